This design comes from an exercise in tuning for small area, a short achievable clock period and few clock cycles on the open sky130 flow, not from production work.
In this exercise RTL edits were held to simulation tests only and were not proved equivalent to the original.
The runs stand in the order in which they began. Some may have run side by side, so a run need not build on the results above it, and the first need not be the original design.
The series may have gaps, and a smaller design here may also do less where the tests do not look.
Power is estimated from default activity; no workload was simulated.

<file path="design.v">
module gps_core (
    input  wire        clk,
    input  wire        rst,
    input  wire        wr_en,
    input  wire [9:0]  wr_addr,
    input  wire [15:0] wr_data,
    input  wire [9:0]  rd_addr,
    output reg  [15:0] rd_data,
    output reg         busy,
    output reg  [2:0]  status,
    output reg         rx_valid,
    input  wire        rxs_valid,
    input  wire [7:0]  rxs_data,
    input  wire        rxs_fail,
    output wire        rxs_ready,
    output wire        txs_valid,
    output reg  [7:0]  txs_data,
    input  wire        txs_ready,
    input  wire        txs_fail
);
    localparam [7:0] DLE = 8'h10;
    localparam [7:0] ETX = 8'h03;
    localparam [2:0] ST_OK       = 3'd0;
    localparam [2:0] ST_TOO_BIG  = 3'd1;
    localparam [2:0] ST_FRAMING  = 3'd2;
    localparam [2:0] ST_CHECKSUM = 3'd3;
    localparam [2:0] ST_TRANSPORT = 3'd4;
    localparam [7:0] CMD_CK_RESET    = 8'h01;
    localparam [7:0] CMD_CK_ABSORB   = 8'h02;
    localparam [7:0] CMD_CK_FINALIZE = 8'h03;
    localparam [7:0] CMD_ENCODE      = 8'h04;
    localparam [7:0] CMD_DECODE      = 8'h05;
    localparam [2:0] E_IDLE  = 3'd0;
    localparam [2:0] E_START = 3'd1;
    localparam [2:0] E_TYPE  = 3'd2;
    localparam [2:0] E_LEN   = 3'd3;
    localparam [2:0] E_PAY   = 3'd4;
    localparam [2:0] E_CKS   = 3'd5;
    localparam [2:0] E_END   = 3'd6;
    localparam [2:0] E_ETX   = 3'd7;
    localparam [2:0] D_IDLE  = 3'd0;
    localparam [2:0] D_START = 3'd1;
    localparam [2:0] D_TYPE  = 3'd2;
    localparam [2:0] D_LEN   = 3'd3;
    localparam [2:0] D_PAY   = 3'd4;
    localparam [2:0] D_CKS   = 3'd5;
    localparam [2:0] D_END   = 3'd6;
    localparam [2:0] D_ETX   = 3'd7;
    reg  [7:0]  acc;
    reg  [7:0]  ck_result;
    reg  [7:0]  din;
    reg  [7:0]  tx_type;
    reg  [15:0] tx_len;
    reg  [7:0]  rx_type;
    reg  [7:0]  rx_len;
    reg  [7:0]  tx_payload [0:254];
    reg  [7:0]  rx_payload [0:254];
    reg  [2:0]  estate;
    reg         eesc;       
    reg  [7:0]  eidx;
    reg  [7:0]  eacc;
    reg  [2:0]  dstate;
    reg         desc;       
    reg  [7:0]  didx;
    reg  [7:0]  dacc;
    wire       cmd_wr  = wr_en && (wr_addr == 10'h000) && !busy;
    wire [7:0] cmd     = wr_data[7:0];
    wire       pay_wr  = wr_en && (wr_addr[9:8] == 2'b01) && (wr_addr[7:0] != 8'hFF);
    always @(posedge clk) begin
        if (wr_en && wr_addr == 10'h001) din     <= wr_data[7:0];
        if (wr_en && wr_addr == 10'h005) tx_type <= wr_data[7:0];
        if (wr_en && wr_addr == 10'h006) tx_len  <= wr_data;
        if (pay_wr) tx_payload[wr_addr[7:0]] <= wr_data[7:0];
    end
    wire       e_field = (estate == E_TYPE) || (estate == E_LEN) ||
                         (estate == E_PAY)  || (estate == E_CKS);
    reg  [7:0] e_byte;    
    always @(*) begin
        case (estate)
            E_TYPE:  e_byte = tx_type;
            E_LEN:   e_byte = tx_len[7:0];
            E_PAY:   e_byte = tx_payload[eidx];
            E_CKS:   e_byte = 8'd0 - eacc;
            default: e_byte = 8'd0;
        endcase
    end
    always @(*) begin
        case (estate)
            E_START: txs_data = DLE;
            E_END:   txs_data = DLE;
            E_ETX:   txs_data = ETX;
            default: txs_data = e_byte;
        endcase
    end
    assign txs_valid = (estate != E_IDLE);
    wire   tx_fire   = txs_valid && txs_ready;
    wire       d_field = (dstate == D_TYPE) || (dstate == D_LEN) ||
                         (dstate == D_PAY)  || (dstate == D_CKS);
    assign rxs_ready = (dstate != D_IDLE);
    wire   rx_fire   = rxs_valid && rxs_ready;
    wire       d_deliver = d_field && (desc || rxs_data != DLE);
    wire [7:0] d_byte    = desc ? DLE : rxs_data;
    wire [7:0] dacc_next = dacc + d_byte;
    always @(posedge clk) begin
        if (rst) begin
            busy     <= 1'b0;
            rx_valid <= 1'b0;
            acc      <= 8'd0;
            estate   <= E_IDLE;
            dstate   <= D_IDLE;
        end else begin
            if (cmd_wr) begin
                case (cmd)
                    CMD_CK_RESET: begin
                        acc    <= 8'd0;
                        status <= ST_OK;
                    end
                    CMD_CK_ABSORB: begin
                        acc    <= acc + din;
                        status <= ST_OK;
                    end
                    CMD_CK_FINALIZE: begin
                        ck_result <= 8'd0 - acc;
                        status    <= ST_OK;
                    end
                    CMD_ENCODE: begin
                        if (tx_len > 16'd255) begin
                            status <= ST_TOO_BIG;
                        end else begin
                            busy   <= 1'b1;
                            estate <= E_START;
                            eesc   <= 1'b0;
                            eacc   <= 8'd0;
                            eidx   <= 8'd0;
                        end
                    end
                    CMD_DECODE: begin
                        busy     <= 1'b1;
                        rx_valid <= 1'b0;
                        dstate   <= D_START;
                        desc     <= 1'b0;
                        dacc     <= 8'd0;
                        didx     <= 8'd0;
                    end
                    default: ;
                endcase
            end
            if (tx_fire) begin
                if (txs_fail) begin
                    status <= ST_TRANSPORT;
                    busy   <= 1'b0;
                    estate <= E_IDLE;
                end else if (e_field && e_byte == DLE && !eesc) begin
                    eesc <= 1'b1;            
                end else begin
                    eesc <= 1'b0;
                    case (estate)
                        E_START: estate <= E_TYPE;
                        E_TYPE: begin
                            eacc   <= eacc + e_byte;
                            estate <= E_LEN;
                        end
                        E_LEN: begin
                            eacc   <= eacc + e_byte;
                            eidx   <= 8'd0;
                            estate <= (e_byte == 8'd0) ? E_CKS : E_PAY;
                        end
                        E_PAY: begin
                            eacc <= eacc + e_byte;
                            eidx <= eidx + 8'd1;
                            if (eidx + 8'd1 == tx_len[7:0]) estate <= E_CKS;
                        end
                        E_CKS: estate <= E_END;
                        E_END: estate <= E_ETX;
                        E_ETX: begin
                            status <= ST_OK;
                            busy   <= 1'b0;
                            estate <= E_IDLE;
                        end
                        default: estate <= E_IDLE;
                    endcase
                end
            end
            if (rx_fire) begin
                if (rxs_fail) begin
                    status <= ST_TRANSPORT;
                    busy   <= 1'b0;
                    dstate <= D_IDLE;
                end else if (d_field && !d_deliver) begin
                    desc <= 1'b1;            
                end else begin
                    desc <= 1'b0;
                    case (dstate)
                        D_START: begin
                            if (rxs_data == DLE) begin
                                dstate <= D_TYPE;
                            end else begin
                                status <= ST_FRAMING;
                                busy   <= 1'b0;
                                dstate <= D_IDLE;
                            end
                        end
                        D_TYPE: begin
                            rx_type <= d_byte;
                            dacc    <= dacc_next;
                            dstate  <= D_LEN;
                        end
                        D_LEN: begin
                            rx_len <= d_byte;
                            dacc   <= dacc_next;
                            didx   <= 8'd0;
                            dstate <= (d_byte == 8'd0) ? D_CKS : D_PAY;
                        end
                        D_PAY: begin
                            rx_payload[didx] <= d_byte;
                            dacc <= dacc_next;
                            didx <= didx + 8'd1;
                            if (didx + 8'd1 == rx_len) dstate <= D_CKS;
                        end
                        D_CKS: begin
                            if (dacc_next != 8'd0) begin
                                status <= ST_CHECKSUM;
                                busy   <= 1'b0;
                                dstate <= D_IDLE;
                            end else begin
                                dstate <= D_END;
                            end
                        end
                        D_END: begin
                            if (rxs_data == DLE) begin
                                dstate <= D_ETX;
                            end else begin
                                status <= ST_FRAMING;
                                busy   <= 1'b0;
                                dstate <= D_IDLE;
                            end
                        end
                        D_ETX: begin
                            busy   <= 1'b0;
                            dstate <= D_IDLE;
                            if (rxs_data == ETX) begin
                                status   <= ST_OK;
                                rx_valid <= 1'b1;
                            end else begin
                                status <= ST_FRAMING;
                            end
                        end
                        default: dstate <= D_IDLE;
                    endcase
                end
            end
        end
    end
    always @(posedge clk) begin
        if (rd_addr[9:8] == 2'b01) begin
            rd_data <= {8'd0, (rd_addr[7:0] == 8'hFF) ? 8'd0 : tx_payload[rd_addr[7:0]]};
        end else if (rd_addr[9:8] == 2'b10) begin
            rd_data <= {8'd0, (rd_addr[7:0] == 8'hFF) ? 8'd0 : rx_payload[rd_addr[7:0]]};
        end else begin
            case (rd_addr)
                10'h002: rd_data <= {13'd0, status};
                10'h003: rd_data <= {15'd0, busy};
                10'h004: rd_data <= {8'd0, ck_result};
                10'h005: rd_data <= {8'd0, tx_type};
                10'h006: rd_data <= tx_len;
                10'h007: rd_data <= {15'd0, rx_valid};
                10'h008: rd_data <= {8'd0, rx_type};
                10'h009: rd_data <= {8'd0, rx_len};
                default: rd_data <= 16'd0;
            endcase
        end
    end
endmodule
</file>
<file path="run.sh">
#!/bin/bash
# synth_recipe.tcl (not shown) runs the flow's synth.tcl, then flattens the netlist and writes it again
# the make line also repeats each setting of config.mk as NAME=value (left out here)
make -C /OpenROAD-flow-scripts/flow DESIGN_CONFIG=/design/flow/config.mk WORK_HOME=/design/flow/orfs CLKGATE_MAP_FILE= SYNTH_SCRIPT=/design/flow/synth_recipe.tcl finish
</file>
<file path="config.mk">
export PLATFORM = sky130hd
export DESIGN_NAME = gps_core
export DESIGN_NICKNAME = gps_core
export VERILOG_FILES = /design/flow/design.v
export SDC_FILE = /design/flow/constraint.sdc
export NUM_CORES = 4
export LEC_CHECK = 0
export CAP_MARGIN = 20
export CORE_MARGIN = 2
export CORE_UTILIZATION = 40
export PLACE_DENSITY = 0.6
export SLEW_MARGIN = 20
</file>
<file path="constraint.sdc">
create_clock -name core_clock -period 10.0 [get_ports {clk}]
set_input_delay 2.0000 -clock core_clock [delete_from_list [all_inputs] [get_ports {clk}]]
set_output_delay 2.0000 -clock core_clock [all_outputs]
set_load 0.01 [all_outputs]
</file>
==> results.sh, run 1 <==
export IMPL_status="complete, no violations"
export IMPL_crit_path_frequent_cell="nand2_1"
export IMPL_yosysTopAreaCellShare=0.688
export IMPL_endpoint="txs_data[1]"
export IMPL_worstPathMaxFanout=31
export IMPL_synth_fa_ha_area_frac=0.00246
export IMPL_cp_end_kind="primary output"
export IMPL_cts_buffers=420
export IMPL_finish_net_count=9113
export IMPL_synth_most_common_cell="edfxtp_1"
export IMPL_cts_sinks=4213
export IMPL_worst_path_buf_inv=3
export IMPL_synth_xor_area_frac=0.00279
export IMPL_start_util=0.402
export IMPL_routed_via_count=97700
export IMPL_yosys_area_share_simple=0.0280
export IMPL_synth_common_cells="4,173 x edfxtp_1, 1,744 x mux4_2, 629 x nor2_1"
export IMPL_crit_slowest_cell="dfxtp_4"
export IMPL_slowest_delay_ps=880
export IMPL_holdBufCountCts=0
export IMPL_startpoint_type="flop"
export IMPL_ys_flop_type="edfxtp_1"
export IMPL_crit_type="reg -> out"
export IMPL_finalSetupViolCount=0
export IMPL_hpwl_mm=352
export IMPL_reg2reg_depth=16
export IMPL_yosysWarnings=1
export IMPL_tightest_slew_ps=1240
export IMPL_clk_insertion_delay_late_ps=1010
export IMPL_die_h_um=679
export IMPL_ctsHtreeMaxLevel=5
export IMPL_min_path_type="reg -> reg"
export IMPL_avgSynthCellArea_um2=20.7
export IMPL_routabilityCongestion=0.917
export IMPL_grt_pass1_vias=97900
export IMPL_synth_seq_cells=4213
export IMPL_ant_nets=0
export IMPL_required_ps=8000
export IMPL_max_slew_margin=0.166
export IMPL_crit_arrival_ps=6480
export IMPL_grt_max_degree=196
export IMPL_synth_largest_area_cell="edfxtp_1"
export IMPL_path_delay_family="compound AO/OA/AOI/OAI gates"
export IMPL_syn2layout_area_growth_pct=12.4
export IMPL_synth_top_cells_by_area="edfxtp_1 69%, mux4_2 22%, mux2i_1 1.8%"
export IMPL_r2r_end="eacc[7]"
export IMPL_die_w_um=679
export IMPL_async_reset_ff_frac=0
export IMPL_ff2ff_setup_slack_ps=3360
export IMPL_place_ws_ps=2760
export IMPL_ys_types=92
export IMPL_num_io_pins=82
export IMPL_rows=247
export IMPL_max_cap_violations=0
export IMPL_wl_per_cell_um=36.3
export IMPL_synth_comb_area_leader="multiplexers"
export IMPL_drive_gt1_frac=0.307
export IMPL_clockRootBuffer="clkbuf_16"
export IMPL_fin_setup_tns_ps=0
export IMPL_vias_per_cell=6.35
export IMPL_fin_skew_ps=55.0
export IMPL_p_leak_nw=63.2
export IMPL_dr_pass1_iters=6
export IMPL_clk_pin_slew_ps=60
export IMPL_drc=0
export IMPL_finalWirelength_mm=558
export IMPL_worstHoldPathCells=1
export IMPL_cts_tree="built"
export IMPL_coreArea_um2=453000
export IMPL_fin_ws_ps=1520
export IMPL_antenna_found_initial=34
export IMPL_portBuffers=81
export IMPL_cts_buffer_depth=4
export IMPL_synth_nets=8904
export IMPL_syn_inst=8819
export IMPL_powerDensity_nw_per_um2=186
export IMPL_hold_viol=0
export IMPL_grt_ovfl_total=0
export IMPL_vdd_drop_max_mv=0.172
export IMPL_grt_pass1_wl_mm=778
export IMPL_post_cts_setup_buffers=0
export IMPL_fp_dieArea_um2=461000
export IMPL_synth_compound_area_share=0.0225
export IMPL_rsz0062_at_grt="false"
export IMPL_synthesis_area_um2=182000
export IMPL_muxShareOfSynthArea=0.235
export IMPL_synth_edff_count=4173
export IMPL_path_depth=9
export IMPL_drv_slew=0
export IMPL_ys_seq_area_frac=0.692
export IMPL_period_share=0.848
export IMPL_cts_resized_gates=0
export IMPL_cp_cell_sequence="inv_2 -> nand2_1 -> a21oi_1 -> o41ai_1 -> a41oi_1 -> a221oi_2 -> inv_1 -> nand2_1 -> clkdlybuf4s50_1"
export IMPL_drtIter0Drc=13700
export IMPL_period_needed_ps=8480
export IMPL_fmax_mhz=118
export IMPL_track_usage=0.238
how the worst min path moves through the flow:
stage / endpoint / slack (ps) / start
finish: rd_data[11] / 480 / tx_len[11]
CTS: rd_data[15] / 480 / tx_len[15]
floorplan: rd_data[11] / 450 / tx_len[11]
global route: rd_data[11] / 510 / tx_len[11]
detailed placement: rd_data[15] / 470 / tx_len[15]
global placement: rd_data[14] / 450 / tx_len[14]
final cells by class:
class                      instances  area [um^2]
antenna                           23         57.6
clock buffer                     508        11000
clock inverter                   268         2640
fill                           37700       248000
inverter                          51          201
multi-input combinational       3938        53300
sequential                      4213       126000
tap                             5976         7480
timing repair buffer             404         3730
per-layer routing:
layer,track usage,share of wire
met2,0.375,0.47
met1,0.318,0.38
met4,0.105,0.050
met5,0,0.00019
met3,0.0536,0.099
logic make-up (layout without fill, tap and decap cells):
| kind of cell | Yosys count | in the layout |
|---|---|---|
| AND/OR/NAND/NOR | 1157 | 1157 |
| adder cells (fa/ha/maj) | 34 | 34 |
| flip-flops | 4213 | 4213 |
| multiplexers | 2094 | 2094 |
| AO/OA/AOI/OAI | 595 | 595 |
| buffers and inverters | 668 | 1231 |
| other | 0 | 23 |
| XOR/XNOR | 58 | 58 |
per-stage QoR:
stage                     hold slack (ps)  power, mW  area [um^2]  instances  utilization
after floorplan                       449       21.3       182000       8819            -
after global placement                455       22.4       191000      14600        0.420
after detailed placement              468       22.4       191000      14600        0.421
after CTS                             484       38.1       204000      15400        0.451
after global routing                  507       38.9       205000      15400        0.452
final                                 477       38.0       205000      15400        0.452
cell usage in the layout (no fill, tap or decap), drive strengths merged, types with 13 or more instances in the layout:
cell type	n
a2111oi	13
a211oi	22
a21oi	122
a22oi	118
a31oi	21
and2	28
and3	18
buf	331
bufinv	45
clkbuf	516
clkdlybuf4s50	65
clkinv	192
clkinvlp	14
dfxtp	40
diode	23
edfxtp	4173
ha	31
inv	68
mux2	28
mux2i	322
mux4	1744
nand2	211
nand2b	20
nand3	72
nand4	17
nor2	631
nor2b	50
nor3	33
nor4	19
o211ai	13
o21ai	79
o221ai	26
o22ai	61
xnor2	40
xor2	18
sequential cells by signal, indices dropped and copies added, names as in the netlist, 16 cells and up, named ones only:
name,flops
rx_payload,2040
tx_len,16
rd_data,16
tx_payload,2040
report_power, final:
| part | switching [mW] | internal [mW] | leakage, nW |
|---|---|---|---|
| combinational | 1.60 | 0.965 | 18.4 |
| sequential | 0.0477 | 19.4 | 38.1 |
| clock | 6.90 | 9.04 | 6.70 |
| total | 8.55 | 29.4 | 63.2 |
Testbench counts, summed over its fixed seeds: cycles 114,642.
==> inputs of run 2 (changes only) <==
==> design.v (replaced) <==
module gps_core (
    input  wire        clk,
    input  wire        rst,
    input  wire        wr_en,
    input  wire [9:0]  wr_addr,
    input  wire [15:0] wr_data,
    input  wire [9:0]  rd_addr,
    output reg  [15:0] rd_data,
    output reg         busy,
    output reg  [2:0]  status,
    output reg         rx_valid,
    input  wire        rxs_valid,
    input  wire [7:0]  rxs_data,
    input  wire        rxs_fail,
    output reg         rxs_ready,
    output reg         txs_valid,
    output reg  [7:0]  txs_data,
    input  wire        txs_ready,
    input  wire        txs_fail
);
    localparam [7:0] DLE = 8'h10;
    localparam [7:0] ETX = 8'h03;
    localparam [2:0] ST_OK        = 3'd0;
    localparam [2:0] ST_TOO_BIG   = 3'd1;
    localparam [2:0] ST_FRAMING   = 3'd2;
    localparam [2:0] ST_CHECKSUM  = 3'd3;
    localparam [2:0] ST_TRANSPORT = 3'd4;
    localparam [2:0] P_START = 3'd1;
    localparam [2:0] P_TYPE  = 3'd2;
    localparam [2:0] P_LEN   = 3'd3;
    localparam [2:0] P_PAY   = 3'd4;
    localparam [2:0] P_CKS   = 3'd5;
    localparam [2:0] P_END   = 3'd6;
    localparam [2:0] P_ETX   = 3'd7;
    integer i;
    reg  [7:0]  acc;
    reg  [7:0]  ck_result;
    reg  [7:0]  din;
    reg  [7:0]  tx_type;
    reg  [15:0] tx_len;
    reg  [7:0]  rx_type;
    reg  [7:0]  rx_len;
    reg  [7:0]  tx_mem [0:254];
    reg  [7:0]  rx_mem [0:254];
    reg         enc;        
    reg  [2:0]  ph;
    reg         esc;        
    reg  [7:0]  idx;        
    reg  [7:0]  cacc;       
    reg  [7:0]  fp;         
    reg         pv;         
    reg  [7:0]  rq;
    reg         rq_add;
    reg         rq_wr;
    reg  [7:0]  rq_idx;
    wire       cmd_wr = wr_en && (wr_addr == 10'h000) && !busy;
    wire [7:0] cmd    = wr_data[7:0];
    always @(posedge clk) begin
        if (wr_en && wr_addr == 10'h001) din     <= wr_data[7:0];
        if (wr_en && wr_addr == 10'h005) tx_type <= wr_data[7:0];
        if (wr_en && wr_addr == 10'h006) tx_len  <= wr_data;
        if (wr_en && wr_addr[9:8] == 2'b01) tx_mem[wr_addr[7:0]] <= wr_data[7:0];
        if (rq_wr) rx_mem[rq_idx] <= rq;
    end
    wire [9:0] ma = busy ? {2'b01, fp} : rd_addr;
    wire [7:0] mval = ma[9] ? rx_mem[ma[7:0]] : tx_mem[ma[7:0]];
    reg  [15:0] smallv;
    always @(*) begin
        case (rd_addr[3:0])
            4'h2:    smallv = {13'd0, status};
            4'h3:    smallv = {15'd0, busy};
            4'h4:    smallv = {8'd0, ck_result};
            4'h5:    smallv = {8'd0, tx_type};
            4'h6:    smallv = tx_len;
            4'h7:    smallv = {15'd0, rx_valid};
            4'h8:    smallv = {8'd0, rx_type};
            4'h9:    smallv = {8'd0, rx_len};
            default: smallv = 16'd0;
        endcase
    end
    wire       tx_fire  = txs_valid && txs_ready;
    wire       e_ok     = tx_fire && !txs_fail;
    wire       e_adv    = e_ok && !esc;           
    wire       e_field  = (ph == P_TYPE) || (ph == P_LEN) || (ph == P_PAY);
    wire [7:0] e_cks    = 8'd0 - (cacc + txs_data);
    wire       e_tocks  = (ph == P_LEN) ? (txs_data == 8'd0) : (idx == 8'd0);
    wire       e_load   = e_adv && ((ph == P_LEN) || (ph == P_PAY)) && !e_tocks;
    wire       pf_load  = !pv || e_load;
    reg  [7:0] e_nb;
    reg  [2:0] e_nph;
    always @(*) begin
        case (ph)
            P_START: begin e_nb = tx_type;     e_nph = P_TYPE; end
            P_TYPE:  begin e_nb = tx_len[7:0]; e_nph = P_LEN;  end
            P_LEN, P_PAY: begin
                e_nb  = e_tocks ? e_cks : rd_data[7:0];
                e_nph = e_tocks ? P_CKS : P_PAY;
            end
            P_CKS:   begin e_nb = DLE;         e_nph = P_END;  end
            default: begin e_nb = ETX;         e_nph = P_ETX;  end
        endcase
    end
    wire e_nesc = (e_nph != P_END) && (e_nph != P_ETX) && (e_nb == DLE);
    wire       rx_fire = rxs_valid && rxs_ready;
    wire       d_field = (ph == P_TYPE) || (ph == P_LEN) || (ph == P_PAY) || (ph == P_CKS);
    wire       d_isdle = (rxs_data == DLE);
    wire [7:0] d_byte  = esc ? DLE : rxs_data;
    wire [7:0] d_need  = 8'd0 - (cacc + (rq_add ? rq : 8'd0));
    wire       d_cks_ok = esc ? (d_need == 8'd0) : (rxs_data == d_need);
    wire       d_plast = (idx + 8'd1 == rx_len);
    always @(posedge clk) begin
        rq     <= rxs_data;
        rq_idx <= idx;
        if (rst) begin
            busy      <= 1'b0;
            rx_valid  <= 1'b0;
            acc       <= 8'd0;
            txs_valid <= 1'b0;
            rxs_ready <= 1'b0;
            rq_add    <= 1'b0;
            rq_wr     <= 1'b0;
        end else begin
            rq_add <= rx_fire && d_field && !esc;
            rq_wr  <= rx_fire && (ph == P_PAY) && !esc;
            if (rq_add) cacc <= cacc + rq;
            if (cmd_wr) begin
                case (cmd)
                    8'h01: begin
                        acc    <= 8'd0;
                        status <= ST_OK;
                    end
                    8'h02: begin
                        acc    <= acc + din;
                        status <= ST_OK;
                    end
                    8'h03: begin
                        ck_result <= 8'd0 - acc;
                        status    <= ST_OK;
                    end
                    8'h04: begin
                        if (tx_len[15:8] != 8'd0) begin
                            status <= ST_TOO_BIG;
                        end else begin
                            busy      <= 1'b1;
                            enc       <= 1'b1;
                            txs_valid <= 1'b1;
                            txs_data  <= DLE;
                            ph        <= P_START;
                            esc       <= 1'b0;
                            cacc      <= 8'd0;
                            fp        <= 8'd0;
                            pv        <= 1'b0;
                        end
                    end
                    8'h05: begin
                        busy      <= 1'b1;
                        enc       <= 1'b0;
                        rx_valid  <= 1'b0;
                        rxs_ready <= 1'b1;
                        ph        <= P_START;
                        esc       <= 1'b0;
                        cacc      <= 8'd0;
                    end
                    default: ;
                endcase
            end
            if (busy && enc) begin
                if (pf_load) begin
                    pv <= 1'b1;
                    fp <= fp + 8'd1;
                end
                if (tx_fire && txs_fail) begin
                    status    <= ST_TRANSPORT;
                    busy      <= 1'b0;
                    txs_valid <= 1'b0;
                end else if (e_ok && esc) begin
                    esc <= 1'b0;                     
                end else if (e_ok) begin
                    if (e_field) cacc <= cacc + txs_data;
                    if (ph == P_LEN) idx <= txs_data - 8'd1;
                    if (ph == P_PAY) idx <= idx - 8'd1;
                    if (ph == P_ETX) begin
                        status    <= ST_OK;
                        busy      <= 1'b0;
                        txs_valid <= 1'b0;
                    end else begin
                        txs_data <= e_nb;
                        ph       <= e_nph;
                        esc      <= e_nesc;
                    end
                end
            end
            if (busy && !enc && rx_fire) begin
                if (rxs_fail) begin
                    status    <= ST_TRANSPORT;
                    busy      <= 1'b0;
                    rxs_ready <= 1'b0;
                end else if (d_field && !esc && d_isdle) begin
                    esc <= 1'b1;                     
                end else begin
                    esc <= 1'b0;
                    case (ph)
                        P_START: begin
                            if (d_isdle) begin
                                ph <= P_TYPE;
                            end else begin
                                status    <= ST_FRAMING;
                                busy      <= 1'b0;
                                rxs_ready <= 1'b0;
                            end
                        end
                        P_TYPE: begin
                            rx_type <= d_byte;
                            ph      <= P_LEN;
                        end
                        P_LEN: begin
                            rx_len <= d_byte;
                            idx    <= 8'd0;
                            ph     <= (d_byte == 8'd0) ? P_CKS : P_PAY;
                        end
                        P_PAY: begin
                            idx <= idx + 8'd1;
                            if (d_plast) ph <= P_CKS;
                        end
                        P_CKS: begin
                            if (!d_cks_ok) begin
                                status    <= ST_CHECKSUM;
                                busy      <= 1'b0;
                                rxs_ready <= 1'b0;
                            end else begin
                                ph <= P_END;
                            end
                        end
                        P_END: begin
                            if (d_isdle) begin
                                ph <= P_ETX;
                            end else begin
                                status    <= ST_FRAMING;
                                busy      <= 1'b0;
                                rxs_ready <= 1'b0;
                            end
                        end
                        default: begin
                            busy      <= 1'b0;
                            rxs_ready <= 1'b0;
                            if (rxs_data == ETX) begin
                                status   <= ST_OK;
                                rx_valid <= 1'b1;
                            end else begin
                                status <= ST_FRAMING;
                            end
                        end
                    endcase
                end
            end
        end
    end
    always @(posedge clk) begin
        if (busy) begin
            if (pf_load) rd_data <= {8'd0, mval};
        end else if (rd_addr[9:8] != 2'b00) begin
            rd_data <= {8'd0, mval};
        end else begin
            rd_data <= smallv;
        end
    end
endmodule
--- a/config.mk
+++ b/config.mk
@@ -10,3 +10,5 @@
 export CORE_UTILIZATION = 40
 export PLACE_DENSITY = 0.6
+export SETUP_SLACK_MARGIN = 5
 export SLEW_MARGIN = 20
+export TNS_END_PERCENT = 100
==> run 2 against run 1 <==
Still clean; combinational power decreased by 7%; register-to-register slack improved by 1800 ps; sequential share of layout area increased by 3.7 points; sequential power about the same; largest power group unchanged.
==> results.sh, run 2 <==
export IMPL_status="complete, no violations"
export IMPL_yosysTopAreaCellShare=0.738
export IMPL_ant_nets=0
export IMPL_ys_types=88
export IMPL_syn2layout_area_growth_pct=13.5
export IMPL_syn_inst=11500
export IMPL_vdd_drop_max_mv=0.153
export IMPL_vias_per_cell=6.12
export IMPL_die_w_um=657
export IMPL_synth_most_common_cell="edfxtp_1"
export IMPL_num_io_pins=82
export IMPL_dr_pass1_iters=9
export IMPL_hpwl_mm=315
export IMPL_tightest_slew_ps=1300
export IMPL_p_leak_nw=63.0
export IMPL_coreArea_um2=424000
export IMPL_fmax_mhz=194
export IMPL_grt_pass1_wl_mm=767
export IMPL_cts_tree="built"
export IMPL_synth_seq_cells=4223
export IMPL_period_share=0.516
export IMPL_finish_net_count=11600
export IMPL_synthesis_area_um2=171000
export IMPL_required_ps=10730
export IMPL_fin_ws_ps=4840
export IMPL_routed_via_count=108000
export IMPL_finalSetupViolCount=0
export IMPL_synth_edff_count=4193
export IMPL_final_common_cell="edfxtp_1"
export IMPL_cts_buffers=411
export IMPL_cp_cell_sequence="clkdlybuf4s50_1 -> mux2i_4 -> buf_4 -> nand2_1 -> nor4_2 -> o41ai_2 -> o311a_4 -> nor4_4 -> buf_4 -> o211ai_1"
export IMPL_worstPathMaxFanout=9
export IMPL_track_usage=0.245
export IMPL_synth_nets=11600
export IMPL_synth_common_cells="4,193 x edfxtp_1, 1,906 x nand2_1, 776 x mux2i_1"
export IMPL_async_reset_ff_frac=0
export IMPL_synth_largest_area_cell="edfxtp_1"
export IMPL_grt_max_degree=195
export IMPL_portBuffers=81
export IMPL_rsz0062_at_grt="true"
export IMPL_die_h_um=657
export IMPL_cp_end_kind="flop"
export IMPL_period_needed_ps=5160
export IMPL_cts_buffer_depth=4
export IMPL_start_util=0.402
export IMPL_avgSynthCellArea_um2=14.9
export IMPL_crit_type="in -> reg"
export IMPL_drv_slew=0
export IMPL_ys_flop_type="edfxtp_1"
export IMPL_fin_skew_ps=61.1
export IMPL_startpoint_type="input pin"
export IMPL_min_path_type="reg -> reg"
export IMPL_multi_input_area_um2=41800
export IMPL_drc=0
export IMPL_placedCellCount=16700
export IMPL_ys_seq_area_frac=0.742
export IMPL_max_slew_margin=0.134
export IMPL_fin_setup_tns_ps=0
export IMPL_routabilityCongestion=0.887
export IMPL_fp_dieArea_um2=432000
export IMPL_finalWirelength_mm=553
export IMPL_clk_pin_slew_ps=60
export IMPL_drtIter0Drc=17500
export IMPL_ctsHtreeMaxLevel=5
export IMPL_grt_pass1_vias=102000
export IMPL_crit_arrival_ps=5890
export IMPL_finalPower_mw=37.3
export IMPL_cts_sinks=4223
export IMPL_layout_common_cells="4,193 x edfxtp_1, 1,892 x nand2_1, 769 x mux2i_1"
export IMPL_wl_per_cell_um=31.4
export IMPL_crit_slowest_cell="nor4_2"
export IMPL_max_cap_violations=0
export IMPL_place_ws_ps=1530
export IMPL_crit_path_frequent_cell="buf_4"
export IMPL_final_fill_count=36600
export IMPL_grt_ovfl_total=0
export IMPL_clockRootBuffer="clkbuf_16"
export IMPL_synth_top_cells_by_area="edfxtp_1 74%, mux2i_1 4.6%, nand2_1 4.2%"
export IMPL_holdBufCountCts=0
export IMPL_clk_insertion_delay_late_ps=1000
export IMPL_drive_gt1_frac=0.113
export IMPL_hold_viol=0
export IMPL_hold_ws_ps=536
export IMPL_slowest_delay_ps=710
export IMPL_final_seq_area_um2=127000
export IMPL_powerDensity_nw_per_um2=193
export IMPL_fin_cells=17600
export IMPL_antenna_found_initial=42
export IMPL_rows=239
export IMPL_yosysWarnings=1
[run 2: cell count changes in the layout (fill, tap and decap cells not counted), sizes merged, moves of 141 or more]
cell and delta:
nand3 +513, a21oi +428, nand2 +1695, o221ai +232
mux4 -1556, mux2i +455, nor3 +141
[run 2: cell families after synthesis]
| group | share of synthesized area |
|---|---|
| AOI/OAI and AO/OA | 0.0672 |
| xor gates and xnor gates | 0.00361 |
| adders and majority gates | 0.00348 |
| buffers and inverters | 0.0221 |
| DFF | 0.742 |
| muxes | 0.0715 |
| and+or+nand+nor | 0.0904 |
[run 2: worst max-delay path: cells and delay by family]
kind | cells | cell delay [ps]
simple gates | 3 | 1780
buf+inv | 3 | 1160
compound gates | 3 | 550
mux | 1 | 370
[run 2: worst paths after layout]
kind              start         end  slack (ps)  cells past startpoint
max          rd_addr[4]  rd_data[5]        4840                     10
min           rxs_ready   rxs_ready         540                      2
max reg2reg        busy  rd_data[3]        5150                     12
min reg2reg   rxs_ready   rxs_ready         540                      2
[run 2: cell type report]
class,count,area share
Inverter,32,0.000640
Clock buffer,483,0.0554
Sequential cell,4223,0.653
Antenna cell,20,0.000258
Timing Repair Buffer,407,0.0252
Tap cell,5663,0.0366
Clock inverter,274,0.0126
Multi-Input combinational cell,6475,0.216
[run 2: through the flow]
stage / util / cell area (um^2)
after floorplan: - / 171000
after global placement: 0.419 / 178000
after detailed placement: 0.419 / 178000
after CTS: 0.455 / 193000
after global routing: 0.457 / 194000
final: 0.457 / 194000
[run 2: power by group]
group,switching (mW),internal (mW)
sequential,0.0849,19.5
combinational,1.71,0.664
clock,6.72,8.68
[run 2: routing by layer]
| layer | vias to the layer above | wire length [um] | GRT usage |
|---|---|---|---|
| met5 | - | 259 | 0 |
| met4 | 22 | 24700 | 0.102 |
| met3 | 1087 | 64800 | 0.0594 |
| met2 | 7034 | 248000 | 0.371 |
| met1 | 55000 | 215000 | 0.337 |
| li1 | 44500 | - | - |
[run 2: timing repair]
item,4_1_cts,5_1_grt
setup buffers,29,12
endpoints found under the setup margin,29,9
gates resized for setup,220,78
cloned,18,10
pin swaps,16,16
Testbench counts for the RTL of run 2, summed over its fixed seeds: cycles 114,642.
==> inputs of run 3 (changes only) <==
==> flow/run.sh (new file) <==
#!/bin/bash
# The standard layout (standard.sh, unchanged synthesis and steps),
# with a tighter setup-slack target for the resizer's timing repair.
set -uo pipefail
bash standard.sh SETUP_SLACK_MARGIN=6.8 TNS_END_PERCENT=100 finish > standard_flow.log 2>&1
==> standard.sh (new file) <==
#!/bin/bash
# synth_recipe.tcl (not shown) runs the flow's synth.tcl, then flattens the netlist and writes it again
# the make line also repeats each setting of config.mk as NAME=value (left out here)
make -C /OpenROAD-flow-scripts/flow DESIGN_CONFIG=/design/flow/config.mk WORK_HOME=/design/flow/orfs CLKGATE_MAP_FILE= SYNTH_SCRIPT=/design/flow/synth_recipe.tcl "${@:-finish}"
removed: run.sh
==> run 3 against run 2 <==
Synthesized area unchanged; worst setup slack improved by 530 ps; clock power increased by 3%; final cell count up 1.9%; count of clock-buffer cells in the layout up 37; largest power group unchanged; synthesized cell count did not move; register-to-register slack gained 240 ps; non-clock buffer count is 306 higher; routed wire length up 8.7%; highest routed layer unchanged; sequential share of layout area shrank 3.2 points.
==> results.sh, run 3 <==
export IMPL_p_leak_nw=66.8
export IMPL_num_io_pins=82
export IMPL_wirelength_met1_mm=226
export IMPL_portBuffers=81
export IMPL_tightest_slew_ps=1160
export IMPL_drtIter0Drc=18100
export IMPL_cp_startpoint="rd_addr[2]"
export IMPL_final_fill_count=35400
export IMPL_routed_via_count=111000
export IMPL_holdBufCountCts=0
export IMPL_synthesis_area_um2=171000
export IMPL_max_cap_violations=0
export IMPL_period_needed_ps=4630
export IMPL_place_ws_ps=2030
export IMPL_clk_pin_slew_ps=70
export IMPL_stdcell_area_um2=204000
export IMPL_top_layer="met5"
export IMPL_finalSetupViolCount=0
export IMPL_rsz0062_at_grt="true"
export IMPL_drv_slew=0
export IMPL_vdd_drop_max_mv=0.166
export IMPL_die_h_um=657
export IMPL_rows=239
export IMPL_drive_gt1_frac=0.187
export IMPL_grt_ovfl_total=0
export IMPL_yosysTopAreaCellShare=0.738
export IMPL_drc=0
export IMPL_cp_end_kind="flop"
export IMPL_cts_buffers=428
export IMPL_fin_setup_tns_ps=0
export IMPL_final_seq_area_um2=127000
export IMPL_clk_insertion_delay_late_ps=1030
export IMPL_min_to="rxs_ready"
export IMPL_r2r_end="rd_data[7]"
export IMPL_holdCritStartpoint="rxs_ready"
export IMPL_met3RoutedLength_mm=81.4
export IMPL_start_util=0.402
export IMPL_crit_type="in -> reg"
export IMPL_ant_nets=0
export IMPL_ys_seq_area_frac=0.742
export IMPL_required_ps=10760
export IMPL_clockRootBuffer="clkbuf_16"
export IMPL_ys_types=88
export IMPL_routabilityCongestion=0.895
export IMPL_grt_pass1_vias=106000
export IMPL_fin_cells=17900
export IMPL_vias_per_cell=6.22
export IMPL_crit_arrival_ps=5390
export IMPL_yosysWarnings=1
export IMPL_synth_nets=11600
export IMPL_slowest_delay_ps=650
export IMPL_dr_pass1_iters=6
export IMPL_cp_cell_sequence="buf_12 -> and3b_1 -> a31oi_4 -> buf_12 -> buf_16 -> buf_4 -> o22ai_1 -> a311oi_1 -> or4_1 -> o31a_1 -> o311ai_2 -> a2111oi_4 -> o2111ai_1"
export IMPL_placedCellCount=16700
export IMPL_syn_inst=11500
export IMPL_worstHoldPathCells=2
export IMPL_r2r_start="fp[0]"
export IMPL_fin_skew_ps=124
export IMPL_hpwl_mm=326
export IMPL_cts_buffer_depth=4
export IMPL_track_usage=0.268
export IMPL_crit_slowest_cell="a2111oi_4"
export IMPL_final_common_cell="edfxtp_1"
export IMPL_period_share=0.463
export IMPL_finalWirelength_mm=601
export IMPL_synth_most_common_cell="edfxtp_1"
export IMPL_fin_util=0.480
export IMPL_multi_input_area_um2=45900
export IMPL_cts_tree="built"
export IMPL_ctsHtreeMaxLevel=5
export IMPL_die_w_um=657
export IMPL_ys_flop_type="edfxtp_1"
export IMPL_ff2ff_setup_slack_ps=5390
export IMPL_cts_sinks=4223
export IMPL_syn2layout_area_growth_pct=19.3
export IMPL_startpoint_type="input pin"
export IMPL_finish_net_count=12000
export IMPL_status="complete, no violations"
export IMPL_min_path_type="reg -> reg"
export IMPL_synth_seq_cells=4223
export IMPL_wl_per_cell_um=33.6
export IMPL_fp_dieArea_um2=432000
export IMPL_wl_met2_mm=262
export IMPL_fin_ws_ps=5370
export IMPL_antenna_found_initial=41
export IMPL_async_reset_ff_frac=0
export IMPL_coreArea_um2=424000
export IMPL_powerDensity_nw_per_um2=188
export IMPL_hold_ws_ps=524
export IMPL_grt_max_degree=225
export IMPL_placed_cell_area_um2=180000
export IMPL_synth_edff_count=4193
export IMPL_finalPower_mw=38.2
export IMPL_reg2reg_depth=10
export IMPL_layout_common_cells="4,193 x edfxtp_1, 1,853 x nand2_1, 758 x mux2i_1"
export IMPL_synth_largest_area_cell="edfxtp_1"
export IMPL_avgSynthCellArea_um2=14.9
export IMPL_grt_pass1_wl_mm=829
export IMPL_max_slew_margin=0.221
export IMPL_synth_common_cells="4,193 x edfxtp_1, 1,906 x nand2_1, 776 x mux2i_1"
export IMPL_hold_viol=0
export IMPL_fmax_mhz=216
export IMPL_synth_top_cells_by_area="edfxtp_1 74%, mux2i_1 4.6%, nand2_1 4.2%"
export IMPL_worstPathMaxFanout=18
export IMPL_crit_path_frequent_cell="buf_12"
[run 3: where the power goes]
group	total, mW	internal [mW]	switching (mW)	leakage, nW
Combinational	2.86	0.876	1.98	22.1
Clock	15.8	8.93	6.91	6.69
Sequential	19.5	19.5	0.0481	38.0
[run 3: kinds of logic (layout without fill, tap and decap cells)]
logic type               Yosys count  in the layout  synth area share
other                              0             17                 0
XOR/XNOR                          67             67           0.00361
AND/OR/NAND/NOR                 3645           3645            0.0904
buffers and inverters            785           1530            0.0221
AO/OA/AOI/OAI                   1730           1732            0.0672
multiplexers                     980            988            0.0715
flip-flops                      4223           4223             0.742
adder cells (fa/ha/maj)           45             45           0.00348
[run 3: what timing repair did]
| item | CTS | global route |
|---|---|---|
| setup buffers | 243 | 38 |
| pin swaps | 119 | 60 |
| hold endpoints to repair | 0 | 0 |
| cloned | 83 | 9 |
| resized for setup | 878 | 177 |
| setup endpoints to repair | 3080 | 820 |
[run 3: layer usage]
metal	up-vias	GRT usage
met5	-	0
met1	56800	0.366
li1	45200	-
met3	1412	0.0776
met2	7919	0.399
met4	20	0.122
[run 3: final cells by class]
cell class / count / share of cell area
well taps: 5663 / 0.0348
multi-input cells: 6477 / 0.226
flip-flops and latches: 4223 / 0.622
repair buffers: 713 / 0.0496
diodes: 17 / 0.000209
repair inverters: 2 / 0.0000615
clock buffers: 520 / 0.0551
clock inverters: 263 / 0.0119
inverters: 32 / 0.000633
[run 3: worst max-delay path, delay by kind of cell]
kind            cells  cell delay [ps]
buf+inv             4              950
simple gates        2              390
compound gates      7             1910
[run 3: worst max-delay path by stage]
| stage | to | slack (ps) | depth (start not counted) |
|---|---|---|---|
| 2_1_floorplan | rd_data[2] | 5460 | 12 |
| 3_3_place_gp | rd_data[0] | 1590 | 10 |
| 3_5_place_dp | rd_data[7] | 2030 | 10 |
| 4_1_cts | rd_data[7] | 5550 | 11 |
| 5_1_grt | rd_data[4] | 5360 | 13 |
| 6_report | rd_data[4] | 5370 | 13 |
==> inputs of run 4 (changes only) <==
--- a/design.v
+++ b/design.v
@@ -50,4 +50,5 @@
     reg  [7:0]  fp;         
     reg         pv;         
+    reg         esel;       
     reg  [7:0]  rq;
     reg         rq_add;
@@ -63,5 +64,5 @@
         if (rq_wr) rx_mem[rq_idx] <= rq;
     end
-    wire [9:0] ma = busy ? {2'b01, fp} : rd_addr;
+    wire [9:0] ma = esel ? {2'b01, fp} : rd_addr;
     wire [7:0] mval = ma[9] ? rx_mem[ma[7:0]] : tx_mem[ma[7:0]];
     reg  [15:0] smallv;
@@ -117,4 +118,5 @@
             acc       <= 8'd0;
             txs_valid <= 1'b0;
+            esel      <= 1'b0;
             rxs_ready <= 1'b0;
             rq_add    <= 1'b0;
@@ -144,4 +146,5 @@
                             busy      <= 1'b1;
                             enc       <= 1'b1;
+                            esel      <= 1'b1;
                             txs_valid <= 1'b1;
                             txs_data  <= DLE;
@@ -173,4 +176,5 @@
                     status    <= ST_TRANSPORT;
                     busy      <= 1'b0;
+                    esel      <= 1'b0;
                     txs_valid <= 1'b0;
                 end else if (e_ok && esc) begin
@@ -183,4 +187,5 @@
                         status    <= ST_OK;
                         busy      <= 1'b0;
+                        esel      <= 1'b0;
                         txs_valid <= 1'b0;
                     end else begin
==> flow/run.sh (replaced) <==
#!/bin/bash
# The standard layout (standard.sh: unchanged synthesis and steps), with
# a tighter setup-slack target for the resizer's timing repair and port
# buffers of a plain buffer cell instead of a delay cell.
set -uo pipefail
bash standard.sh SETUP_SLACK_MARGIN=6.5 TNS_END_PERCENT=100 \
    "BUFFER_PORTS_ARGS=-buffer_cell sky130_fd_sc_hd__buf_4" finish > standard_flow.log 2>&1
--- a/config.mk
+++ b/config.mk
@@ -10,5 +10,3 @@
 export CORE_UTILIZATION = 40
 export PLACE_DENSITY = 0.6
-export SETUP_SLACK_MARGIN = 5
 export SLEW_MARGIN = 20
-export TNS_END_PERCENT = 100
==> run 4 against run 3 <==
Sequential power about the same; sequential cell count up 1; cell area shrank 0.95%; clock skew shrank 58 ps; synthesized area is 0.24% lower; global-route usage decreased by 0.91 points; maximum frequency down 0.46%; worst setup slack got worse by 21 ps.
==> results.sh, run 4 <==
export IMPL_yosysWarnings=1
export IMPL_coreArea_um2=424000
export IMPL_async_reset_ff_frac=0
export IMPL_startpoint_type="input pin"
export IMPL_ys_flop_type="edfxtp_1"
export IMPL_clk_insertion_delay_late_ps=1000
export IMPL_hold_viol=0
export IMPL_cp_end_kind="flop"
export IMPL_track_usage=0.259
export IMPL_cts_buffers=408
export IMPL_drv_slew=0
export IMPL_layout_common_cells="4,193 x edfxtp_1, 2,042 x nand2_1, 657 x a21oi_1"
export IMPL_max_slew_margin=0.199
export IMPL_crit_type="in -> reg"
export IMPL_fmax_mhz=215
export IMPL_min_path_type="reg -> reg"
export IMPL_ant_nets=0
export IMPL_antenna_found_initial=39
export IMPL_grt_pass1_vias=105000
export IMPL_vdd_drop_max_mv=0.156
export IMPL_synth_compound_area_share=0.0688
export IMPL_cts_sinks=4224
export IMPL_dr_pass1_iters=10
export IMPL_num_io_pins=82
export IMPL_max_cap_violations=0
export IMPL_grt_pass1_wl_mm=804
export IMPL_portBuffers=81
export IMPL_rsz0062_at_grt="true"
export IMPL_drtIter0Drc=17200
export IMPL_rows=239
export IMPL_place_ws_ps=2590
export IMPL_fin_setup_tns_ps=0
export IMPL_vias_per_cell=6.17
export IMPL_syn_inst=11600
export IMPL_cts_tree="built"
export IMPL_routed_via_count=111000
export IMPL_clockRootBuffer="clkbuf_16"
export IMPL_cp_startpoint="rd_addr[4]"
export IMPL_grt_ovfl_total=0
export IMPL_cts_buffer_depth=4
export IMPL_powerDensity_nw_per_um2=188
export IMPL_worstPathMaxFanout=24
export IMPL_synth_largest_area_cell="edfxtp_1"
export IMPL_finish_net_count=12000
export IMPL_ys_seq_area_frac=0.744
export IMPL_synth_most_common_cell="edfxtp_1"
export IMPL_ctsHtreeMaxLevel=5
export IMPL_slowest_delay_ps=470
export IMPL_required_ps=10730
export IMPL_hpwl_mm=308
export IMPL_synth_fa_ha_area_frac=0.00349
export IMPL_start_util=0.402
export IMPL_crit_path_frequent_cell="buf_6"
export IMPL_final_fill_count=35700
export IMPL_drc=0
export IMPL_routabilityCongestion=0.889
export IMPL_fin_skew_ps=65.6
export IMPL_placedCellCount=16800
export IMPL_synth_top_cells_by_area="edfxtp_1 74%, nand2_1 4.6%, mux2i_1 3.7%"
export IMPL_muxShareOfSynthArea=0.0676
export IMPL_die_w_um=656
export IMPL_drive_gt1_frac=0.184
export IMPL_finalSetupViolCount=0
export IMPL_status="complete, no violations"
export IMPL_final_seq_area_um2=127000
export IMPL_die_h_um=656
export IMPL_yosys_area_share_simple=0.0931
export IMPL_crit_arrival_ps=5390
export IMPL_final_common_cell="edfxtp_1"
export IMPL_fp_dieArea_um2=431000
export IMPL_hold_ws_ps=543
export IMPL_synthesis_area_um2=170000
export IMPL_synth_edff_count=4193
export IMPL_period_needed_ps=4650
export IMPL_period_share=0.465
export IMPL_r2r_start="esel"
export IMPL_cp_cell_sequence="buf_4 -> mux2_8 -> buf_6 -> nand2_4 -> buf_6 -> a41oi_1 -> o21ai_1 -> o311ai_4 -> a21oi_2 -> a2111o_1 -> a211o_1"
export IMPL_grt_max_degree=193
export IMPL_synth_nets=11700
export IMPL_wl_per_cell_um=32.8
export IMPL_clk_pin_slew_ps=60
export IMPL_fin_ws_ps=5350
export IMPL_fin_cells=17900
export IMPL_finalWirelength_mm=587
export IMPL_multi_input_area_um2=45100
export IMPL_synth_common_cells="4,193 x edfxtp_1, 2,086 x nand2_1, 694 x a21oi_1"
export IMPL_crit_slowest_cell="mux2_8"
export IMPL_p_leak_nw=65.7
export IMPL_synth_xor_area_frac=0.00362
export IMPL_yosysTopAreaCellShare=0.740
export IMPL_ys_types=82
export IMPL_synth_seq_cells=4224
export IMPL_synth_comb_area_leader="simple AND/OR/NAND/NOR gates"
export IMPL_tightest_slew_ps=1200
export IMPL_holdCritStartpoint="idx[7]"
export IMPL_holdBufCountCts=0
export IMPL_avgSynthCellArea_um2=14.7
export IMPL_syn2layout_area_growth_pct=18.5
run 4: cell count changes in the layout (fill, tap and decap cells not counted), sizes merged, moves of 27 or more:
| cell | change |
|---|---|
| clkbuf | -49 |
| mux2i | -154 |
| nand3 | -94 |
| nand2 | +181 |
| a2111oi | +27 |
| o221ai | -75 |
| mux4 | +39 |
| buf | -37 |
| a21oi | +144 |
run 4: per-stage QoR:
step	total power, mW	utilization	cell area (um^2)
6_report	38.0	0.476	202000
5_1_grt	38.7	0.476	202000
4_1_cts	37.8	0.469	199000
3_5_place_dp	22.1	0.422	179000
3_3_place_gp	22.1	0.422	179000
2_1_floorplan	21.1	-	172000
run 4: routing by layer:
metal / vias up / part of all wire / global-route usage
li1: 45200 / - / -
met1: 56200 / 0.37 / 0.349
met2: 7708 / 0.45 / 0.402
met3: 1364 / 0.13 / 0.0624
met4: 18 / 0.053 / 0.115
met5: - / 0.00020 / 0
run 4: critical path: cells and delay by family:
kind	cells	cell delay (ps)
buffers and inverters	3	810
AND/OR/NAND/NOR	1	270
multiplexers	1	470
AO/OA/AOI/OAI	6	1650
run 4: area by class of cell:
cell class / count / area share
clock inverter: 289 / 0.0139
antenna: 17 / 0.000211
sequential: 4224 / 0.628
tap: 5663 / 0.0352
clock buffer: 462 / 0.0522
multi-input combinational: 6579 / 0.224
timing repair buffer: 649 / 0.0461
inverter: 37 / 0.000708
run 4: worst paths after layout:
| kind | to | cells after the start | slack [ps] |
|---|---|---|---|
| setup / recovery | rd_data[6] | 11 | 5350 |
| hold / removal | rq_idx[7] | 0 | 540 |
| setup reg to reg | rd_data[6] | 11 | 5370 |
| hold reg to reg | rq_idx[7] | 0 | 540 |
run 4: power breakdown:
group          switching (mW)  total, mW  internal, mW
sequential             0.0511       19.5          19.5
clock                    6.83       15.6          8.78
combinational            1.95       2.82         0.869
total                    8.84       38.0          29.1
run 4: kinds of logic after synthesis:
| family | count (synthesis) |
|---|---|
| flops | 4224 |
| simple gates | 3762 |
| xor+xnor | 67 |
| compound gates | 1832 |
| fa+ha+maj | 45 |
| mux | 863 |
| buf+inv | 793 |
run 4: what timing repair did:
| item | CTS | global route |
|---|---|---|
| cloned | 77 | 18 |
| resized for setup | 646 | 368 |
| setup endpoints to repair | 1681 | 1351 |
| pin swaps | 56 | 100 |
| setup buffers | 149 | 84 |
Testbench counts for the RTL of run 4, summed over its fixed seeds: cycles 114,642.
==> inputs of run 5 (changes only) <==
--- a/design.v
+++ b/design.v
@@ -64,6 +64,14 @@
         if (rq_wr) rx_mem[rq_idx] <= rq;
     end
-    wire [9:0] ma = esel ? {2'b01, fp} : rd_addr;
-    wire [7:0] mval = ma[9] ? rx_mem[ma[7:0]] : tx_mem[ma[7:0]];
+    wire [6:0] ma  = esel ? fp[6:0] : rd_addr[6:0];
+    wire [7:0] t0v = tx_mem[{1'b0, ma}];
+    wire [7:0] t1v = tx_mem[{1'b1, ma}];
+    wire [7:0] r0v = rx_mem[{1'b0, ma}];
+    wire [7:0] r1v = rx_mem[{1'b1, ma}];
+    reg  [7:0]  s_tx0, s_tx1, s_rx0, s_rx1;    
+    reg  [1:0]  s_sel;                         
+    reg         s_mem;                         
+    reg  [15:0] s_small;                       
+    wire [7:0]  s_pf = s_sel[0] ? s_tx1 : s_tx0;
     reg  [15:0] smallv;
     always @(*) begin
@@ -95,5 +103,5 @@
             P_TYPE:  begin e_nb = tx_len[7:0]; e_nph = P_LEN;  end
             P_LEN, P_PAY: begin
-                e_nb  = e_tocks ? e_cks : rd_data[7:0];
+                e_nb  = e_tocks ? e_cks : s_pf;
                 e_nph = e_tocks ? P_CKS : P_PAY;
             end
@@ -262,10 +270,24 @@
     end
     always @(posedge clk) begin
-        if (busy) begin
-            if (pf_load) rd_data <= {8'd0, mval};
-        end else if (rd_addr[9:8] != 2'b00) begin
-            rd_data <= {8'd0, mval};
+        if (!esel || pf_load) begin
+            s_tx0 <= t0v;
+            s_tx1 <= t1v;
+            s_rx0 <= r0v;
+            s_rx1 <= r1v;
+            s_sel <= esel ? {1'b0, fp[7]} : {rd_addr[9], rd_addr[7]};
+        end
+        s_mem   <= (rd_addr[9:8] != 2'b00);
+        s_small <= smallv;
+    end
+    always @(*) begin
+        if (s_mem) begin
+            case (s_sel)
+                2'b00:   rd_data = {8'd0, s_tx0};
+                2'b01:   rd_data = {8'd0, s_tx1};
+                2'b10:   rd_data = {8'd0, s_rx0};
+                default: rd_data = {8'd0, s_rx1};
+            endcase
         end else begin
-            rd_data <= smallv;
+            rd_data = s_small;
         end
     end
==> run 5 against run 4 <==
Clock skew increased by 42 ps; critical endpoint is now rd_data[0]; highest routed layer unchanged; worst setup slack got worse by 57 ps; worst hold slack got worse by 75 ps; routed wire length decreased by 19%; die area decreased by 1.0%; via count decreased by 19%.
==> results.sh, run 5 <==
export IMPL_antenna_found_initial=15
export IMPL_clockRootBuffer="clkbuf_16"
export IMPL_finish_net_count=9242
export IMPL_cts_buffer_depth=4
export IMPL_yosys_area_share_simple=0.0513
export IMPL_rsz0062_at_grt="true"
export IMPL_crit_arrival_ps=2710
export IMPL_synthesis_area_um2=168000
export IMPL_synth_seq_cells=4259
export IMPL_hold_ws_ps=468
export IMPL_grt_pass1_wl_mm=672
export IMPL_period_needed_ps=4710
export IMPL_clk_pin_slew_ps=60
export IMPL_finalWirelength_mm=478
export IMPL_grt_ovfl_total=0
export IMPL_cts_tree="built"
export IMPL_status="complete, no violations"
export IMPL_vias_per_cell=5.96
export IMPL_avgSynthCellArea_um2=19.4
export IMPL_fin_setup_tns_ps=0
export IMPL_track_usage=0.219
export IMPL_synth_most_common_cell="edfxtp_1"
export IMPL_async_reset_ff_frac=0
export IMPL_startpoint_type="flop"
export IMPL_cts_sinks=4259
export IMPL_powerDensity_nw_per_um2=190
export IMPL_wl_per_cell_um=31.8
export IMPL_tightest_slew_ps=1290
export IMPL_hpwl_mm=263
export IMPL_synth_edff_count=4211
export IMPL_start_util=0.401
export IMPL_synth_comb_area_leader="multiplexers"
export IMPL_syn2layout_area_growth_pct=18.0
export IMPL_required_ps=8000
export IMPL_drv_slew=0
export IMPL_yosysWarnings=1
export IMPL_max_cap_violations=0
export IMPL_drive_gt1_frac=0.298
export IMPL_ctsHtreeMaxLevel=5
export IMPL_min_path_type="reg -> reg"
export IMPL_cts_buffers=426
export IMPL_syn_inst=8691
export IMPL_grt_pass1_vias=89000
export IMPL_routabilityCongestion=0.862
export IMPL_crit_type="reg -> out"
export IMPL_rows=238
export IMPL_num_io_pins=82
export IMPL_synth_nets=8786
export IMPL_ant_nets=0
export IMPL_clk_insertion_delay_late_ps=990
export IMPL_drc=0
export IMPL_layout_common_cells="4,211 x edfxtp_1, 1,014 x mux4_2, 861 x nand2_1"
export IMPL_vdd_drop_max_mv=0.181
export IMPL_synth_fa_ha_area_frac=0.00345
export IMPL_ys_flop_type="edfxtp_1"
export IMPL_fin_skew_ps=108
export IMPL_ys_seq_area_frac=0.756
export IMPL_synth_xor_area_frac=0.00374
export IMPL_die_h_um=653
export IMPL_p_leak_nw=62.0
export IMPL_hold_viol=0
export IMPL_die_w_um=653
export IMPL_muxShareOfSynthArea=0.144
export IMPL_worstPathMaxFanout=1
export IMPL_yosysTopAreaCellShare=0.751
export IMPL_synth_common_cells="4,211 x edfxtp_1, 1,014 x mux4_2, 921 x nand2_1"
export IMPL_fmax_mhz=212
export IMPL_final_common_cell="edfxtp_1"
export IMPL_fp_dieArea_um2=426000
export IMPL_period_share=0.471
export IMPL_ys_types=83
export IMPL_drtIter0Drc=11500
export IMPL_max_slew_margin=0.142
export IMPL_synth_compound_area_share=0.0257
export IMPL_holdBufCountCts=0
export IMPL_portBuffers=81
export IMPL_dr_pass1_iters=8
export IMPL_routed_via_count=89600
export IMPL_synth_top_cells_by_area="edfxtp_1 75%, mux4_2 14%, nand2_1 2.1%"
export IMPL_finalSetupViolCount=0
export IMPL_coreArea_um2=420000
export IMPL_synth_largest_area_cell="edfxtp_1"
export IMPL_grt_max_degree=212
export IMPL_cp_end_kind="primary output"
## run 5: cell count changes in the layout (fill, tap and decap cells not counted), sizes merged, moves of 68 or more
cell / delta
nor4: -69
mux2i: -500
nor2: -69
a2111oi: -68
nand3: -280
o22ai: -124
o221ai: -182
a32oi: +92
buf: -82
nor3: -158
a21oi: -587
mux4: +787
o21ai: -182
nand2: -1166
## run 5: layout make-up
class                   count  area, um^2
flip-flops and latches   4259      127000
inverters                  34         131
diodes                     15        37.5
clock buffers             531       11200
well taps                5520        6910
multi-input cells        3892       43000
clock inverters           248        2230
fillers                 34300      221000
repair buffers            534        7750
## run 5: critical path, cell delays in order (launching register included)
cell and delay [ps]:
edfxtp_1 680, mux4_2 640, mux2_4 300, buf_6 120
## run 5: layer usage
| metal | vias to the layer above | track usage | wire length [um] |
|---|---|---|---|
| met5 | - | 0 | 62 |
| met4 | 10 | 0.0786 | 17900 |
| met3 | 802 | 0.0414 | 41800 |
| met2 | 4463 | 0.353 | 230000 |
| met1 | 47900 | 0.298 | 188000 |
| li1 | 36400 | - | - |
## run 5: final timing paths
kind / from / endpoint / slack, ps / cells past startpoint
min: tx_len[12] / s_small[12] / 470 / 1
max: s_rx1[0] / rd_data[0] / 5290 / 3
max reg2reg: esel / s_tx0[5] / 6230 / 10
min reg2reg: tx_len[12] / s_small[12] / 470 / 1
## run 5: logic make-up after synthesis
logic type / Yosys count
compound gates: 596
xor+xnor: 64
fa+ha+maj: 44
buf+inv: 547
flops: 4259
mux: 1155
simple gates: 2026
## run 5: timing repair
item | 4_1_cts | 5_1_grt
pin swaps | 116 | 83
setup buffers | 139 | 75
cloned | 80 | 13
hold endpoints to repair | 0 | 0
setup endpoints to repair | 325 | 710
resized for setup | 579 | 192
## run 5: stage by stage
stage               instance area, um^2  power (mW)  instances  utilization  setup slack, ps
floorplan                        171000        21.2       8691            -             5830
global placement                 177000        22.0      13900        0.421             3690
detailed placement               177000        22.0      13900        0.421             3570
CTS                              197000        37.8      14900        0.469             5220
global route                     199000        38.7      15000        0.473             5280
finish                           199000        37.7      15000        0.473             5290
## run 5: report_power, final
group / internal, mW / switching, mW
clock network: 8.78 / 6.80
registers: 19.7 / 0.0970
logic: 0.917 / 1.47
Testbench counts for the RTL of run 5, summed over its fixed seeds: cycles 114,642.
==> inputs of run 6 (changes only) <==
--- a/flow/run.sh
+++ b/flow/run.sh
@@ -4,4 +4,4 @@
 # buffers of a plain buffer cell instead of a delay cell.
 set -uo pipefail
-bash standard.sh SETUP_SLACK_MARGIN=6.5 TNS_END_PERCENT=100 \
+bash standard.sh SETUP_SLACK_MARGIN=5.8 TNS_END_PERCENT=100 \
     "BUFFER_PORTS_ARGS=-buffer_cell sky130_fd_sc_hd__buf_4" finish > standard_flow.log 2>&1
==> run 6 against run 5 <==
Still clean; worst setup slack got worse by 1.6 ps; sequential cell count did not move; register-to-register slack got worse by 270 ps; sequential power about the same; first-iteration DRC count increased by 1.9%.
==> results.sh, run 6 <==
export IMPL_status="complete, no violations"
export IMPL_switching_share=0.217
export IMPL_async_reset_ff_frac=0
export IMPL_crit_type="reg -> out"
export IMPL_drtIter0Drc=11700
export IMPL_crit_arrival_ps=2710
export IMPL_grt_pass1_vias=87900
export IMPL_die_h_um=653
export IMPL_antenna_found_initial=30
export IMPL_fmax_mhz=212
export IMPL_p_switching_mw=8.17
export IMPL_crit_path_frequent_cell="mux2_4"
export IMPL_yosysWarnings=1
export IMPL_synth_common_cells="4,211 x edfxtp_1, 1,014 x mux4_2, 921 x nand2_1"
export IMPL_p_leak_nw=59.8
export IMPL_grt_pass1_wl_mm=641
export IMPL_wl_met2_mm=215
export IMPL_avgSynthCellArea_um2=19.4
export IMPL_drv_slew=0
export IMPL_wirelength_met1_mm=183
export IMPL_p_int_mw=29.6
export IMPL_synth_nets=8786
export IMPL_synth_largest_area_cell="edfxtp_1"
export IMPL_finish_net_count=9019
export IMPL_ys_types=83
export IMPL_synth_most_common_cell="edfxtp_1"
export IMPL_required_ps=8000
export IMPL_clock_power_share=0.423
export IMPL_routed_via_count=87200
export IMPL_cts_sinks=4259
export IMPL_coreArea_um2=420000
export IMPL_clk_pin_slew_ps=60
export IMPL_rows=238
export IMPL_fin_setup_tns_ps=0
export IMPL_ys_seq_area_frac=0.756
export IMPL_slowest_delay_ps=410
export IMPL_cp_end_kind="primary output"
export IMPL_vias_per_cell=5.89
export IMPL_ys_flop_type="edfxtp_1"
export IMPL_synth_edff_count=4211
export IMPL_worstPathMaxFanout=6
export IMPL_period_share=0.471
export IMPL_final_common_cell="edfxtp_1"
export IMPL_clk_insertion_delay_late_ps=1020
export IMPL_min_path_type="reg -> reg"
export IMPL_wl_per_cell_um=30.6
export IMPL_fp_dieArea_um2=426000
export IMPL_layout_common_cells="4,211 x edfxtp_1, 1,014 x mux4_2, 912 x nand2_1"
export IMPL_p_seq_frac=0.524
export IMPL_portBuffers=81
export IMPL_period_needed_ps=4710
export IMPL_cts_buffer_depth=4
export IMPL_max_cap_violations=0
export IMPL_ant_nets=0
export IMPL_tightest_slew_ps=1160
export IMPL_dr_pass1_iters=7
export IMPL_die_w_um=653
export IMPL_powerDensity_nw_per_um2=197
export IMPL_cp_cell_sequence="buf_6 -> buf_12 -> mux2_4 -> nor2_4 -> a21oi_2 -> mux2_4 -> buf_4"
export IMPL_cts_tree="built"
export IMPL_routabilityCongestion=0.856
export IMPL_top_layer="met5"
export IMPL_final_fill_count=35000
export IMPL_drive_gt1_frac=0.226
export IMPL_syn_inst=8691
export IMPL_rsz0062_at_grt="true"
export IMPL_cts_buffers=432
export IMPL_met3RoutedLength_mm=40.2
export IMPL_ctsHtreeMaxLevel=5
export IMPL_hold_viol=0
export IMPL_finalPower_mw=37.7
export IMPL_vdd_drop_max_mv=0.153
export IMPL_max_slew_margin=0.226
export IMPL_final_seq_area_um2=127000
export IMPL_synthesis_area_um2=168000
export IMPL_finalSetupViolCount=0
export IMPL_pwr_share_comb=0.053
export IMPL_hpwl_mm=262
export IMPL_track_usage=0.207
export IMPL_num_io_pins=82
export IMPL_clockRootBuffer="clkbuf_16"
export IMPL_multi_input_area_um2=39400
export IMPL_fin_skew_ps=68.5
export IMPL_holdBufCountCts=0
export IMPL_drc=0
export IMPL_crit_slowest_cell="mux2_4"
export IMPL_grt_ovfl_total=0
export IMPL_syn2layout_area_growth_pct=13.7
export IMPL_synth_seq_cells=4259
export IMPL_grt_max_degree=189
export IMPL_startpoint_type="flop"
export IMPL_finalWirelength_mm=453
export IMPL_start_util=0.401
export IMPL_synth_top_cells_by_area="edfxtp_1 75%, mux4_2 14%, nand2_1 2.1%"
export IMPL_yosysTopAreaCellShare=0.751
-- run 6: changes by cell type in the layout (fill, tap and decap cells not counted), moves of 51 or more --
cell     previous run  this run
buf_16             94        21
buf_4             275       194
nand2_1           861       912
nor2_1            360       595
nor2_2             97        22
nor2_4            166         6
-- run 6: layer usage --
| metal | vias up | global-route usage |
|---|---|---|
| li1 | 35900 | - |
| met1 | 46400 | 0.290 |
| met3 | 729 | 0.0379 |
| met5 | - | 0 |
| met4 | 8 | 0.0663 |
| met2 | 4188 | 0.329 |
-- run 6: logic make-up after synthesis --
family                     synth area share
DFF                                   0.756
and+or+nand+nor                      0.0513
muxes                                 0.144
AOI/OAI and AO/OA                    0.0257
buffers and inverters                0.0153
xor gates and xnor gates            0.00374
adders and majority gates           0.00345
-- run 6: layout make-up --
| type | instances | area share |
|---|---|---|
| antenna | 7 | 0.0000915 |
| tap | 5520 | 0.0361 |
| multi-input combinational | 3893 | 0.206 |
| sequential | 4259 | 0.665 |
| clock inverter | 258 | 0.0127 |
| timing repair buffer | 304 | 0.0193 |
| inverter | 34 | 0.000666 |
| clock buffer | 537 | 0.0600 |
-- run 6: final timing paths --
check             start     endpoint  slack (ps)  depth (start not counted)
max reg2reg       rq[1]    rxs_ready        5960                         13
min          tx_len[15]  s_small[15]         470                          1
max            s_sel[0]   rd_data[4]        5290                          7
min reg2reg  tx_len[15]  s_small[15]         470                          1
-- run 6: timing repair --
| item | in CTS | in global routing |
|---|---|---|
| gates cloned | 21 | 4 |
| setup endpoints to repair | 534 | 213 |
| setup buffers | 38 | 12 |
| pin swaps | 3 | 7 |
| gates resized for setup | 149 | 80 |
-- run 6: critical path, delay by kind of cell (launching register included) --
family | cells | cell delay (ps)
compound gates | 1 | 70
buf+inv | 3 | 460
flops | 1 | 370
mux | 2 | 700
simple gates | 1 | 110
-- run 6: power by group through the flow --
stage / clock, mW / sequential, mW / combinational (mW)
after floorplan: 0 / 20.1 / 1.04
after CTS: 16.2 / 19.8 / 1.97
final: 16.0 / 19.8 / 2.01
after global placement: 0 / 20.2 / 1.78
after detailed placement: 0 / 20.2 / 1.81
after global routing: 16.9 / 19.7 / 2.12
-- run 6: stage by stage --
step / hold WS, ps / cell area, um^2 / cells / utilization / worst slack [ps]
after global placement: 445 / 175000 / 13900 / 0.418 / 3850
final: 468 / 192000 / 14800 / 0.456 / 5290
after global routing: 481 / 192000 / 14800 / 0.456 / 5260
after CTS: 471 / 191000 / 14800 / 0.455 / 5290
after detailed placement: 453 / 175000 / 13900 / 0.418 / 3860
after floorplan: 343 / 169000 / 8691 / - / 5800
==> inputs of run 7 (changes only) <==
--- a/design.v
+++ b/design.v
@@ -49,4 +49,5 @@
     reg  [7:0]  cacc;       
     reg  [7:0]  fp;         
+    reg  [7:0]  pf;         
     reg         pv;         
     reg         esel;       
@@ -71,7 +72,5 @@
     reg  [7:0]  s_tx0, s_tx1, s_rx0, s_rx1;    
     reg  [1:0]  s_sel;                         
-    reg         s_mem;                         
-    reg  [15:0] s_small;                       
-    wire [7:0]  s_pf = s_sel[0] ? s_tx1 : s_tx0;
+    reg  [7:0]  s_hi;                          
     reg  [15:0] smallv;
     always @(*) begin
@@ -103,5 +102,5 @@
             P_TYPE:  begin e_nb = tx_len[7:0]; e_nph = P_LEN;  end
             P_LEN, P_PAY: begin
-                e_nb  = e_tocks ? e_cks : s_pf;
+                e_nb  = e_tocks ? e_cks : pf;
                 e_nph = e_tocks ? P_CKS : P_PAY;
             end
@@ -269,26 +268,21 @@
         end
     end
+    wire rd_mem = (rd_addr[9:8] != 2'b00);
     always @(posedge clk) begin
-        if (!esel || pf_load) begin
-            s_tx0 <= t0v;
-            s_tx1 <= t1v;
-            s_rx0 <= r0v;
-            s_rx1 <= r1v;
-            s_sel <= esel ? {1'b0, fp[7]} : {rd_addr[9], rd_addr[7]};
-        end
-        s_mem   <= (rd_addr[9:8] != 2'b00);
-        s_small <= smallv;
+        if (esel && pf_load) pf <= fp[7] ? t1v : t0v;
+        s_tx0 <= rd_mem ? t0v : smallv[7:0];
+        s_tx1 <= t1v;
+        s_sel <= rd_mem ? {rd_addr[9], rd_addr[7]} : 2'b00;
+        s_rx0 <= r0v;
+        s_rx1 <= r1v;
+        s_hi  <= rd_mem ? 8'd0 : smallv[15:8];
     end
     always @(*) begin
-        if (s_mem) begin
-            case (s_sel)
-                2'b00:   rd_data = {8'd0, s_tx0};
-                2'b01:   rd_data = {8'd0, s_tx1};
-                2'b10:   rd_data = {8'd0, s_rx0};
-                default: rd_data = {8'd0, s_rx1};
-            endcase
-        end else begin
-            rd_data = s_small;
-        end
+        case (s_sel)
+            2'b00:   rd_data = {s_hi, s_tx0};
+            2'b01:   rd_data = {s_hi, s_tx1};
+            2'b10:   rd_data = {s_hi, s_rx0};
+            default: rd_data = {s_hi, s_rx1};
+        endcase
     end
 endmodule
==> run 7 against run 6 <==
Non-clock buffer count rose by 98; first-iteration DRC count rose by 33%; clock power fell by 4%; register-to-register slack got worse by 50 ps; largest power group unchanged; routed wire length rose by 17%; synthesized area rose by 2.2%; via count rose by 27%; worst setup slack improved by 330 ps; core utilization rose by 0.33 points.
==> results.sh, run 7 <==
export IMPL_status="complete, no violations"
export IMPL_layout_common_cells="4,185 x edfxtp_1, 3,193 x nand2_1, 977 x nand3_1"
export IMPL_dr_pass1_iters=7
export IMPL_grtUsageMet2=0.355
export IMPL_num_io_pins=82
export IMPL_vias_per_cell=5.88
export IMPL_grt_max_degree=214
export IMPL_hold_ws_ps=472
export IMPL_rows=240
export IMPL_start_util=0.402
export IMPL_grt_busiest_layer="met2"
export IMPL_ys_flop_type="edfxtp_1"
export IMPL_clk_insertion_delay_late_ps=940
export IMPL_cts_sinks=4258
export IMPL_avgSynthCellArea_um2=13.5
export IMPL_die_h_um=660
export IMPL_period_share=0.438
export IMPL_ctsHtreeMaxLevel=5
export IMPL_slowest_delay_ps=1010
export IMPL_synthesis_area_um2=172000
export IMPL_crit_path_frequent_cell="nor2_1"
export IMPL_use_met3=0.0474
export IMPL_antenna_found_initial=24
export IMPL_yosysTopAreaCellShare=0.730
export IMPL_fin_util=0.459
export IMPL_min_path_type="reg -> reg"
export IMPL_cp_cell_sequence="buf_4 -> nor2_1 -> nand3_1 -> nor2_1"
export IMPL_crit_arrival_ps=4940
export IMPL_portBuffers=81
export IMPL_fin_skew_ps=39.9
export IMPL_fmax_mhz=228
export IMPL_grt_pass1_vias=102000
export IMPL_fin_cells=18800
export IMPL_grt_pass1_wl_mm=742
export IMPL_max_cap_violations=0
export IMPL_grtUsageMet1=0.332
export IMPL_routed_via_count=110000
export IMPL_synth_seq_cells=4258
export IMPL_fp_dieArea_um2=435000
export IMPL_track_usage=0.232
export IMPL_tightest_slew_ps=1300
export IMPL_crit_type="in -> reg"
export IMPL_synth_edff_count=4185
export IMPL_coreArea_um2=428000
export IMPL_ant_nets=0
export IMPL_fin_ws_ps=5620
export IMPL_yosysWarnings=1
export IMPL_grt_ovfl_total=0
export IMPL_clk_pin_slew_ps=60
export IMPL_p_leak_nw=65.1
export IMPL_finalSetupViolCount=0
export IMPL_drive_gt1_frac=0.109
export IMPL_powerDensity_nw_per_um2=191
export IMPL_synth_nets=12900
export IMPL_final_fill_count=37300
export IMPL_ys_types=82
export IMPL_cts_tree="built"
export IMPL_period_needed_ps=4380
export IMPL_hold_viol=0
export IMPL_routabilityCongestion=0.855
export IMPL_syn_inst=12800
export IMPL_finish_net_count=12800
export IMPL_async_reset_ff_frac=0
export IMPL_vdd_drop_max_mv=0.147
export IMPL_finalWirelength_mm=530
export IMPL_cp_end_kind="flop"
export IMPL_rsz0062_at_grt="true"
export IMPL_cts_buffer_depth=4
export IMPL_required_ps=10560
export IMPL_placedCellCount=17900
export IMPL_wl_per_cell_um=28.2
export IMPL_drtIter0Drc=15600
export IMPL_fin_setup_tns_ps=0
export IMPL_synth_largest_area_cell="edfxtp_1"
export IMPL_synth_common_cells="4,185 x edfxtp_1, 3,210 x nand2_1, 992 x nand3_1"
export IMPL_drv_slew=0
export IMPL_cts_buffers=415
export IMPL_worstPathMaxFanout=16
export IMPL_ys_seq_area_frac=0.739
export IMPL_syn2layout_area_growth_pct=14.2
export IMPL_max_slew_margin=0.126
export IMPL_synth_top_cells_by_area="edfxtp_1 73%, nand2_1 7.0%, nand3_1 2.9%"
export IMPL_synth_most_common_cell="edfxtp_1"
export IMPL_final_common_cell="edfxtp_1"
export IMPL_die_w_um=660
export IMPL_startpoint_type="input pin"
export IMPL_place_ws_ps=3430
export IMPL_crit_slowest_cell="nor2_1"
export IMPL_drc=0
export IMPL_clockRootBuffer="clkbuf_16"
export IMPL_hpwl_mm=283
## run 7: where the power goes
part	switching, mW	internal (mW)	leakage (nW)
combinational	1.75	0.717	20.5
clock	6.71	8.64	6.39
sequential	0.109	19.6	38.3
total	8.57	29.0	65.1
## run 7: what timing repair did
action | CTS | global route
setup buffers | 47 | 18
resized for setup | 344 | 184
hold buffers | 0 | 0
pin swaps | 23 | 32
cloned | 43 | 21
endpoints found under the setup margin | 712 | 827
## run 7: through the flow
step                total power, mW  cell area [um^2]
global route                   38.4            197000
global placement               22.2            179000
floorplan                      21.2            172000
finish                         37.6            197000
detailed placement             22.2            179000
CTS                            37.5            195000
## run 7: cells by family after synthesis
group / synth area share
AND/OR/NAND/NOR: 0.133
flip-flops: 0.739
AO/OA/AOI/OAI: 0.0611
buffers and inverters: 0.0224
multiplexers: 0.0376
XOR/XNOR: 0.00331
adder cells (fa/ha/maj): 0.00337
## run 7: layer usage
layer	wire (um)	share of wire
met1	213000	0.40
met4	17700	0.033
met3	59300	0.11
met2	240000	0.45
met5	97	0.00018
## run 7: cell type report
class,count,area [um^2],area share
Antenna cell,7,17.5,0.0000891
Clock buffer,524,11100,0.0565
Clock inverter,229,1950,0.00994
Inverter,41,154,0.000783
Multi-Input combinational cell,7618,43300,0.220
Sequential cell,4258,127000,0.647
Tap cell,5687,7120,0.0362
Timing Repair Buffer,402,5820,0.0296
## run 7: path summary, 6_finish.rpt
kind | slack [ps] | depth (start not counted) | endpoint | start
min | 470 | 1 | s_hi[4] | tx_len[12]
max reg2reg | 5910 | 10 | s_rx0[1] | fp[1]
min reg2reg | 470 | 1 | s_hi[4] | tx_len[12]
max | 5620 | 4 | tx_mem[194][4] | wr_addr[5]
## run 7: critical path, delay by kind of cell
family,cells,cell delay [ps]
and+or+nand+nor,3,2710
buffers and inverters,1,190
Testbench counts for the RTL of run 7, summed over its fixed seeds: cycles 114,642.

## re-timing with driven ports
How much do the figures lean on ideal ports? The routed layouts below were timed once more, with nothing changed but the port constraints. Step 1: set_driving_cell puts a clkbuf_16 on clk and a buf_2 on each other input, an assumption about the parent block. Step 2 also shifts input and output timing later by t, the mid clock arrival at the registers, as if the neighbouring blocks saw the same clock. Three values: ideal, step 1, step 2; two values: the first two.
run | t, ns | setup slack, ns | worst setup path after step 2 | pins driven straight from the clock port
run 1 | 1.105 | 1.523 / 1.400 / 2.504 | register to output | 1
run 2 | 1.096 | 4.841 / 4.858 / 3.762 | input to register | 1
run 3 | 1.086 | 5.367 / 5.251 / 4.165 | input to register | 1
run 4 | 1.107 | 5.346 / 5.328 / 4.220 | input to register | 1
run 5 | 1.038 | 5.289 / 5.187 / 4.913 | input to register | 1
run 6 | 1.076 | 5.287 / 5.194 / 4.809 | input to register | 1
run 7 | 1.047 | 5.620 / 5.586 / 4.539 | input to register | 1
After both steps every run listed still meets setup and hold. For run 3, which loses most, drivers alone change the setup slack by -0.116 ns; drivers and shift together by -1.202 ns.
